Context: an optimization exercise on an open-source flow, tuned for small area, a short achievable clock period and few clock cycles. The choices shown serve that exercise and are no tape-out recipe.
Function was checked by simulation only, so behaviour that the tests miss may differ from the original.
Runs are listed by start time; runs that overlapped did not see each other's results, and the first one shown may already differ from the original design.
Not every run is shown, and edits may drop behaviour that the tests do not exercise.
Power figures rest on the tool's default switching activity, not on a simulated workload.

### flow/design.v
module ctmmu_tlb #(
    parameter TLB_CAP = 4,
    parameter LRU_W   = 2
) (
    input  wire        clk,
    input  wire        rst,
    input  wire [18:0] key,
    output reg         hit,
    output reg  [7:0]  hit_idx,
    input  wire [7:0]  idx,
    output wire        idx_ok,
    output wire [31:0] idx_frame,
    input  wire        do_hit,      
    input  wire        do_miss,     
    input  wire [31:0] frame,
    input  wire        do_reset     
);
    reg [TLB_CAP-1:0]         valid;
    reg [TLB_CAP*19-1:0]      keys;
    reg [TLB_CAP*32-1:0]      frames;
    reg [TLB_CAP*LRU_W-1:0]   lru;
    integer i;
    always @(*) begin
        hit     = 1'b0;
        hit_idx = 8'd0;
        for (i = TLB_CAP - 1; i >= 0; i = i - 1) begin
            if (valid[i] && keys[i*19 +: 19] == key) begin
                hit     = 1'b1;
                hit_idx = i[7:0];
            end
        end
    end
    wire                 idx_in_range = (idx < TLB_CAP);
    wire [LRU_W-1:0]     sel          = idx[LRU_W-1:0];
    assign idx_ok    = idx_in_range && valid[sel] && (keys[sel*19 +: 19] == key);
    assign idx_frame = frames[sel*32 +: 32];
    wire [LRU_W-1:0] hit_lru = lru[sel*LRU_W +: LRU_W];
    always @(posedge clk) begin
        if (rst || do_reset) begin
            for (i = 0; i < TLB_CAP; i = i + 1) begin
                valid[i]              <= 1'b0;
                keys[i*19 +: 19]      <= 19'd0;
                frames[i*32 +: 32]    <= 32'd0;
                lru[i*LRU_W +: LRU_W] <= i[LRU_W-1:0];
            end
        end else if (do_hit) begin
            for (i = 0; i < TLB_CAP; i = i + 1) begin
                if (i[LRU_W-1:0] == sel)
                    lru[i*LRU_W +: LRU_W] <= TLB_CAP - 1;
                else if (lru[i*LRU_W +: LRU_W] > hit_lru)
                    lru[i*LRU_W +: LRU_W] <= lru[i*LRU_W +: LRU_W] - 1'b1;
            end
        end else if (do_miss) begin
            for (i = 0; i < TLB_CAP; i = i + 1) begin
                if (lru[i*LRU_W +: LRU_W] == 0) begin
                    valid[i]              <= 1'b1;
                    keys[i*19 +: 19]      <= key;
                    frames[i*32 +: 32]    <= frame;
                    lru[i*LRU_W +: LRU_W] <= TLB_CAP - 1;
                end else begin
                    lru[i*LRU_W +: LRU_W] <= lru[i*LRU_W +: LRU_W] - 1'b1;
                end
            end
        end
    end
endmodule
module ctmmu_top (
    input  wire        clk,
    input  wire        rst,         
    input  wire        cmd_valid,
    output wire        cmd_ready,
    input  wire [63:0] cmd,
    output reg         rsp_valid,
    output reg  [63:0] rsp,
    output reg         fatal,
    output reg  [3:0]  fcode
);
    localparam BM_ROWS = 32;
    localparam TLB_CAP = 4;
    localparam [3:0] ST_OK        = 4'h0;
    localparam [3:0] ST_ABSENT    = 4'h3;
    localparam [3:0] ST_F_ALLOC   = 4'h8;
    localparam [3:0] ST_F_BMRANGE = 4'h9;
    localparam [3:0] ST_ILLEGAL   = 4'hC;
    localparam [3:0] ST_BADHIT    = 4'hD;
    localparam [3:0] ST_HALTED    = 4'hF;
    localparam S_IDLE = 1'b0;
    localparam S_EXEC = 1'b1;
    reg        state;
    reg [63:0] cw;           
    reg [4:0]  scan_row;     
    assign cmd_ready = (state == S_IDLE);
    wire is_va_decode = (cw[63:32] == 32'h0100_0000);
    wire is_bm_ffz    = (cw == 64'h1000_0000_0000_0000);
    wire is_bm_fcz    = (cw == 64'h1100_0000_0000_0000);
    wire is_bm_set    = (cw[63:32] == 32'h1200_0000) && (cw[7:1] == 7'd0);
    wire is_bm_clear  = (cw == 64'h1300_0000_0000_0000);
    wire is_tlb_hitidx = (cw[63:51] == {8'h20, 5'd0}) && (cw[31:0] == 32'd0);
    wire is_tlb_dohit  = (cw[63:51] == {8'h21, 5'd0}) && (cw[31:8] == 24'd0);
    wire is_tlb_domiss = (cw[63:51] == {8'h22, 5'd0});
    wire is_tlb_reset  = (cw == 64'h2300_0000_0000_0000);
    wire legal = is_va_decode | is_bm_ffz | is_bm_fcz | is_bm_set | is_bm_clear |
                 is_tlb_hitidx | is_tlb_dohit | is_tlb_domiss | is_tlb_reset;
    wire halted = fatal && !is_va_decode;
    wire [18:0] f_key   = cw[50:32];
    wire [31:0] f_data  = cw[31:0];
    wire [15:0] f_row   = cw[31:16];
    wire [7:0]  f_col   = cw[15:8];
    wire        f_val   = cw[0];
    wire [7:0]  f_idx   = cw[7:0];
    reg  [BM_ROWS*32-1:0] bm;
    wire [BM_ROWS*32-1:0] bm_eff = bm | {{(BM_ROWS*32-1){1'b0}}, 1'b1};
    wire        last_row = (scan_row == BM_ROWS - 1);
    wire [31:0] row_bits = bm_eff[scan_row*32 +: 32];
    wire        next_bit = last_row ? 1'b1 : bm_eff[(scan_row + 1'b1)*32];
    wire [31:0] free_cells = ~row_bits;
    wire [31:0] free_pairs = ~row_bits & ~{next_bit, row_bits[31:1]};
    reg        ffz_found, fcz_found;
    reg [4:0]  ffz_col, fcz_col;
    integer c;
    always @(*) begin
        ffz_found = 1'b0;
        fcz_found = 1'b0;
        ffz_col   = 5'd0;
        fcz_col   = 5'd0;
        for (c = 31; c >= 0; c = c - 1) begin
            if (free_cells[c]) begin
                ffz_found = 1'b1;
                ffz_col   = c[4:0];
            end
            if (free_pairs[c]) begin
                fcz_found = 1'b1;
                fcz_col   = c[4:0];
            end
        end
    end
    wire       scan_found = is_bm_ffz ? ffz_found : fcz_found;
    wire [4:0] scan_col   = is_bm_ffz ? ffz_col   : fcz_col;
    wire set_in_range = (f_row < BM_ROWS) && (f_col < 32);
    wire        tlb_hit;
    wire [7:0]  tlb_hit_idx;
    wire        tlb_idx_ok;
    wire [31:0] tlb_idx_frame;
    wire exec_ok = (state == S_EXEC) && legal && !halted;
    ctmmu_tlb #(.TLB_CAP(TLB_CAP), .LRU_W(2)) u_tlb (
        .clk       (clk),
        .rst       (rst),
        .key       (f_key),
        .hit       (tlb_hit),
        .hit_idx   (tlb_hit_idx),
        .idx       (f_idx),
        .idx_ok    (tlb_idx_ok),
        .idx_frame (tlb_idx_frame),
        .do_hit    (exec_ok && is_tlb_dohit && tlb_idx_ok),
        .do_miss   (exec_ok && is_tlb_domiss),
        .frame     (f_data),
        .do_reset  (exec_ok && is_tlb_reset)
    );
    function [63:0] mk_rsp(input [3:0] status, input [31:0] data);
        mk_rsp = {status, 2'b00, 26'd0, data};
    endfunction
    always @(posedge clk) begin
        if (rst) begin
            state     <= S_IDLE;
            cw        <= 64'd0;
            scan_row  <= 5'd0;
            rsp_valid <= 1'b0;
            rsp       <= 64'd0;
            fatal     <= 1'b0;
            fcode     <= 4'd0;
            bm        <= {BM_ROWS*32{1'b0}};
        end else begin
            rsp_valid <= 1'b0;
            case (state)
                S_IDLE: begin
                    if (cmd_valid) begin
                        cw       <= cmd;
                        scan_row <= 5'd0;
                        state    <= S_EXEC;
                    end
                end
                S_EXEC: begin
                    if (!legal) begin
                        rsp_valid <= 1'b1;
                        rsp       <= mk_rsp(ST_ILLEGAL, 32'd0);
                        state     <= S_IDLE;
                    end else if (halted) begin
                        rsp_valid <= 1'b1;
                        rsp       <= mk_rsp(ST_HALTED, 32'd0);
                        state     <= S_IDLE;
                    end else if (is_bm_ffz || is_bm_fcz) begin
                        if (scan_found) begin
                            rsp_valid <= 1'b1;
                            rsp       <= mk_rsp(ST_OK, {11'd0, scan_row, 3'd0, scan_col, 8'd0});
                            state     <= S_IDLE;
                        end else if (last_row) begin
                            rsp_valid <= 1'b1;
                            rsp       <= mk_rsp(ST_F_ALLOC, 32'd0);
                            fatal     <= 1'b1;
                            fcode     <= ST_F_ALLOC;
                            state     <= S_IDLE;
                        end else begin
                            scan_row  <= scan_row + 1'b1;
                        end
                    end else begin
                        rsp_valid <= 1'b1;
                        state     <= S_IDLE;
                        if (is_va_decode) begin
                            rsp <= mk_rsp(ST_OK, {4'd0, f_data[27:0]});
                        end else if (is_bm_set) begin
                            if (set_in_range) begin
                                bm[{f_row[4:0], f_col[4:0]}] <= f_val;
                                rsp <= mk_rsp(ST_OK, 32'd0);
                            end else begin
                                rsp   <= mk_rsp(ST_F_BMRANGE, 32'd0);
                                fatal <= 1'b1;
                                fcode <= ST_F_BMRANGE;
                            end
                        end else if (is_bm_clear) begin
                            bm  <= {BM_ROWS*32{1'b0}};
                            rsp <= mk_rsp(ST_OK, 32'd0);
                        end else if (is_tlb_hitidx) begin
                            if (tlb_hit)
                                rsp <= mk_rsp(ST_OK, {24'd0, tlb_hit_idx});
                            else
                                rsp <= mk_rsp(ST_ABSENT, 32'd0);
                        end else if (is_tlb_dohit) begin
                            if (tlb_idx_ok)
                                rsp <= mk_rsp(ST_OK, tlb_idx_frame);
                            else
                                rsp <= mk_rsp(ST_BADHIT, 32'd0);
                        end else begin
                            rsp <= mk_rsp(ST_OK, 32'd0);
                        end
                    end
                end
            endcase
        end
    end
endmodule
### flow/config.mk
export PLATFORM = sky130hd
export DESIGN_NAME = ctmmu_top
export DESIGN_NICKNAME = ctmmu_top
export VERILOG_FILES = /design/flow/design.v
export SDC_FILE = /design/flow/constraint.sdc
export NUM_CORES = 4
export LEC_CHECK = 0
export CAP_MARGIN = 20
export CORE_MARGIN = 2
export CORE_UTILIZATION = 40
export SLEW_MARGIN = 20
### flow/run.sh
#!/bin/bash
# synth_recipe.tcl (not shown) runs the flow's synth.tcl, then flattens the netlist and writes it again
# the make line also repeats each setting of config.mk as NAME=value (left out here)
make -C /OpenROAD-flow-scripts/flow DESIGN_CONFIG=/design/flow/config.mk WORK_HOME=/design/flow/orfs CLKGATE_MAP_FILE= SYNTH_SCRIPT=/design/flow/synth_recipe.tcl finish
### flow/constraint.sdc
create_clock -name core_clock -period 8.0 [get_ports {clk}]
set_input_delay 1.6000 -clock core_clock [delete_from_list [all_inputs] [get_ports {clk}]]
set_output_delay 1.6000 -clock core_clock [all_outputs]
set_load 0.01 [all_outputs]
==> summary.txt, run 1 <==
CTS
The longest clock path from root to sink contains 3 buffers. The number of buffers created by CTS is 150. The depth of the CTS H-tree is 4.

The root buffer cell chosen for the clock tree is sky130_fd_sc_hd__clkbuf_16. The number of sinks handled by clock tree synthesis is 1348. The insertion delay to the later sink of the worst-skew pair is 0.83 ns. In this run, post-CTS hold repair placed 0 buffers. The clock-pin slew of the registers on the worst-case setup and hold paths is 0.06 ns. Once the clock tree was built, the setup fixing pass inserted 0 buffers.

TritonCTS built the clock tree. The quantity of gates resized following cts is 0.

STA
Setup repair after global routing left no endpoint under its margin. For the final database, setup skew stands at 0.0563 ns. The tightest hold margin is 0.452 ns. The max-slew violation total from the final report is 0. The actual transition at the worst max-transition pin is 1.30 ns. The minimum setup slack in the final design is 2.07 ns. The maximum frequency from static timing analysis is 169 MHz. Headroom to the max-slew limit came out at 12.5%. The sum of negative setup slack is 0 ns. The number of hold violations in the final report came to 0. The total setup violations reported at the end of the flow is 0. The final critical-path share of the clock period is 74.1%. The time the final worst path needs with I/O delays and setup is 5.93 ns.

Logic synthesis
Among all cell types in the netlist, the one instantiated most often is sky130_fd_sc_hd__a21oi_1. The multiplexer share of the synthesized area is 10.1%. After Yosys synthesis, full adders, half adders and majority gates account for 0.327% of the synthesized area. The number of unique standard cell types used by synthesis is 88. Yosys mapped a number of flops with a built-in enable equal to 0. Yosys attributes the largest share of cell area to sky130_fd_sc_hd__dfxtp_1 (39%), sky130_fd_sc_hd__a21oi_1 (17%), sky130_fd_sc_hd__nand2_1 (9.0%).

The XOR/XNOR share of the synthesized area is 1.34%. After synthesis the netlist holds a flip-flop and latch count of 1348. The share of synthesized cell area in and, or, nand and nor gates is 14.2%.

The cell count after synthesis is 9009. For this run, the number of Yosys warnings is 2. The most used flip-flop cell after synthesis is sky130_fd_sc_hd__dfxtp_1.

The fraction of the mapped netlist area in compound gates is 28.4%. By count the netlist is led by sky130_fd_sc_hd__a21oi_1 (2372), sky130_fd_sc_hd__nand2_1 (1653), sky130_fd_sc_hd__dfxtp_1 (1348). The largest area contributor in the netlist is sky130_fd_sc_hd__dfxtp_1. In this run the cell area of the synthesized design comes to 0.0689 mm^2. Each instance of the synthesized netlist takes up on average 7.64 um^2.

After synthesis, the largest family of logic cells by area is compound AO/OA/AOI/OAI gates. The async set or reset register ratio after synthesis is 0%. The share of the synthesized area in the top cell type is 39.2%. The register area share after synthesis is 39.2%.

Power and ir drop
The design draws 15.3 mW. The reported leakage power is 24.5 nW. Across the VDD grid, the largest voltage drop is 201 uV. For this design the ratio of total power to cell area is 201 mW/mm^2.

GRT
Entering global routing, the biggest net connects 222 pins. The aggregate global-route resource usage is 30.1%. The global-route wire length before repair is 409 mm. The number of antenna violations at the first check in global routing is 8. The via count of the first global-routing pass is 63400. The total congestion overflow is 0.

Placed design
OpenSTA, run right after detailed placement, puts the worst setup slack at 2.11 ns. The number of cells in the design after placement is 10600. The weighted congestion reported at the end of routability-driven placement is 0.977. The number of port buffers is 107. After detailed placement, the total cell area comes to 0.0706 mm^2.

The HPWL after detailed placement is 168 mm.

Setup path
The worst stage delay on the critical path is 0.83 ns. The critical path goes through buf_4, buf_4, mux2i_1, a22oi_1, nand3_1, nand4_1, a21o_1, nor4bb_1, nand3_1, o32a_4, o41ai_4, buf_4, a221oi_1, nor3_1. On the critical path, the stage with the largest delay is an instance of sky130_fd_sc_hd__dfxtp_4. Among the stages of the critical path, the cell type that occurs most often is sky130_fd_sc_hd__buf_4. In this run the worst setup path begins at scan_row[1].

The worst setup path is captured at a flop. The worst setup path is launched from a flop. The arrival time at the worst endpoint is 6.65 ns. Data on the critical path is required at its endpoint by 8.72 ns.

The worst setup path is of the reg2reg kind. The worst register-to-register path begins at scan_row[1]. The largest fanout on the critical path is 39.

Detailed routing
The total number of vias is 68900. The remaining number of nets flagged by the antenna check after routing is 0. Using the TritonRoute via totals, the vias-per-cell ratio works out to 6.31.

Dividing the detail-routed wire length by the instance count gives 25.3 um. Summed over all layers, the routed wires come to 277 mm. After the first detailed-routing iteration, the DRC count stood at 9740. The number of iterations in the first detailed-routing pass is 8.

The count of unresolved DRC violations after routing is 0.

Cells and area
The post-layout net count is 8566. The area of the multi-input gates is 0.0381 mm^2. Compared with the post-synthesis result, the final layout area differs by 10.3%. The post-route netlist has 9.01% of its cells at a drive strength greater than 1. Summing all flip-flop and latch instances after layout gives 0.0270 mm^2.

The post-layout instance count excluding filler cells is 10900. The fraction of the core area covered by cells at the end of the flow is 44.3%. The total non-filler cell area in the finished layout is 0.0759 mm^2. The layout has 16800 filler cells.

Floorplan
The die is 419 um wide. The cell row count is 152. The I/O pin count is 138.

The die area is 0.175 mm^2. The starting density of the core is 40.2%. The die height is 419 um. The total core area is 0.171 mm^2.

Min path
The tightest min-delay check is of the reg2reg type. The worst min-delay path startpoint is u_tlb.frames[75].

Status
The flow ran to the end and the layout has no timing, DRC or antenna violations.

Job
Across the run, the number of max-cap violations was 0.
worst paths after layout:
path	slack [ns]	to	cells past startpoint
max	2.07	rsp[21]	14
min	0.45	u_tlb.frames[75]	2
max reg2reg	2.07	rsp[21]	14
min reg2reg	0.45	u_tlb.frames[75]	2
layer usage:
metal  track usage [%]  up-vias  part of all wire, %
met2              45.4     4055                   44
met1              40.5    33400                   40
met5                 0        -                0.030
met3              6.63      772                   11
li1                  -    30600                    -
met4              15.2        8                  5.6
kinds of logic (layout without fill, tap and decap cells):
family / Yosys count / in the layout
compound gates: 3736 / 3736
fa+ha+maj: 18 / 18
mux: 445 / 445
other cells: 1 / 36
flops: 1348 / 1348
buf+inv: 1026 / 588
xor+xnor: 105 / 105
simple gates: 2330 / 2330
sequential cells by signal, indices dropped and copies added, names as in the netlist:
register	cells
scan_row	5
u_tlb.lru	8
fcode	1
u_tlb.frames	128
state	1
rsp_valid	1
cw	64
u_tlb.valid	4
u_tlb.keys	76
rsp	36
fatal	1
bm	1023
cell type report:
cell class              count  share of cell area (%)
diodes                      6                  0.0198
clock inverters            57                    1.06
well taps                2310                    3.81
inverters                  33                   0.163
clock buffers             214                    5.82
multi-input cells        6664                    50.2
flip-flops and latches   1348                    35.6
repair buffers            284                    3.39
cells in the final DEF, fill, tap and decap left out, drive strengths merged, types with 27 or more instances in the layout:
cell / count
a21oi: 2373
a22oi: 173
and2: 51
buf: 178
clkbuf: 214
clkdlybuf4s50: 106
clkinv: 35
conb: 30
dfxtp: 1348
inv: 37
mux2i: 238
mux4: 200
nand2: 1654
nand3: 88
nand4: 62
nor2: 245
nor2b: 27
nor3: 76
nor4: 32
o21ai: 1076
xnor2: 51
xor2: 54
worst max-delay path: cells and delay by family (launching register included):
family	cells	cell delay (ns)
AO/OA/AOI/OAI	5	1.63
buffers and inverters	3	1.69
flip-flops	1	0.83
multiplexers	1	0.19
AND/OR/NAND/NOR	5	1.40
report_power, final:
part / switching, mW / total (mW) / internal, mW
clock network: 3.09 / 7.41 / 4.32
logic: 0.862 / 1.06 / 0.194
registers: 0.0600 / 6.80 / 6.73
Testbench counts, summed over its fixed seeds: cycles 221,462.
==> run 2, diff against run 1 <==
==> flow/design.v (replaced) <==
module ctmmu_tlb (
    input  wire        clk,
    input  wire        rst,
    input  wire [18:0] key,
    output wire        hit,
    output wire [1:0]  hit_idx,
    input  wire [7:0]  idx,
    output wire        idx_ok,
    output wire [31:0] idx_frame,
    input  wire        do_hit,      
    input  wire        do_miss,     
    input  wire [31:0] frame,
    input  wire        do_reset     
);
    reg [3:0]  valid;
    reg [18:0] keys   [0:3];
    reg [31:0] frames [0:3];
    reg [1:0]  lru    [0:3];
    wire [3:0] match;
    genvar g;
    generate
        for (g = 0; g < 4; g = g + 1) begin : g_m
            assign match[g] = valid[g] && (keys[g] == key);
        end
    endgenerate
    assign hit     = |match;
    assign hit_idx = match[0] ? 2'd0 : match[1] ? 2'd1 : match[2] ? 2'd2 : 2'd3;
    wire [1:0] sel = idx[1:0];
    assign idx_ok    = (idx[7:2] == 6'd0) && match[sel];
    assign idx_frame = frames[sel];
    wire [1:0] hit_lru = lru[sel];
    integer i;
    always @(posedge clk) begin
        if (rst || do_reset) begin
            for (i = 0; i < 4; i = i + 1) begin
                valid[i] <= 1'b0;
                lru[i]   <= i[1:0];
            end
        end else if (do_hit) begin
            for (i = 0; i < 4; i = i + 1) begin
                if (i[1:0] == sel)
                    lru[i] <= 2'd3;
                else if (lru[i] > hit_lru)
                    lru[i] <= lru[i] - 2'd1;
            end
        end else if (do_miss) begin
            for (i = 0; i < 4; i = i + 1) begin
                if (lru[i] == 2'd0) begin
                    valid[i] <= 1'b1;
                    lru[i]   <= 2'd3;
                end else begin
                    lru[i]   <= lru[i] - 2'd1;
                end
            end
        end
    end
    always @(posedge clk) begin
        for (i = 0; i < 4; i = i + 1) begin
            if (do_miss && lru[i] == 2'd0) begin
                keys[i]   <= key;
                frames[i] <= frame;
            end
        end
    end
endmodule
module ctmmu_top (
    input  wire        clk,
    input  wire        rst,         
    input  wire        cmd_valid,
    output wire        cmd_ready,
    input  wire [63:0] cmd,
    output reg         rsp_valid,
    output wire [63:0] rsp,
    output reg         fatal,
    output wire [3:0]  fcode
);
    localparam [3:0] ST_OK        = 4'h0;
    localparam [3:0] ST_ABSENT    = 4'h3;
    localparam [3:0] ST_F_ALLOC   = 4'h8;
    localparam [3:0] ST_F_BMRANGE = 4'h9;
    localparam [3:0] ST_ILLEGAL   = 4'hC;
    localparam [3:0] ST_BADHIT    = 4'hD;
    localparam [3:0] ST_HALTED    = 4'hF;
    reg fcz_pend;            
    reg ffz_pend;            
    assign cmd_ready = !fcz_pend && !ffz_pend;
    wire lo56_zero = (cmd[55:0] == 56'd0);
    wire is_va_decode  = (cmd[63:32] == 32'h0100_0000);
    wire is_bm_ffz     = (cmd[63:56] == 8'h10) && lo56_zero;
    wire is_bm_fcz     = (cmd[63:56] == 8'h11) && lo56_zero;
    wire is_bm_set     = (cmd[63:32] == 32'h1200_0000) && (cmd[7:1] == 7'd0);
    wire is_bm_clear   = (cmd[63:56] == 8'h13) && lo56_zero;
    wire is_tlb_hitidx = (cmd[63:51] == {8'h20, 5'd0}) && (cmd[31:0] == 32'd0);
    wire is_tlb_dohit  = (cmd[63:51] == {8'h21, 5'd0}) && (cmd[31:8] == 24'd0);
    wire is_tlb_domiss = (cmd[63:51] == {8'h22, 5'd0});
    wire is_tlb_reset  = (cmd[63:56] == 8'h23) && lo56_zero;
    wire legal = is_va_decode | is_bm_ffz | is_bm_fcz | is_bm_set | is_bm_clear |
                 is_tlb_hitidx | is_tlb_dohit | is_tlb_domiss | is_tlb_reset;
    wire take = cmd_valid && !fcz_pend && !ffz_pend && !rst;
    wire run  = take && !fatal;           
    wire [18:0] f_key  = cmd[50:32];
    wire [4:0]  f_row  = cmd[20:16];
    wire [4:0]  f_col  = cmd[12:8];
    wire        f_val  = cmd[0];
    wire        set_in_range = (cmd[31:21] == 11'd0) && (cmd[15:13] == 3'd0);
    reg  [1023:1] bm;
    wire [1024:0] b = {1'b1, bm, 1'b1};    
    reg [31:0] row_free, row_pair;
    integer r, c, k;
    always @(*) begin
        for (r = 0; r < 32; r = r + 1) begin
            row_free[r] = ~&b[32*r +: 32];
            row_pair[r] = |(~b[32*r +: 32] & ~b[32*r+1 +: 32]);
        end
    end
    function [31:0] first_oh(input [31:0] v);
        integer i, g, j;
        reg [3:0] gany;
        begin
            for (g = 0; g < 4; g = g + 1)
                gany[g] = |v[8*g +: 8];
            for (i = 0; i < 32; i = i + 1) begin
                g = i / 8;
                j = i % 8;
                first_oh[i] = v[i] && !(|(v[8*g +: 8] & ((8'd1 << j) - 8'd1)))
                                   && !(|(gany & ((4'd1 << g) - 4'd1)));
            end
        end
    endfunction
    function [4:0] enc_oh(input [31:0] oh);
        integer i, m;
        begin
            enc_oh = 5'd0;
            for (m = 0; m < 5; m = m + 1)
                for (i = 0; i < 32; i = i + 1)
                    if ((i >> m) & 1) enc_oh[m] = enc_oh[m] | oh[i];
        end
    endfunction
    reg [31:0] free_oh_q, pair_oh_q;
    reg        free_any_q, pair_any_q;
    reg        s1_ok;        
    always @(posedge clk) begin
        free_oh_q  <= first_oh(row_free);
        pair_oh_q  <= first_oh(row_pair);
        free_any_q <= |row_free;
        pair_any_q <= |row_pair;
    end
    wire [31:0] sel_oh = fcz_pend ? pair_oh_q : free_oh_q;
    reg  [32:0] rowbits;
    always @(*) begin
        rowbits = 33'd0;
        for (r = 0; r < 32; r = r + 1)
            rowbits = rowbits | ({33{sel_oh[r]}} & b[32*r +: 33]);
    end
    wire [31:0] cand = fcz_pend ? (~rowbits[31:0] & ~rowbits[32:1]) : ~rowbits[31:0];
    wire [9:0]  s_n     = {enc_oh(sel_oh), enc_oh(first_oh(cand))};
    wire        s_found = fcz_pend ? pair_any_q : free_any_q;
    reg  [9:0]  ffz_res;
    reg         ffz_found;
    reg         ffz_ok;      
    always @(posedge clk)
        if (!fcz_pend) begin
            ffz_res   <= s_n;
            ffz_found <= s_found;
        end
    wire        tlb_hit;
    wire [1:0]  tlb_hit_idx;
    wire        tlb_idx_ok;
    wire [31:0] tlb_idx_frame;
    ctmmu_tlb u_tlb (
        .clk       (clk),
        .rst       (rst),
        .key       (f_key),
        .hit       (tlb_hit),
        .hit_idx   (tlb_hit_idx),
        .idx       (cmd[7:0]),
        .idx_ok    (tlb_idx_ok),
        .idx_frame (tlb_idx_frame),
        .do_hit    (run && is_tlb_dohit && tlb_idx_ok),
        .do_miss   (run && is_tlb_domiss),
        .frame     (cmd[31:0]),
        .do_reset  (run && is_tlb_reset)
    );
    reg [3:0]  st_n;
    reg [31:0] data_n;
    always @(*) begin
        st_n   = ST_OK;
        data_n = 32'd0;
        if (!legal) begin
            st_n = ST_ILLEGAL;
        end else if (is_va_decode) begin
            data_n = {4'd0, cmd[27:0]};
        end else if (fatal) begin
            st_n = ST_HALTED;
        end else if (is_bm_ffz) begin
            if (ffz_found) data_n = {11'd0, ffz_res[9:5], 3'd0, ffz_res[4:0], 8'd0};
            else         st_n   = ST_F_ALLOC;
        end else if (is_bm_set) begin
            if (!set_in_range) st_n = ST_F_BMRANGE;
        end else if (is_tlb_hitidx) begin
            if (tlb_hit) data_n = {30'd0, tlb_hit_idx};
            else         st_n   = ST_ABSENT;
        end else if (is_tlb_dohit) begin
            if (tlb_idx_ok) data_n = tlb_idx_frame;
            else            st_n   = ST_BADHIT;
        end
        if (fcz_pend) begin
            st_n   = s_found ? ST_OK : ST_F_ALLOC;
            data_n = s_found ? {11'd0, s_n[9:5], 3'd0, s_n[4:0], 8'd0} : 32'd0;
        end else if (ffz_pend) begin
            st_n   = ffz_found ? ST_OK : ST_F_ALLOC;
            data_n = ffz_found ? {11'd0, ffz_res[9:5], 3'd0, ffz_res[4:0], 8'd0} : 32'd0;
        end
    end
    reg [3:0]  rsp_st;
    reg [31:0] rsp_data;
    reg        fc_range;     
    assign rsp   = {rsp_st, 28'd0, rsp_data};
    assign fcode = {fatal, 2'b00, fc_range};
    wire bm_write = run && is_bm_set && set_in_range;
    wire bm_clr   = rst || (run && is_bm_clear);
    wire ffz_now    = (run && is_bm_ffz && ffz_ok) || (ffz_pend && ffz_ok);
    wire ffz_wait   = run && is_bm_ffz && !ffz_ok;
    wire fcz_start  = run && is_bm_fcz;
    wire alloc_fail = (ffz_now && !ffz_found) || (fcz_pend && !s_found);
    wire range_fail = run && is_bm_set && !set_in_range;
    always @(posedge clk) begin
        rsp_st   <= st_n;
        rsp_data <= data_n;
        if (rst) begin
            rsp_valid <= 1'b0;
            fcz_pend  <= 1'b0;
            ffz_pend  <= 1'b0;
            fatal     <= 1'b0;
            fc_range  <= 1'b0;
        end else begin
            rsp_valid <= (take && !fcz_start && !ffz_wait) || fcz_pend || (ffz_pend && ffz_ok);
            fcz_pend  <= fcz_start;
            ffz_pend  <= ffz_wait || (ffz_pend && !ffz_ok);
            if (alloc_fail || range_fail) begin
                fatal    <= 1'b1;
                fc_range <= range_fail;
            end
        end
    end
    wire bm_change = bm_clr || bm_write;
    always @(posedge clk) begin
        s1_ok  <= !bm_change;
        ffz_ok <= !bm_change && (fcz_pend ? ffz_ok : s1_ok);
    end
    wire        d_all = f_val && !bm_clr;
    wire [31:0] row_en, col_en;
    genvar gr, gc;
    generate
        for (gr = 0; gr < 32; gr = gr + 1) begin : g_re
            assign row_en[gr] = bm_clr || (bm_write && f_row == gr);
            assign col_en[gr] = bm_clr || f_col == gr;
        end
        for (gr = 0; gr < 32; gr = gr + 1) begin : g_r
            for (gc = 0; gc < 32; gc = gc + 1) begin : g_c
                if (gr != 0 || gc != 0) begin : g_b
                    always @(posedge clk)
                        if (row_en[gr] && col_en[gc]) bm[32*gr+gc] <= d_all;
                end
            end
        end
    endgenerate
endmodule
--- a/flow/config.mk
+++ b/flow/config.mk
@@ -7,5 +7,7 @@
 export LEC_CHECK = 0
+export ABC_CLOCK_PERIOD_IN_PS = 3000
 export CAP_MARGIN = 20
 export CORE_MARGIN = 2
-export CORE_UTILIZATION = 40
+export CORE_UTILIZATION = 30
+export SETUP_SLACK_MARGIN = 1
 export SLEW_MARGIN = 20
==> run 2 against run 1 <==
  * Hold slack improved by 0.020 ns
  * Clock power rose by 7.7%
  * Critical path depth fell by 2
  * Final area fell by 3.1%
  * Count of clock-buffer cells in the layout fell by 4
  * Still clean
  * Die area rose by 21%
  * Largest power group is now registers
  * Non-clock buffer count rose by 29
  * Largest cell class is now flip-flops and latches
  * Sequential share of layout area rose by 18 points
==> summary.txt, run 2 <==
Floorplan
The cell row count is 167. The die height is 461 um. The die covers 0.212 mm^2. During I/O placement, the number of pins put on the boundary was 138. The total core area is 0.207 mm^2.

The starting density of the core is 30.2%. Measured along the x axis, the die boundary spans 461 um.

CTS
The number of buffers created by CTS is 161. The clock reaches the later pin of the worst-skew pair after 0.88 ns. Counting every sink on the clock net gives 1359.

The TritonCTS clock tree is done. Hold repair after CTS inserted 0 buffers. In this run the deepest clock path goes through 3 buffers. The total setup buffers inserted after CTS is 0. The clock-pin slew of the registers on the worst-case setup and hold paths is 0.06 ns. The tree is rooted in a sky130_fd_sc_hd__clkbuf_16.

The depth of the CTS H-tree is 4. The quantity of gates resized following cts is 0.

STA
At the pin with the least slew margin, the transition time is 1.41 ns. Setup repair after global routing left no endpoint under its margin. The final critical-path share of the clock period is 85.4%. The number of hold violations in the final report is 0. In this run the tightest slew margin relative to its limit is 5.24%. The tightest hold margin is 0.472 ns. The time the final worst path needs with I/O delays and setup is 6.83 ns. Timing would allow up to 146 MHz. The max-slew violation total from the final report is 0. On the final layout, the worst clock skew is 0.0444 ns. Setup violations remaining at the end of the flow were counted as 0.

GRT
Global routing used 42.6% of the available tracks across all layers. The total congestion overflow is 0. The via count of the first global-routing pass is 51500. Entering global routing, the biggest net connects 167 pins.

The number of antenna violations at the first check in global routing is 103. The global-route wire length before repair is 577 mm.

Logic synthesis
Averaged over all synthesized cells, the footprint is 11.5 um^2. The most used standard cell by instance count after synthesis is sky130_fd_sc_hd__edfxtp_1. During synthesis, Yosys emitted a total of 5 warnings. After technology mapping, the gate count stands at 5425. The async set or reset register ratio after synthesis is 0%. The number of synthesized flops with an enable pin is 1238. Of the synthesized area, sequential elements account for 63.3%.

The flop and latch count out of synthesis is 1359. After synthesis, the netlist uses 87 different library cells. The mapped netlist covers 0.0626 mm^2. The largest total area in the synthesized netlist belongs to sky130_fd_sc_hd__edfxtp_1. For this run, the leading register cell type out of synthesis is sky130_fd_sc_hd__edfxtp_1. In the post-synthesis netlist, the biggest area contributors are sky130_fd_sc_hd__edfxtp_1 (59%), sky130_fd_sc_hd__nor2_1 (6.8%), sky130_fd_sc_hd__a22oi_1 (5.2%). The share of the synthesized area in the top cell type is 59.4%.

The commonest cells after synthesis are sky130_fd_sc_hd__edfxtp_1 (1238), sky130_fd_sc_hd__nor2_1 (1134), sky130_fd_sc_hd__a21oi_1 (550).

Detailed routing
Using the TritonRoute via totals, the vias-per-cell ratio works out to 6.81. The number of iterations in the first detailed-routing pass is 10. The routed layout has 57700 vias. The routed wire length is 462 mm. The detail route stage leaves a number of antenna-violating nets equal to 0. After the first detailed-routing iteration, the DRC count stood at 11900.

In the routed design, unresolved DRC markers number 0. Dividing the detail-routed wire length by the instance count gives 54.5 um.

Job
The number of max-capacitance violations reported is 0.

Setup path
The signal on the critical path passes through a21oi_1, nor4_1, nand4_1, nor4_1, nand4_1, nor4_2, buf_4, and4_1, nand3_2, nor4_2, nand2_1, nor4b_1. STA classifies the critical path startpoint as a flop. The type of element capturing the critical path is a flop. The arrival time at the worst endpoint is 7.48 ns. The worst register-to-register path ends at pair_oh_q[31]. Along the worst path, the maximum fanout reaches 6.

The number of cells on the worst reg-to-reg path is 12. The largest individual stage delay along the critical path comes from the cell sky130_fd_sc_hd__nor4b_1. The register-to-register path setup slack is 1.17 ns. The start of the worst register-to-register path is bm[17].

The worst stage delay on the critical path is 1.00 ns. The data required time of the critical path is 8.65 ns. The startpoint-to-endpoint class of the critical path is reg2reg.

Placed design
The weighted congestion reported at the end of routability-driven placement is 1.12. The HPWL after detailed placement is 348 mm. Once placement finished, the instance area stood at 0.0678 mm^2. Buffers placed on the I/O ports in this run total 107.

Cells and area
After the last flow step, the layout net total stands at 5597. The largest registers in the layout are bm: 1023 flops, u_tlb.frames: 128 flops, u_tlb.keys: 76 flops. Ranked by flip-flop count, first place goes to bm.

Leaving out fill and tap cells, the most frequent cell in the layout is sky130_fd_sc_hd__edfxtp_1. Compared with the post-synthesis result, the final layout area differs by 17.6%. With fillers left out, the area of the finished cells amounts to 0.0736 mm^2. The fraction of the core area covered by cells at the end of the flow is 35.5%.

The post-route netlist has 11.5% of its cells at a drive strength greater than 1. Leaving out fill and tap cells, the most frequent cells in the layout are sky130_fd_sc_hd__edfxtp_1 (1238), sky130_fd_sc_hd__nor2_1 (1127), sky130_fd_sc_hd__a21oi_1 (494), sky130_fd_sc_hd__a22oi_1 (432), sky130_fd_sc_hd__nand4_1 (377). The flip-flop count of the largest register after layout is 1023.

Power and ir drop
The reported leakage power is 23.2 nW. Total power for the finished layout comes to 18.7 mW. The worst-case IR drop observed on VDD is 247 uV. For this design the ratio of total power to cell area is 255 mW/mm^2.

Min path
The path class of the tightest hold or removal check is reg2reg. The path with the worst hold slack has its endpoint at u_tlb.valid[2]. The startpoint identified for the worst hold timing path is u_tlb.valid[2]. The hold path depth is 1.

Status
The flow ran to the end and the layout has no timing, DRC or antenna violations.
## run 2: worst max-delay path, delay by kind of cell (launching register included)
family          cells  cell delay, ns
buf+inv             1            0.19
flops               1            0.84
simple gates       10            5.39
compound gates      1            0.15
## run 2: worst max-delay path by stage
| stage | from | end | depth (start not counted) |
|---|---|---|---|
| 4_1_cts | bm[17] | pair_oh_q[31] | 12 |
| 5_1_grt | bm[9] | pair_oh_q[31] | 12 |
| 6_report | bm[17] | pair_oh_q[31] | 12 |
| 3_3_place_gp | cmd[11] | bm[307] | 11 |
| 2_1_floorplan | cmd[50] | bm[1000] | 10 |
| 3_5_place_dp | cmd[11] | bm[309] | 13 |
## run 2: metal layers
layer	vias up	routed length, um	global-route usage [%]	part of all wire (%)
met5	-	388	0	0.084
met4	60	39300	29.3	8.5
met3	1201	62200	16.8	13
met2	5065	184000	58.3	40
met1	30100	177000	54.7	38
li1	21300	-	-	-
## run 2: layout make-up
class	count	area [um^2]
timing repair buffer	313	2800
sequential	1359	39600
antenna	31	77.6
tap	2788	3490
multi-input combinational	3658	21900
clock buffer	210	4330
inverter	25	93.8
clock inverter	89	1270
fill	20800	134000
## run 2: per-stage QoR
| stage | cells | setup slack [ns] | TNS, ns |
|---|---|---|---|
| 3_3_place_gp | 8131 | 1.32 | 0 |
| 6_report | 8473 | 1.17 | 0 |
| 2_1_floorplan | 5454 | -4.36 | -4460.10 |
| 4_1_cts | 8437 | 1.68 | 0 |
| 3_5_place_dp | 8138 | 1.64 | 0 |
| 5_1_grt | 8444 | 1.46 | 0 |
## run 2: power breakdown
group | leakage, nW | switching [mW] | internal (mW)
Combinational | 8.65 | 1.03 | 0.367
Sequential | 11.9 | 1.15 | 8.21
Clock | 2.69 | 3.42 | 4.56
Total | 23.2 | 5.60 | 13.1
## run 2: cell families (layout without fill, tap and decap cells)
family,after synthesis,count (layout),synth area share (%)
fa+ha+maj,15,15,0.290
mux,74,74,2.02
buf+inv,437,637,3.09
simple gates,2155,2155,16.7
xor+xnor,77,77,1.08
flops,1359,1359,63.3
other cells,1,61,0.00599
compound gates,1307,1307,13.5
Testbench counts for the RTL of run 2, summed over its fixed seeds: cycles 66,794.
==> run 3, diff against run 2 <==
--- a/flow/design.v
+++ b/flow/design.v
@@ -138,12 +138,12 @@
     endfunction
-    reg [31:0] free_oh_q, pair_oh_q;
-    reg        free_any_q, pair_any_q;
-    reg        s1_ok;        
-    always @(posedge clk) begin
-        free_oh_q  <= first_oh(row_free);
-        pair_oh_q  <= first_oh(row_pair);
-        free_any_q <= |row_free;
-        pair_any_q <= |row_pair;
-    end
-    wire [31:0] sel_oh = fcz_pend ? pair_oh_q : free_oh_q;
+    wire        fcz_start;
+    reg  [31:0] sel_oh;
+    reg  [4:0]  sel_row;
+    reg         sel_any;
+    reg         s1_ok;       
+    always @(posedge clk) begin
+        sel_oh  <= fcz_start ? first_oh(row_pair) : first_oh(row_free);
+        sel_row <= fcz_start ? enc_oh(first_oh(row_pair)) : enc_oh(first_oh(row_free));
+        sel_any <= fcz_start ? |row_pair : |row_free;
+    end
     reg  [32:0] rowbits;
@@ -155,4 +155,4 @@
     wire [31:0] cand = fcz_pend ? (~rowbits[31:0] & ~rowbits[32:1]) : ~rowbits[31:0];
-    wire [9:0]  s_n     = {enc_oh(sel_oh), enc_oh(first_oh(cand))};
-    wire        s_found = fcz_pend ? pair_any_q : free_any_q;
+    wire [9:0]  s_n     = {sel_row, enc_oh(first_oh(cand))};
+    wire        s_found = sel_any;
     reg  [9:0]  ffz_res;
@@ -223,3 +223,3 @@
     wire ffz_wait   = run && is_bm_ffz && !ffz_ok;
-    wire fcz_start  = run && is_bm_fcz;
+    assign fcz_start = run && is_bm_fcz;
     wire alloc_fail = (ffz_now && !ffz_found) || (fcz_pend && !s_found);
--- a/flow/config.mk
+++ b/flow/config.mk
@@ -7,3 +7,3 @@
 export LEC_CHECK = 0
-export ABC_CLOCK_PERIOD_IN_PS = 3000
+export ABC_CLOCK_PERIOD_IN_PS = 1500
 export CAP_MARGIN = 20
@@ -11,3 +11,3 @@
 export CORE_UTILIZATION = 30
-export SETUP_SLACK_MARGIN = 1
+export SETUP_SLACK_MARGIN = 4
 export SLEW_MARGIN = 20
==> run 3 against run 2 <==
  * Sequential power is 3.1% lower
  * Maximum frequency rose by 61%
  * Largest power group unchanged
  * Hold slack improved by 0.015 ns
  * Setup slack better by 2.6 ns
  * Clock skew is 0.0015 ns lower
  * First-iteration DRC count up 7.1%
  * Cell count up 3.8%
  * Synthesized cell count increased by 0.87%
  * Die area shrank 1.0%
  * Critical path depth fell by 1
==> summary.txt, run 3 <==
Setup path
Along the worst path, the maximum fanout reaches 12. The worst setup path is launched from a flop. The critical path is of the reg2reg type. The worst setup path is captured at a flop.

STA puts the critical path data arrival time at 4.87 ns. The data required time of the critical path is 8.62 ns.

CTS
TritonCTS created 162 clock buffers. The largest buffer count on any clock path is 3. The depth of the CTS H-tree is 4. Clock tree synthesis found a total of 1331 sinks.

The TritonCTS clock tree is done. The master cell of the clock root buffer is sky130_fd_sc_hd__clkbuf_16. The insertion delay to the later sink of the worst-skew pair is 0.89 ns. After clock tree synthesis, the clock-pin slew on the worst setup and hold paths is 0.06 ns.

Logic synthesis
After synthesis the netlist holds a flip-flop and latch count of 1331. The top cell type by area accounts for 60.0% of the synthesized area. In the synthesized netlist the dominant register cell turns out to be sky130_fd_sc_hd__edfxtp_1.

Yosys printed 5 warnings. Yosys mapped a number of flops with a built-in enable equal to 1238. The average instance in the mapped netlist occupies 11.3 um^2. The number of unique standard cell types used by synthesis is 86.

The combined area of all synthesized cells is 0.0619 mm^2. Ranked by total cell area, the synthesized netlist is headed by sky130_fd_sc_hd__edfxtp_1 (60%), sky130_fd_sc_hd__nor2_1 (7.0%), sky130_fd_sc_hd__a22oi_1 (6.5%). Summed over all instances, the cell type with the most area after synthesis is sky130_fd_sc_hd__edfxtp_1.

The most used standard cell by instance count after synthesis is sky130_fd_sc_hd__edfxtp_1. Ranked by instance count, the synthesized netlist is headed by sky130_fd_sc_hd__edfxtp_1 (1238), sky130_fd_sc_hd__nor2_1 (1154), sky130_fd_sc_hd__a21oi_1 (543). Sequential elements use 63.0% of the synthesized area.

Synthesis handed over a netlist of 5472 instances. Of all flip-flops after synthesis, the portion carrying an async set or reset was 0%.

Detailed routing
The initial detailed-routing violation count is 12800. The total number of vias is 62600. Routed signal wires occupy layers up through met5. The wire length on met2 is 189 mm. The number of iterations in the first detailed-routing pass is 7. The final layout contains routed wiring with a total length of 499 mm. Dividing the detail-routed via count by the number of cells gives 7.12. Detailed routing placed a total of 76.0 mm of wire on met3. Dividing the detail-routed wire length by the instance count gives 56.7 um.

In this run the remaining antenna-violating nets after routing total 0. The count of unresolved DRC violations after routing is 0. The wire length the detailed router placed on met1 is 185 mm.

Placed design
The number of cells in the design after placement is 8103. The weighted congestion reported at the end of routability-driven placement is 1.16. The number of port buffers is 107.

Detailed placement ended at an HPWL of 340 mm.

GRT
The global-route wire length before repair is 594 mm. The number of antenna violations at the first check in global routing is 97. Entering global routing, the biggest net connects 114 pins. The total congestion overflow is 0. The aggregate global-route resource usage is 44.1%. The via count of the first global-routing pass was 52700.

Floorplan
The I/O pin count is 138. The die area is 0.210 mm^2. The die height is 458 um. The total core area is 0.205 mm^2.

The floorplan has 166 rows. Measured along the x axis, the die boundary spans 458 um. The starting density of the core is 30.2%.

STA
The worst pin sits at a relative slew slack of 8.55%. Setup repair after global routing could not meet its margin everywhere. Based on the critical path, the design can be clocked at up to 235 MHz.

The max-slew violation total from the final report was 0. The time the final worst path needs with I/O delays and setup is 4.25 ns. The actual transition at the worst max-transition pin is 1.37 ns. The final critical-path share of the clock period is 53.1%. The number of hold violations in the final report was 0. The worst-case clock skew is 0.0429 ns. Setup violations remaining at the end of the flow were counted as 0.

Status
The run finished with no timing, DRC or antenna violations.

Cells and area
The register with the most flip-flops in the final layout is bm. In the layout the commonest cells are sky130_fd_sc_hd__edfxtp_1 (1238), sky130_fd_sc_hd__nor2_1 (579), sky130_fd_sc_hd__a21oi_1 (482), sky130_fd_sc_hd__a22oi_1 (480), sky130_fd_sc_hd__nand4_1 (434). Summing all multi-input logic gate instances after layout gives 0.0262 mm^2. The fill cell total of the finished layout is 19500. Cells with a size suffix above 1 make up 27.7% of the layout.

The flip-flop count of the largest register after layout is 1023. Once layout is complete, the cells apart from fillers number 8792. In the final layout, the registers with the most flip-flops are bm: 1023 flops, u_tlb.frames: 128 flops, u_tlb.keys: 76 flops.

The final layout contains 5986 nets. Compared with the post-synthesis result, the final layout area differs by 32.8%. The commonest non-fill, non-tap cell in the layout is sky130_fd_sc_hd__edfxtp_1. Registers take 0.0391 mm^2.

Min path
The class of the tightest hold or removal check is reg2reg.

Power and ir drop
Power spread over the standard cell area amounts to 228 mW/mm^2. Across the VDD grid, the largest voltage drop is 249 uV. The reported leakage power is 25.8 nW.

The total power of the final layout is 18.8 mW.

Job
The tool flagged a number of max-cap violations equal to 0.
==> run 3: cell count changes in the layout (fill, tap and decap cells not counted), sizes merged, moves of 36 or more <==
| cell | previous run | this run |
|---|---|---|
| clkbuf | 210 | 266 |
| buf | 208 | 500 |
| a22o | 60 | 12 |
| nand4 | 377 | 434 |
| nor4 | 218 | 258 |
| a22oi | 432 | 534 |
| a221oi | 64 | 10 |
| nand3 | 94 | 58 |
| clkdlybuf4s50 | 105 | 57 |
==> run 3: power breakdown <==
| part | leakage, nW | internal [mW] | switching [mW] |
|---|---|---|---|
| clock network | 2.55 | 4.25 | 3.31 |
| registers | 11.7 | 8.07 | 1.00 |
| logic | 11.6 | 0.666 | 1.48 |
| total | 25.8 | 13.0 | 5.79 |
==> run 3: critical path, cell delays in order, from the launching register on <==
cell and delay, ns:
sky130_fd_sc_hd__dfxtp_4 0.37, sky130_fd_sc_hd__buf_12 0.18, sky130_fd_sc_hd__a22oi_2 0.76, sky130_fd_sc_hd__nand4_1 0.94
sky130_fd_sc_hd__nor4_2 0.41, sky130_fd_sc_hd__buf_4 0.26, sky130_fd_sc_hd__nor3_1 0.07, sky130_fd_sc_hd__a211oi_2 0.23
sky130_fd_sc_hd__or2_4 0.18, sky130_fd_sc_hd__o311ai_1 0.15, sky130_fd_sc_hd__a221oi_4 0.35, sky130_fd_sc_hd__inv_1 0.07
==> run 3: cell type report <==
type / instances / share of cell area (%)
Timing Repair inverter: 1 / 0.0106
Inverter: 38 / 0.189
Clock inverter: 84 / 1.10
Timing Repair Buffer: 646 / 9.83
Multi-Input combinational cell: 3727 / 31.9
Tap cell: 2688 / 4.09
Clock buffer: 213 / 5.25
Antenna cell: 64 / 0.195
Sequential cell: 1331 / 47.5
==> run 3: worst paths after layout <==
check                  start         endpoint  slack (ns)  cells past startpoint
min reg2reg  u_tlb.lru[0][0]  u_tlb.lru[0][0]        0.49                      2
max reg2reg       sel_oh[28]       ffz_res[0]        3.75                     11
max               sel_oh[28]       ffz_res[0]        3.75                     11
min          u_tlb.lru[0][0]  u_tlb.lru[0][0]        0.49                      2
==> run 3: layer usage <==
layer	track usage, %	vias to the layer above
met5	0	-
met2	58.2	6348
li1	-	22400
met1	57.2	32200
met3	18.2	1613
met4	32.7	36
==> run 3: cell families (layout without fill, tap and decap cells) <==
kind of cell               count (synthesis)  count (layout)  share of synthesized area (%)
AOI/OAI and AO/OA                       1343            1346                           13.9
buffers and inverters                    448             982                           2.96
muxes                                     45              45                           1.46
DFF                                     1331            1331                           63.0
xor gates and xnor gates                  77              77                           1.09
other                                      1              94                        0.00605
and+or+nand+nor                         2215            2217                           17.3
adders and majority gates                 12              12                          0.242
==> run 3: stage by stage <==
step | util, % | worst slack, ns | hold slack, ns | setup TNS [ns] | area, um^2
after floorplan | - | -4.42 | 0.406 | -4516.89 | 62400
after global placement | 32.8 | 1.53 | 0.467 | 0 | 67300
after detailed placement | 32.8 | 1.53 | 0.467 | 0 | 67300
after CTS | 37.1 | 3.91 | 0.480 | 0 | 76000
after global routing | 40.1 | 3.80 | 0.501 | 0 | 82100
final | 40.1 | 3.75 | 0.486 | 0 | 82200
==> run 3: what timing repair did <==
item	4_1_cts	5_1_grt
gates resized for setup	491	1153
hold buffers	0	0
pin swaps	63	150
setup endpoints to repair	2258	2104
cloned	37	58
hold endpoints to repair	0	0
setup buffers	108	124
Testbench counts for the RTL of run 3, summed over its fixed seeds: cycles 66,794.
==> run 4, diff against run 3 <==
--- a/flow/design.v
+++ b/flow/design.v
@@ -250,3 +250,8 @@
     end
-    wire        d_all = f_val && !bm_clr;
+    wire up_zero  = (cmd[55:32] == 24'd0);
+    wire set_a    = run && (cmd[63:56] == 8'h12) && up_zero;
+    wire clr_a    = rst || (run && (cmd[63:56] == 8'h13) && up_zero);
+    wire set_b    = !cmd[56] && (cmd[7:1] == 7'd0) && set_in_range;
+    wire clr_b    = rst || (cmd[56] && (cmd[31:0] == 32'd0));
+    wire        d_all = f_val && !rst;
     wire [31:0] row_en, col_en;
@@ -255,4 +260,4 @@
         for (gr = 0; gr < 32; gr = gr + 1) begin : g_re
-            assign row_en[gr] = bm_clr || (bm_write && f_row == gr);
-            assign col_en[gr] = bm_clr || f_col == gr;
+            assign row_en[gr] = clr_a || (set_a && f_row == gr);
+            assign col_en[gr] = clr_b || (set_b && f_col == gr);
         end
==> run 4 against run 3 <==
  * Sequential power down 1%
  * Synthesized cell count down 0.37%
  * Maximum frequency down 1.1%
  * Critical path depth down 1
  * Area after synthesis about the same
  * Still clean on timing, DRC and antenna
  * Core utilization down 3.3 points
  * Critical path type unchanged
==> summary.txt, run 4 <==
Status
The flow ran to the end and the layout has no timing, DRC or antenna violations.

Detailed routing
In this run, the number of DRC markers left after iteration 0 of detailed routing was 11500. After detailed routing, the number of vias per cell comes to 6.78. The count of unresolved DRC violations after routing is 0. The total number of vias is 58400. The average wire length per cell after detail routing is 52.7 um. The routed wire length is 454 mm. In this run the remaining antenna-violating nets after routing total 0. The number of iterations in the first detailed-routing pass is 10.

Setup path
Tracing the worst setup path back leads to its startpoint at sel_oh[26]. The number of cells on the worst reg-to-reg path is 10. The data required time of the critical path is 8.61 ns. The register-to-register path setup slack is 3.70 ns. The end of the worst register-to-register path is ffz_res[0]. The worst setup path is captured at a flop. The worst setup path is launched from a flop.

The critical path capture point is ffz_res[0]. Data on the critical path arrives at its endpoint at 4.91 ns. The largest fanout on the critical path is 17. The critical path in this run is classified as reg2reg. The start of the worst register-to-register path is sel_oh[26].

Logic synthesis
By count the netlist is led by sky130_fd_sc_hd__edfxtp_1 (1238), sky130_fd_sc_hd__nor2_1 (1161), sky130_fd_sc_hd__a21oi_1 (553). The register area share after synthesis is 63.0%. The combinational family with the most area after synthesis is simple AND/OR/NAND/NOR gates. Averaged over all synthesized cells, the footprint is 11.4 um^2. The largest area contributor in the netlist is sky130_fd_sc_hd__edfxtp_1. Of the total synthesized cell area, the portion taken by XOR and XNOR cells is 1.09%. Yosys instantiated no cell more often than sky130_fd_sc_hd__edfxtp_1. The synthesized netlist contains 92 unique library cells. For this run, the number of Yosys warnings is 5. Counting flops and latches in the post-synthesis netlist gives 1331. Summing the areas of all fa, ha and maj instances in the mapped netlist gives 0.258% of the synthesized area.

By area the synthesized netlist is led by sky130_fd_sc_hd__edfxtp_1 (60%), sky130_fd_sc_hd__nor2_1 (7.0%), sky130_fd_sc_hd__a22oi_1 (6.5%). The share of synthesized cell area in and, or, nand and nor gates is 17.6%. The multiplexer share of the synthesized area is 1.58%. The async set or reset register ratio after synthesis is 0%. After synthesis the cells add up to 0.0620 mm^2. The share of synthesized area in the top cell type comes to 60.0%. The number of synthesized flops with an enable pin is 1238. The cell count after synthesis is 5452. The fraction of the mapped netlist area in compound gates is 13.6%. The most used flip-flop cell after synthesis is sky130_fd_sc_hd__edfxtp_1.

Cells and area
The sequential cell area in the final layout is 0.0391 mm^2. The fraction of the core area covered by cells at the end of the flow is 36.8%. The fill cell total of the finished layout is 20200.

The multi-input combinational cells in the finished layout cover a total of 0.0230 mm^2. After routing the design area is 0.0754 mm^2. The ratio of cells with drive above 1 in the final layout is 16.6%.

The register with the highest flop count is bm. The flip-flop count of the largest register after layout is 1023. The commonest non-fill, non-tap cell in the layout is sky130_fd_sc_hd__edfxtp_1. The largest registers in the layout are bm: 1023 flops, u_tlb.frames: 128 flops, u_tlb.keys: 76 flops.

From synthesis to final layout, the design area changed by 21.8%. The post-layout net count is 5822. Leaving out fill and tap cells, the most frequent cells in the layout are sky130_fd_sc_hd__edfxtp_1 (1238), sky130_fd_sc_hd__nor2_1 (1149), sky130_fd_sc_hd__a21oi_1 (488), sky130_fd_sc_hd__a22oi_1 (471), sky130_fd_sc_hd__nand4_1 (428).

GRT
The global-route wire length before repair is 571 mm. The number of antenna violations at the first check in global routing came to 80. The via count of the first global-routing pass is 51800. Entering global routing, the biggest net connects 179 pins.

The total congestion overflow is 0. The aggregate global-route resource usage is 42.2%.

STA
Setup slack on the critical path of the routed design comes to 3.70 ns. On the final layout, the worst clock skew is 0.0411 ns. The max-slew violation total from the final report is 0. The total setup violations reported at the end of the flow is 0. The smallest clock period supported by the final layout is computed as 4.30 ns. Setup repair after global routing could not meet its margin everywhere. The sum of negative setup slack is 0 ns. The number of hold violations in the final report is 0. Derived from the worst setup path, the maximum achievable clock frequency is 233 MHz. The final critical-path share of the clock period is 53.7%. The tightest slew margin relative to the limit is 11.2%.

The actual transition at the worst max-transition pin is 1.32 ns.

CTS
In this run, post-CTS hold repair placed 0 buffers. The TritonCTS clock tree is done. TritonCTS created 156 clock buffers. Counting every sink on the clock net gives 1331.

The clock-pin slew of the registers on the worst-case setup and hold paths is 0.06 ns. For the worst-skew pair, the clock arrives at the later sink with an insertion delay of 0.89 ns. The clock passes through at most 3 buffers. The master cell of the clock root buffer is sky130_fd_sc_hd__clkbuf_16. The clock tree synthesis step divided the H-tree into 4 levels.

Placed design
At the end of routability-driven placement, the weighted congestion stood at 1.17. Prior to clock tree synthesis, the placed netlist has a worst setup slack of 1.78 ns. During placement, the flow inserted port buffers numbering 107. The HPWL after detailed placement is 335 mm. The cell area reported after detailed placement is 0.0673 mm^2.

Job
Max-cap violations in this run came to 0.

Floorplan
The cell row count is 166. The die area is 0.210 mm^2. The die outline width is 458 um. The total core area is 0.205 mm^2. The die height is 458 um.

The I/O pin count is 138. For this configuration, the core starts out at a cell density of 30.2%.

Power and ir drop
The share of total power in combinational logic is 8.1%. Across the VDD grid, the largest voltage drop is 238 uV. The sequential fraction of design power is 50.1%.

Summed over all nets, the switching power comes to 5.22 mW. In this run the power density over the cells is 237 mW/mm^2. The total power of the final layout is 17.9 mW. The fraction of power spent switching nets is 29.2%. Cell internal power was estimated by the tool at 12.6 mW. The clock network is responsible for 41.8% of the overall power. The analysis attributes to cell leakage a power of 24.0 nW.

Min path
The min-delay analysis places its worst path in the category reg2reg.
run 4: cell count changes in the layout (fill, tap and decap cells not counted), moves of 25 or more:
cell	previous run	this run
sky130_fd_sc_hd__nor2_4	351	6
sky130_fd_sc_hd__nor2_1	579	1149
sky130_fd_sc_hd__nand2_1	107	139
sky130_fd_sc_hd__clkbuf_16	212	156
sky130_fd_sc_hd__buf_12	108	34
sky130_fd_sc_hd__nor4_1	202	177
sky130_fd_sc_hd__buf_16	25	0
sky130_fd_sc_hd__nor2_2	226	6
run 4: cells by family after synthesis:
| group | after synthesis |
|---|---|
| simple gates | 2231 |
| flops | 1331 |
| compound gates | 1321 |
| buf+inv | 426 |
| xor+xnor | 77 |
| mux | 52 |
| fa+ha+maj | 13 |
| other cells | 1 |
run 4: metal layers:
metal / part of all wire, % / global-route usage, %
met1: 37 / 51.1
met2: 41 / 59.2
met3: 13 / 16.6
met4: 10 / 34.2
met5: 0.041 / 0
run 4: area by class of cell:
class | count | area share, %
flip-flops and latches | 1331 | 51.8
diodes | 52 | 0.172
well taps | 2688 | 4.46
clock buffers | 186 | 5.39
multi-input cells | 3727 | 30.5
repair buffers | 493 | 6.04
inverters | 34 | 0.169
clock inverters | 99 | 1.51
run 4: how the worst min path moves through the flow:
stage / start / endpoint / cells past startpoint
final: sel_row[4] / ffz_res[9] / 0
after global routing: sel_row[4] / ffz_res[9] / 0
after CTS: fc_range / fc_range / 2
after detailed placement: sel_row[4] / ffz_res[9] / 0
after floorplan: sel_row[0] / ffz_res[5] / 0
after global placement: sel_row[4] / ffz_res[9] / 0
run 4: critical path: stages (launching register included):
cell                      delay, ns
sky130_fd_sc_hd__dfxtp_4       0.40
sky130_fd_sc_hd__buf_12        0.19
sky130_fd_sc_hd__a22oi_1       0.87
sky130_fd_sc_hd__nand4_1       0.44
sky130_fd_sc_hd__nor4_4        0.67
sky130_fd_sc_hd__o21ai_0       0.21
sky130_fd_sc_hd__nand3_1       0.21
sky130_fd_sc_hd__nand2_1       0.11
sky130_fd_sc_hd__a41o_1        0.23
sky130_fd_sc_hd__a221o_1       0.39
sky130_fd_sc_hd__or3_1         0.31
run 4: power by group through the flow:
stage | Combinational, mW | Sequential [mW] | Clock (mW)
after global placement | 1.21 | 9.07 | 0
after floorplan | 0.654 | 8.44 | 0
after CTS | 1.35 | 8.89 | 7.51
after detailed placement | 1.22 | 9.06 | 0
after global routing | 1.47 | 8.89 | 7.75
final | 1.44 | 8.95 | 7.47
run 4: repair_timing:
| action | in CTS | in global routing |
|---|---|---|
| pin swaps | 56 | 24 |
| setup endpoints to repair | 1220 | 943 |
| endpoints found under the hold margin | 0 | 0 |
| setup buffers | 125 | 42 |
| gates cloned | 5 | 0 |
| resized for setup | 247 | 99 |
run 4: stage by stage:
step / hold slack, ns / std cells
after floorplan: 0.409 / 5481
after global placement: 0.446 / 8099
after detailed placement: 0.450 / 8100
after CTS: 0.472 / 8515
after global routing: 0.474 / 8561
final: 0.463 / 8610
Testbench counts for the RTL of run 4, summed over its fixed seeds: cycles 66,794.
==> run 5, diff against run 4 <==
--- a/flow/design.v
+++ b/flow/design.v
@@ -138,3 +138,4 @@
     endfunction
-    wire        fcz_start;
+    wire        s1_pair_n = (cmd[63:56] == 8'h11) && !fcz_pend && !ffz_pend;
+    reg         s1_pair;
     reg  [31:0] sel_oh;
@@ -144,5 +145,6 @@
     always @(posedge clk) begin
-        sel_oh  <= fcz_start ? first_oh(row_pair) : first_oh(row_free);
-        sel_row <= fcz_start ? enc_oh(first_oh(row_pair)) : enc_oh(first_oh(row_free));
-        sel_any <= fcz_start ? |row_pair : |row_free;
+        s1_pair <= s1_pair_n;
+        sel_oh  <= s1_pair_n ? first_oh(row_pair) : first_oh(row_free);
+        sel_row <= s1_pair_n ? enc_oh(first_oh(row_pair)) : enc_oh(first_oh(row_free));
+        sel_any <= s1_pair_n ? |row_pair : |row_free;
     end
@@ -154,3 +156,3 @@
     end
-    wire [31:0] cand = fcz_pend ? (~rowbits[31:0] & ~rowbits[32:1]) : ~rowbits[31:0];
+    wire [31:0] cand = s1_pair ? (~rowbits[31:0] & ~rowbits[32:1]) : ~rowbits[31:0];
     wire [9:0]  s_n     = {sel_row, enc_oh(first_oh(cand))};
@@ -161,3 +163,3 @@
     always @(posedge clk)
-        if (!fcz_pend) begin
+        if (!s1_pair) begin
             ffz_res   <= s_n;
@@ -223,3 +225,3 @@
     wire ffz_wait   = run && is_bm_ffz && !ffz_ok;
-    assign fcz_start = run && is_bm_fcz;
+    wire fcz_start  = run && is_bm_fcz;
     wire alloc_fail = (ffz_now && !ffz_found) || (fcz_pend && !s_found);
@@ -248,3 +250,3 @@
         s1_ok  <= !bm_change;
-        ffz_ok <= !bm_change && (fcz_pend ? ffz_ok : s1_ok);
+        ffz_ok <= !bm_change && (s1_pair ? ffz_ok : s1_ok);
     end
==> run 5 against run 4 <==
  * Still clean
  * Clock skew rose by 0.0044 ns
  * Combinational power grew 9%
  * Maximum frequency about the same
  * Largest power group unchanged
  * Highest routed layer unchanged
==> summary.txt, run 5 <==
STA
Across all hold checks on the routed design, the worst slack comes to 0.428 ns. For the pin with the worst max-slew slack, the measured transition is 1.28 ns. The worst pin sits at a relative slew slack of 14.2%. The time the final worst path needs with I/O delays and setup is 4.30 ns.

The worst-case clock skew is 0.0455 ns. The minimum setup slack in the final design is 3.70 ns. The maximum frequency from static timing analysis is 233 MHz. The final critical-path share of the clock period is 53.7%.

The number of hold violations in the final report came to 0. The max-slew violation total from the final report came to 0. Setup violations remaining at the end of the flow were counted as 0. Setup repair after global routing could not meet its margin everywhere.

Floorplan
The floorplan step set the die height to 458 um. The die outline width is 458 um. The die covers 0.210 mm^2. The I/O pin count is 138. Once the floorplan was initialized, standard cells occupied 30.2% of the core. The core region is 0.205 mm^2. The floorplan has 166 rows.

GRT
Across every metal layer, demand over resource in global routing totals 45.5%. The pin count of the biggest net entering global routing is 194. The via count of the first global-routing pass was 53100.

The global-route wire length before repair is 609 mm. The number of antenna violations at the first check in global routing is 81. For this run the aggregate overflow at the end of global routing stands at 0.

Cells and area
The commonest non-fill, non-tap cell in the layout is sky130_fd_sc_hd__edfxtp_1. The largest registers in the layout are bm: 1023 flops, u_tlb.frames: 128 flops, u_tlb.keys: 76 flops. The finished cells cover 0.0767 mm^2. The post-layout net count is 5875. The finished layout holds 8654 standard cells, fillers aside. Counting flops per register, the top entry is bm. The register with the most flip-flops in the layout has 1023 of them. The area growth from synthesis to layout is 24.0%.

In the final layout, the share of cells above drive strength 1 is 18.2%. The top cell types in the final layout, fill and taps aside, are sky130_fd_sc_hd__edfxtp_1 (1238), sky130_fd_sc_hd__nor2_1 (1104), sky130_fd_sc_hd__a21oi_1 (492), sky130_fd_sc_hd__a22oi_1 (462), sky130_fd_sc_hd__nand4_1 (432).

Logic synthesis
In the post-synthesis netlist, the biggest area contributors are sky130_fd_sc_hd__edfxtp_1 (60%), sky130_fd_sc_hd__nor2_1 (6.8%), sky130_fd_sc_hd__a22oi_1 (6.6%). The share of the synthesized area in the top cell type is 60.1%. The combined area of all synthesized cells is 0.0619 mm^2. The flop and latch count out of synthesis is 1332. The number of synthesized flops with an enable pin is 1238. After synthesis, the share of flip-flops with an asynchronous set or reset is 0%.

The most used standard cell by instance count after synthesis is sky130_fd_sc_hd__edfxtp_1. The register area share after synthesis is 63.1%. The average size of a mapped cell is 11.4 um^2. The synthesized design spends more area on one cell type than any other, namely sky130_fd_sc_hd__edfxtp_1.

The number of different library cells used by synthesis comes to 86. The commonest cells after synthesis are sky130_fd_sc_hd__edfxtp_1 (1238), sky130_fd_sc_hd__nor2_1 (1117), sky130_fd_sc_hd__a21oi_1 (557). Counting every instance in the synthesized netlist gives 5429.

The most used flip-flop cell after synthesis is sky130_fd_sc_hd__edfxtp_1. The number of warnings printed during yosys synthesis is 5.

Power and ir drop
Summing internal, switching and leakage power gives 18.1 mW. Combinational cells account for 8.7% of the total power. IR analysis of the VDD net gives a maximum drop of 255 uV.

Summed over all nets, the switching power comes to 5.40 mW. The internal portion of the total power is 12.7 mW. The clock network accounts for 41.6% of the total power.

Net switching is 29.8% of the power. The sequential fraction of design power is 49.7%. The reported leakage power is 24.4 nW. In this run the power density over the cells is 236 mW/mm^2.

Setup path
The worst register-to-register path has a depth of 10. Following the worst setup path forward leads to its endpoint at rsp_data[9]. The launching element of the worst setup path is bm[673]. In this run the worst path has a maximum fanout of 5. The setup path with the least slack is of type reg2reg. For the worst setup path, the data arrival time is 5.03 ns. The worst register-to-register path ends at rsp_data[9].

The data required time of the critical path is 8.73 ns. The startpoint identified for the worst register-to-register timing path is bm[673]. The signal on the critical path passes through a22oi_1, nand4_1, or4_4, a21oi_2, o31ai_2, nand4_1, buf_4, inv_1, a2111o_1, a21o_1. The worst setup path is launched from a flop.

By instance count, the cell type seen most on the critical path is sky130_fd_sc_hd__nand4_1. The largest single stage delay on the critical path is 0.85 ns. STA classifies the critical path endpoint as a flop. The highest-delay cell along the critical path is sky130_fd_sc_hd__or4_4.

Across all register-to-register paths, the minimum setup slack is 3.70 ns.

CTS
The TritonCTS clock tree is done. The clock net in this run drives a total of 1332 sinks. The clock-pin slew of the registers on the worst-case setup and hold paths is 0.06 ns. Clock tree synthesis selected as its root buffer the cell sky130_fd_sc_hd__clkbuf_16. Buffers inserted to repair hold after CTS numbered 0.

The largest buffer count on any clock path is 3. The H-tree was split into 4 levels. Counting the buffers created by CTS gives 158. Clock latency on the worst-skew pair, taken at its later pin, is 0.89 ns.

Min path
The worst hold path belongs to the class reg2reg.

Placed design
The weighted congestion reported at the end of routability-driven placement is 1.11. OpenSTA, run right after detailed placement, puts the worst setup slack at 1.63 ns. Buffers placed on the I/O ports in this run total 107.

The cell area reported after detailed placement is 0.0675 mm^2. Detailed placement finished with a half-perimeter wire length of 367 mm. The number of placed instances, taps included, is 8097.

Detailed routing
For this run, design rule violations remaining after detail routing come to 0. The number of iterations in the first detailed-routing pass is 8. Summing over every cut layer, the via total after detailed routing is 59300.

The count of nets left with antenna violations once routing finished came out at 0. Dividing the detail-routed wire length by the instance count gives 56.9 um. Wires add up to 492 mm. After detailed routing, the number of vias per cell comes to 6.85.

The initial detailed-routing violation count is 10700.

Job
The number of max-capacitance violations reported is 0.

Status
The flow ran to the end and the layout has no timing, DRC or antenna violations.
run 5: cell types whose count changed in the layout (fill, tap and decap cells not counted), moves of 11 or more:
cell | previous run | this run
sky130_fd_sc_hd__dlymetal6s2s_1 | 19 | 6
sky130_fd_sc_hd__a22oi_2 | 67 | 81
sky130_fd_sc_hd__buf_6 | 37 | 58
sky130_fd_sc_hd__nor2_1 | 1149 | 1104
sky130_fd_sc_hd__or4_1 | 17 | 5
sky130_fd_sc_hd__nor4_1 | 177 | 194
sky130_fd_sc_hd__buf_8 | 2 | 13
sky130_fd_sc_hd__clkdlybuf4s50_1 | 55 | 69
sky130_fd_sc_hd__nand2_1 | 139 | 125
sky130_fd_sc_hd__buf_12 | 34 | 66
sky130_fd_sc_hd__inv_1 | 32 | 44
run 5: cell type report:
class | count | area, um^2
Sequential cell | 1332 | 39100
Multi-Input combinational cell | 3691 | 22900
Tap cell | 2688 | 3360
Timing Repair Buffer | 568 | 5860
Clock buffer | 197 | 4170
Antenna cell | 43 | 108
Fill cell | 20100 | 128000
Clock inverter | 90 | 1040
Inverter | 45 | 169
run 5: routing by layer:
layer / vias up / share of wire (%) / track usage [%]
met5: - / 0.049 / 0.299
met4: 24 / 10 / 38.8
met3: 1383 / 11 / 14.4
met2: 4926 / 41 / 64.4
met1: 30900 / 37 / 55.9
li1: 22000 / - / -
run 5: how the worst min path moves through the flow:
stage                     startpoint  slack (ns)  depth (start not counted)          to
final                     sel_row[1]        0.43                          0  ffz_res[6]
after detailed placement  sel_row[1]        0.42                          0  ffz_res[6]
after global placement    sel_row[0]        0.42                          0  ffz_res[5]
after CTS                 sel_row[1]        0.43                          0  ffz_res[6]
after global routing      sel_row[1]        0.44                          0  ffz_res[6]
after floorplan           sel_row[0]        0.41                          0  ffz_res[5]
run 5: cell families (layout without fill, tap and decap cells):
kind of cell	after synthesis	after routing	share of synthesized area, %
AO/OA/AOI/OAI	1354	1355	13.9
XOR/XNOR	76	76	1.08
adder cells (fa/ha/maj)	14	14	0.275
buffers and inverters	438	900	2.98
flip-flops	1332	1332	63.1
multiplexers	41	41	1.39
other	1	73	0.00606
AND/OR/NAND/NOR	2173	2175	17.3
run 5: power groups by stage:
stage | Sequential (mW) | Combinational [mW] | Clock, mW
floorplan | 8.44 | 0.658 | 0
global placement | 9.15 | 1.30 | 0
detailed placement | 9.13 | 1.31 | 0
CTS | 8.95 | 1.45 | 7.54
global route | 8.94 | 1.59 | 7.80
finish | 9.02 | 1.57 | 7.55
run 5: repair_timing:
item	CTS	global route
setup buffers	150	67
gates resized for setup	336	139
pin swaps	77	66
endpoints found under the setup margin	1546	1081
cloned	5	3
run 5: critical path: cells and delay by family, from the launching register on:
family / cells / cell delay, ns
AOI/OAI and AO/OA: 5 / 1.67
buffers and inverters: 2 / 0.17
and+or+nand+nor: 3 / 1.68
DFF: 1 / 0.61
run 5: stage by stage:
step,TNS (ns),utilization (%)
floorplan,-3679.90,-
global placement,0,32.9
detailed placement,0,32.9
CTS,0,36.8
global route,0,37.4
finish,0,37.5
Testbench counts for the RTL of run 5, summed over its fixed seeds: cycles 66,794.
==> run 6, diff against run 5 <==
--- a/flow/config.mk
+++ b/flow/config.mk
@@ -11,2 +11,4 @@
 export CORE_UTILIZATION = 30
+export CTS_CLUSTER_DIAMETER = 100
+export CTS_CLUSTER_SIZE = 24
 export SETUP_SLACK_MARGIN = 4
==> run 6 against run 5 <==
  * Cell count fell by 2.0%
  * Global-route usage shrank 0.14 points
  * Area after synthesis unchanged
==> summary.txt, run 6 <==
Logic synthesis
After synthesis, the most frequently instantiated cells are sky130_fd_sc_hd__edfxtp_1 (1238), sky130_fd_sc_hd__nor2_1 (1117), sky130_fd_sc_hd__a21oi_1 (557). The synthesized design spends more area on one cell type than any other, namely sky130_fd_sc_hd__edfxtp_1. By area, the combinational part of the netlist is dominated by simple AND/OR/NAND/NOR gates. The most used flip-flop cell after synthesis is sky130_fd_sc_hd__edfxtp_1. The multiplexer share of the synthesized area is 1.39%. The number of warnings printed during yosys synthesis is 5.

The cell count after synthesis is 5429. In the post-synthesis netlist, the biggest area contributors are sky130_fd_sc_hd__edfxtp_1 (60%), sky130_fd_sc_hd__nor2_1 (6.8%), sky130_fd_sc_hd__a22oi_1 (6.6%). The adder-cell area share of the yosys netlist is 0.275%. The number of synthesized flops with an enable pin is 1238. After synthesis, flip-flops and latches occupy 63.1% of the total area.

The combined area of all synthesized cells is 0.0619 mm^2. After synthesis the netlist holds a flip-flop and latch count of 1332. The average size of a mapped cell is 11.4 um^2.

Counting flops with an async set or reset pin after synthesis yields a share of 0%. The number of different library cells used by synthesis comes to 86. The top cell type by area accounts for 60.1% of the synthesized area. The synthesized netlist devotes 13.9% of its cell area to compound gates. By instance count, the leading cell after synthesis is sky130_fd_sc_hd__edfxtp_1.

Of the total synthesized cell area, the portion taken by AND, OR, NAND and NOR gates is 17.3%. The XOR/XNOR share of the synthesized area is 1.08%.

Placed design
Routability-driven placement finished with a final weighted congestion of 1.11. In this run the tool buffered the top-level ports with 107 buffer cells. Prior to clock tree synthesis, the placed netlist has a worst setup slack of 1.63 ns.

Detailed placement ended at an HPWL of 367 mm. The cell area reported after detailed placement is 0.0675 mm^2.

Detailed routing
The number of iterations in the first detailed-routing pass is 7. For this run, design rule violations remaining after detail routing come to 0. For this block, the routed nets add up to 489 mm of wire. The remaining number of nets flagged by the antenna check after routing is 0.

The detailed router placed 58500 vias in this run. After detailed routing, the average wire length per cell comes to 57.6 um. The initial detailed-routing violation count is 11400. The number of vias per cell after detailed routing is 6.89.

Floorplan
In this run the horizontal extent of the chip is 458 um. The total core area is 0.205 mm^2. 138 I/O pins were placed. The initial utilization of the core area, before any placement, comes to 30.2%. The die covers 0.210 mm^2. The cell row count is 166.

The die height is 458 um.

Cells and area
The finished cells cover 0.0738 mm^2. The final layout contains 5792 nets. The register with the most flip-flops in the layout has 1023 of them. The library cells used most frequently in the layout, excluding fill and tap cells, are sky130_fd_sc_hd__edfxtp_1 (1238), sky130_fd_sc_hd__nor2_1 (1105), sky130_fd_sc_hd__a21oi_1 (492), sky130_fd_sc_hd__a22oi_1 (469), sky130_fd_sc_hd__nand4_1 (432).

In the final layout, the registers with the most flip-flops are bm: 1023 flops, u_tlb.frames: 128 flops, u_tlb.keys: 76 flops. The area growth from synthesis to layout is 19.1%. Of the cells placed in the final design, the portion with a size suffix greater than 1 is 16.5%. The library cell used most frequently in the layout, excluding fill and tap cells, is sky130_fd_sc_hd__edfxtp_1. The register with the highest flop count is bm.

GRT
The first global-routing pass estimated 607 mm of wire. The number of antenna violations at the first check in global routing is 85. The total congestion overflow is 0. The met3 usage in global routing is 13.4%. For met1 alone, demand over resource in global routing was 56.5%.

The via count of the first global-routing pass came to 52200. Across every metal layer, demand over resource in global routing totals 45.3%. The most used routing layer is met2. The pin count of the biggest net entering global routing is 194.

The met2 routing resource usage after global routing is 65.1%.

CTS
The number of buffers added to fix hold violations after cts is 0. Counting every sink on the clock net gives 1332. The clock-pin slew of the registers on the worst-case setup and hold paths is 0.10 ns. The largest buffer count on any clock path is 3. The insertion delay to the later sink of the worst-skew pair is 0.81 ns. TritonCTS built the clock tree.

Clock tree synthesis inserted a total of 75 buffers. The depth of the CTS H-tree is 3. The master cell of the clock root buffer is sky130_fd_sc_hd__clkbuf_16.

Power and ir drop
Dividing total power by cell area gives a power density of 207 mW/mm^2. The reported leakage power is 23.0 nW. The worst ir drop on vdd is 164 uV.

Min path
The class of the tightest hold or removal check is reg2reg.

Setup path
The type of element capturing the critical path is a flop. Traced cell by cell, the critical path runs through buf_8, a22oi_2, nand4_1, nor4_4, buf_6, and2_1, o22ai_1, a221o_1, nand4_1, buf_4, a21oi_2, or4b_4, a21o_1. In this design, the critical path's most frequently occurring cell is sky130_fd_sc_hd__nand4_1. At the worst endpoint, the required time is 8.66 ns. The highest-delay cell along the critical path is sky130_fd_sc_hd__a22oi_2.

The worst stage delay on the critical path is 0.65 ns. The arrival time at the worst endpoint is 5.02 ns. The startpoint-to-endpoint class of the critical path is reg2reg. The nature of the critical path startpoint is a flop. The register-to-register path setup slack is 3.64 ns. Of all nets on the critical path, the largest fanout is 32.

STA
In this run the tightest slew margin relative to its limit is 14.1%. After layout, the worst path uses 54.5% of the clock period. Setup total negative slack on the finished layout was measured at 0 ns. Setup repair after global routing could not meet its margin everywhere. The max-slew violation total from the final report is 0. The tightest hold margin is 0.442 ns.

The number of hold violations in the final report is 0. The worst-case clock skew is 0.0445 ns. The time the final worst path needs with I/O delays and setup is 4.36 ns. The maximum frequency from static timing analysis is 229 MHz. For the pin with the worst max-slew slack, the measured transition is 1.29 ns. The total setup violations reported at the end of the flow is 0.

Once routing completed, OpenROAD measured the worst setup slack at 3.64 ns.

Job
The number of max-capacitance violations reported is 0.

Status
The run finished with no timing, DRC or antenna violations.
run 6: repair_timing:
action | in CTS | in global routing
resized for setup | 372 | 97
endpoints found under the hold margin | 0 | 0
pin swaps | 76 | 57
gates cloned | 9 | 0
endpoints found under the setup margin | 1658 | 1028
setup buffers | 171 | 47
run 6: area by class of cell:
cell class | instances | area [um^2]
clock inverter | 33 | 385
clock buffer | 96 | 2030
multi-input combinational | 3695 | 23000
sequential | 1332 | 39100
timing repair buffer | 564 | 5670
antenna | 31 | 77.6
inverter | 45 | 169
fill | 20400 | 131000
tap | 2688 | 3360
run 6: cells by family (layout without fill, tap and decap cells):
| kind of cell | after synthesis | count (layout) |
|---|---|---|
| xor+xnor | 76 | 76 |
| compound gates | 1354 | 1358 |
| fa+ha+maj | 14 | 14 |
| other cells | 1 | 61 |
| simple gates | 2173 | 2176 |
| flops | 1332 | 1332 |
| mux | 41 | 41 |
| buf+inv | 438 | 738 |
run 6: stage by stage:
stage               utilization (%)  instances  power (mW)
floorplan                         -       5458        9.10
global placement               32.9       8094        10.4
detailed placement             32.9       8097        10.4
CTS                            35.6       8406        15.1
global route                   36.0       8455        15.4
finish                         36.0       8484        15.3
run 6: path summary, 6_finish.rpt:
| path | startpoint | depth (start not counted) | to |
|---|---|---|---|
| setup / recovery | sel_oh[27] | 13 | rsp_data[8] |
| hold / removal | sel_row[1] | 0 | ffz_res[6] |
| setup reg to reg | sel_oh[27] | 13 | rsp_data[8] |
| hold reg to reg | sel_row[1] | 0 | ffz_res[6] |
run 6: layer usage:
metal | routed length [um] | up-vias
li1 | - | 21700
met1 | 183000 | 30700
met2 | 203000 | 4847
met3 | 54100 | 1230
met4 | 49100 | 30
met5 | 223 | -
run 6: worst max-delay path, delay by kind of cell (launching register included):
kind                   cells  cell delay, ns
AND/OR/NAND/NOR            5            1.70
AO/OA/AOI/OAI              5            1.33
buffers and inverters      3            0.64
flip-flops                 1            0.46
run 6: report_power, final:
| part | leakage, nW | internal [mW] | switching [mW] |
|---|---|---|---|
| clock network | 1.17 | 1.92 | 2.78 |
| registers | 11.6 | 8.03 | 0.943 |
| logic | 10.2 | 0.447 | 1.15 |
| total | 23.0 | 10.4 | 4.88 |

## static timing again, ports no longer ideal
In the flow no input, the clock included, has a driving cell. The finished layouts below were timed again as built, in two steps. Step 1 sets driving cells, clkbuf_16 on the clock port and buf_2 on the other inputs (assumed; they add their load-dependent delay and slew). Step 2 adds t to the input delays and takes it off the output delays; t is the mean of the earliest and latest rising clock arrival at the registers after step 1. Input paths then give back, and output paths get back, about the clock's delay inside the block. a / b / c = no drivers / after step 1 / after step 2; a / b = the first two.
| run | t (ns) | slack for setup (ns) | worst hold slack (ns) |
|---|---|---|---|
| run 1 | 0.890 | 2.072 / 2.072 / 2.072 | 0.452 / 0.452 / 0.452 |
| run 2 | 0.970 | 1.170 / 1.170 / 1.170 | 0.472 / 0.472 / 0.472 |
| run 3 | 0.951 | 3.749 / 3.749 / 2.858 | 0.486 / 0.486 / 0.486 |
| run 4 | 0.964 | 3.702 / 3.702 / 3.190 | 0.463 / 0.463 / 0.463 |
| run 5 | 0.952 | 3.701 / 3.701 / 3.005 | 0.428 / 0.428 / 0.428 |
| run 6 | 0.879 | 3.640 / 3.640 / 3.067 | 0.442 / 0.442 / 0.442 |
After both steps setup and hold are still met in every run listed. The setup slack of run 3, which loses most, moves by 0.000 ns with the drivers and by -0.891 ns with both steps.
